Background: an optimization exercise with open tools, aiming at a short achievable clock period and few clock cycles. Do not read the settings as production practice. In this exercise RTL edits were held to simulation tests only and were not proved equivalent to the original. The runs stand in the order in which they began. Some may have run side by side, so a run need not build on the results above it, and the first need not be the original design. The series may have gaps, and a smaller design here may also do less where the tests do not look. No activity file was given, so power comes from the tool's default toggle rates.

===== design/flow/run.sh =====
#!/bin/bash
# synth_recipe.tcl (not shown) runs the flow's synth.tcl, then flattens the netlist and writes it again
# the make line also repeats each setting of config.mk as NAME=value (left out here)
make -C /OpenROAD-flow-scripts/flow DESIGN_CONFIG=/design/flow/config.mk WORK_HOME=/design/flow/orfs CLKGATE_MAP_FILE= SYNTH_SCRIPT=/design/flow/synth_recipe.tcl finish

===== design/flow/config.mk =====
export PLATFORM = sky130hd
export DESIGN_NAME = cutevm
export DESIGN_NICKNAME = cutevm
export VERILOG_FILES = /design/flow/design.v
export SDC_FILE = /design/flow/constraint.sdc
export NUM_CORES = 4
export LEC_CHECK = 0
export CAP_MARGIN = 20
export CORE_MARGIN = 2
export CORE_UTILIZATION = 30
export PLACE_DENSITY = 0.5
export SLEW_MARGIN = 20

===== design/flow/constraint.sdc =====
create_clock -name core_clock -period 13.5 [get_ports {clk}]
set_input_delay 2.7000 -clock core_clock [delete_from_list [all_inputs] [get_ports {clk}]]
set_output_delay 2.7000 -clock core_clock [all_outputs]
set_load 0.01 [all_outputs]

===== design/flow/design.v =====
module cutevm (
    input  wire        clk,
    input  wire        rst,
    output reg         mem_valid,
    output reg         mem_we,
    output reg  [13:0] mem_addr,      
    output reg  [15:0] mem_wdata,
    input  wire        mem_ready,
    input  wire [15:0] mem_rdata,
    output reg         out_valid,
    output reg  [7:0]  out_data,
    input  wire        out_taken,
    output reg         halted,
    output reg         fatal,
    output reg         fatal_ovf,      
    output reg  [31:0] stop_ip,
    output reg  [7:0]  stop_info       
);
    localparam [16:0] MEM_SIZE = 17'h08000;
    localparam [7:0] OP_NOP  = 8'h00, OP_LIT  = 8'h01, OP_DUP  = 8'h02,
                     OP_OVER = 8'h03, OP_STR  = 8'h04, OP_LOAD = 8'h05,
                     OP_PUSH = 8'h06, OP_DROP = 8'h07, OP_JSR  = 8'h08,
                     OP_CMP  = 8'h09, OP_HALT = 8'h0A;
    localparam [30:0] CAUSE_ALIGN = 31'd1, CAUSE_BOUNDS = 31'd2,
                      CAUSE_UNMAPPED_IO = 31'd3, CAUSE_UNMAPPED_ADDR = 31'd4;
    localparam [2:0] S_START = 3'd0, S_FETCH = 3'd1, S_DECODE = 3'd2,
                     S_EXEC  = 3'd3, S_STOP  = 3'd4;
    localparam [3:0] U_END = 4'd0, U_NOP = 4'd1, U_POP = 4'd2, U_PUSH = 4'd3,
                     U_IMM = 4'd4, U_LOAD = 4'd5, U_STORE = 4'd6,
                     U_SETIP = 4'd7, U_CMP = 4'd8, U_HALT = 4'd9;
    localparam [2:0] X0L = 3'd0, X0H = 3'd1, X1L = 3'd2, X1H = 3'd3,
                     X2L = 3'd4, X2H = 3'd5;
    localparam SP = 1'b0, SR = 1'b1;
    reg [31:0] ip;
    reg [2:0]  cr;             
    reg [15:0] pbase, poff, rbase, roff;
    reg [31:0] sic_jv, sic_cause, sic_ra;
    reg        pending;
    reg [2:0]  state;
    reg [13:0] ir;             
    reg [3:0]  step;
    reg        phase;          
    reg [31:0] x0, x1, x2;
    wire [7:0] op     = ir[7:0];
    wire       f_keep = ir[8];
    wire       f_ret  = ir[9];
    wire       f_wide = ir[10];    
    wire [2:0] f_gate = ir[13:11];
    function [7:0] mk;
        input [3:0] kind;
        input       stk;
        input [2:0] half;
        mk = {kind, stk, half};
    endfunction
    localparam [7:0] UNOP = {U_NOP, 4'd0};
    localparam [7:0] UEND = {U_END, 4'd0};
    reg [7:0] uop;
    always @* begin
        uop = UEND;
        case (op)
            OP_LIT: case (step)
                4'd0: uop = mk(U_IMM, f_ret, X0L);
                4'd1: uop = f_wide ? mk(U_IMM, f_ret, X0H) : UNOP;
                4'd2: uop = mk(U_PUSH, f_ret, X0L);
                4'd3: uop = f_wide ? mk(U_PUSH, f_ret, X0H) : UNOP;
                default: uop = UEND;
            endcase
            OP_DUP: case (step)
                4'd0: uop = f_wide ? mk(U_POP, f_ret, X0H) : UNOP;
                4'd1: uop = mk(U_POP, f_ret, X0L);
                4'd2: uop = mk(U_PUSH, f_ret, X0L);
                4'd3: uop = f_wide ? mk(U_PUSH, f_ret, X0H) : UNOP;
                4'd4: uop = mk(U_PUSH, ~f_ret, X0L);
                4'd5: uop = f_wide ? mk(U_PUSH, ~f_ret, X0H) : UNOP;
                default: uop = UEND;
            endcase
            OP_OVER: case (step)
                4'd0:  uop = f_wide ? mk(U_POP, f_ret, X0H) : UNOP;
                4'd1:  uop = mk(U_POP, f_ret, X0L);
                4'd2:  uop = f_wide ? mk(U_POP, f_ret, X1H) : UNOP;
                4'd3:  uop = mk(U_POP, f_ret, X1L);
                4'd4:  uop = f_wide ? mk(U_POP, f_ret, X2H) : UNOP;
                4'd5:  uop = mk(U_POP, f_ret, X2L);
                4'd6:  uop = mk(U_PUSH, f_ret, X2L);
                4'd7:  uop = f_wide ? mk(U_PUSH, f_ret, X2H) : UNOP;
                4'd8:  uop = mk(U_PUSH, f_ret, X0L);
                4'd9:  uop = f_wide ? mk(U_PUSH, f_ret, X0H) : UNOP;
                4'd10: uop = mk(U_PUSH, f_ret, X1L);
                4'd11: uop = f_wide ? mk(U_PUSH, f_ret, X1H) : UNOP;
                default: uop = UEND;
            endcase
            OP_STR: case (step)
                4'd0: uop = mk(U_POP, f_ret, X0H);
                4'd1: uop = mk(U_POP, f_ret, X0L);
                4'd2: uop = f_keep ? mk(U_PUSH, f_ret, X0L) : UNOP;
                4'd3: uop = f_keep ? mk(U_PUSH, f_ret, X0H) : UNOP;
                4'd4: uop = f_wide ? mk(U_POP, f_ret, X1H) : UNOP;
                4'd5: uop = mk(U_POP, f_ret, X1L);
                4'd6: uop = f_keep ? mk(U_PUSH, f_ret, X1L) : UNOP;
                4'd7: uop = (f_keep && f_wide) ? mk(U_PUSH, f_ret, X1H) : UNOP;
                4'd8: uop = mk(U_STORE, f_ret, X0L);
                default: uop = UEND;
            endcase
            OP_LOAD: case (step)
                4'd0: uop = mk(U_POP, f_ret, X0H);
                4'd1: uop = mk(U_POP, f_ret, X0L);
                4'd2: uop = f_keep ? mk(U_PUSH, f_ret, X0L) : UNOP;
                4'd3: uop = f_keep ? mk(U_PUSH, f_ret, X0H) : UNOP;
                4'd4: uop = mk(U_LOAD, f_ret, X1L);
                4'd5: uop = mk(U_PUSH, f_ret, X1L);
                4'd6: uop = f_wide ? mk(U_PUSH, f_ret, X1H) : UNOP;
                default: uop = UEND;
            endcase
            OP_PUSH: case (step)
                4'd0: uop = f_wide ? mk(U_POP, f_ret, X0H) : UNOP;
                4'd1: uop = mk(U_POP, f_ret, X0L);
                4'd2: uop = f_keep ? mk(U_PUSH, f_ret, X0L) : UNOP;
                4'd3: uop = (f_keep && f_wide) ? mk(U_PUSH, f_ret, X0H) : UNOP;
                4'd4: uop = mk(U_PUSH, f_ret, X0L);
                4'd5: uop = f_wide ? mk(U_PUSH, f_ret, X0H) : UNOP;
                default: uop = UEND;
            endcase
            OP_DROP: case (step)
                4'd0: uop = f_wide ? mk(U_POP, f_ret, X0H) : UNOP;
                4'd1: uop = mk(U_POP, f_ret, X0L);
                default: uop = UEND;
            endcase
            OP_JSR: if (!f_ret) begin
                case (step)
                    4'd0: uop = mk(U_POP, SR, X0L);
                    4'd1: uop = f_keep ? mk(U_PUSH, SR, X0L) : UNOP;
                    4'd2: uop = mk(U_PUSH, SR, X2L);
                    4'd3: uop = mk(U_PUSH, SR, X2H);
                    4'd4: uop = mk(U_SETIP, SR, X0L);
                    default: uop = UEND;
                endcase
            end else begin
                case (step)
                    4'd0: uop = mk(U_PUSH, SP, X2L);
                    4'd1: uop = mk(U_PUSH, SP, X2H);
                    4'd2: uop = f_wide ? mk(U_POP, SR, X0H) : UNOP;
                    4'd3: uop = mk(U_POP, SR, X0L);
                    4'd4: uop = f_keep ? mk(U_PUSH, SR, X0L) : UNOP;
                    4'd5: uop = (f_keep && f_wide) ? mk(U_PUSH, SR, X0H) : UNOP;
                    4'd6: uop = mk(U_SETIP, SR, X0L);
                    default: uop = UEND;
                endcase
            end
            OP_CMP: case (step)
                4'd0: uop = f_wide ? mk(U_POP, f_ret, X0H) : UNOP;
                4'd1: uop = mk(U_POP, f_ret, X0L);
                4'd2: uop = f_keep ? mk(U_PUSH, f_ret, X0L) : UNOP;
                4'd3: uop = (f_keep && f_wide) ? mk(U_PUSH, f_ret, X0H) : UNOP;
                4'd4: uop = f_wide ? mk(U_POP, f_ret, X1H) : UNOP;
                4'd5: uop = mk(U_POP, f_ret, X1L);
                4'd6: uop = f_keep ? mk(U_PUSH, f_ret, X1L) : UNOP;
                4'd7: uop = (f_keep && f_wide) ? mk(U_PUSH, f_ret, X1H) : UNOP;
                4'd8: uop = mk(U_CMP, f_ret, X0L);
                default: uop = UEND;
            endcase
            OP_HALT: uop = mk(U_HALT, 1'b0, 3'd0);
            default: uop = UEND;     
        endcase
    end
    wire [3:0] u_kind = uop[7:4];
    wire       u_stk  = uop[3];
    wire [2:0] u_half = uop[2:0];
    wire [15:0] s_base = u_stk ? rbase : pbase;
    wire [15:0] s_off  = u_stk ? roff  : poff;
    reg [15:0] half_val;
    always @* begin
        case (u_half)
            X0L: half_val = x0[15:0];
            X0H: half_val = x0[31:16];
            X1L: half_val = x1[15:0];
            X1H: half_val = x1[31:16];
            X2L: half_val = x2[15:0];
            default: half_val = x2[31:16];
        endcase
    end
    reg        acc_en;         
    reg        acc_slot;       
    reg        acc_we;
    reg        acc_n4;         
    reg [31:0] acc_a;          
    reg [15:0] acc_wd;         
    always @* begin
        acc_en   = 1'b0;
        acc_slot = 1'b0;
        acc_we   = 1'b0;
        acc_n4   = 1'b0;
        acc_a    = 32'd0;
        acc_wd   = 16'd0;
        if (state == S_FETCH) begin
            acc_en = 1'b1;
            acc_a  = ip;
        end else if (state == S_EXEC) begin
            case (u_kind)
                U_POP: if (s_off >= 16'd2) begin
                    acc_en   = 1'b1;
                    acc_slot = 1'b1;
                    acc_we   = phase;
                    acc_a    = {15'd0, {1'b0, s_base} + {1'b0, s_off - 16'd2}};
                    acc_wd   = 16'd0;
                end
                U_PUSH: if (s_off < 16'd256) begin
                    acc_en   = 1'b1;
                    acc_slot = 1'b1;
                    acc_we   = 1'b1;
                    acc_a    = {15'd0, {1'b0, s_base} + {1'b0, s_off}};
                    acc_wd   = half_val;
                end
                U_IMM: begin
                    acc_en = 1'b1;
                    acc_a  = u_half[0] ? ip + 32'd4 : ip + 32'd2;
                end
                U_LOAD: begin
                    acc_en = 1'b1;
                    acc_n4 = f_wide;
                    acc_a  = x0;
                end
                U_STORE: begin
                    acc_en = 1'b1;
                    acc_we = 1'b1;
                    acc_n4 = f_wide;
                    acc_a  = x0;
                    acc_wd = phase ? x1[31:16] : x1[15:0];
                end
                default: ;
            endcase
        end
    end
    reg        acc_mem;        
    reg        acc_io;         
    reg        acc_fault;
    reg [30:0] acc_code;
    wire        acc_mis = acc_n4 ? (acc_a[1:0] != 2'b00) : acc_a[0];
    wire [32:0] acc_end = {1'b0, acc_a} + (acc_n4 ? 33'd4 : 33'd2);
    always @* begin
        acc_mem   = 1'b0;
        acc_io    = 1'b0;
        acc_fault = 1'b0;
        acc_code  = 31'd0;
        if (acc_en) begin
            if (acc_slot) begin
                if (acc_a[0]) begin
                    acc_fault = 1'b1; acc_code = CAUSE_ALIGN;
                end else if (acc_end > {16'd0, MEM_SIZE}) begin
                    acc_fault = 1'b1; acc_code = CAUSE_BOUNDS;
                end else
                    acc_mem = 1'b1;
            end else if (acc_a <= 32'h0000_03FF) begin
                if (acc_mis) begin
                    acc_fault = 1'b1; acc_code = CAUSE_ALIGN;
                end else
                    acc_io = 1'b1;
            end else if (acc_a <= 32'h0000_FFFF) begin
                if (acc_mis) begin
                    acc_fault = 1'b1; acc_code = CAUSE_ALIGN;
                end else if (acc_end > {16'd0, MEM_SIZE}) begin
                    acc_fault = 1'b1; acc_code = CAUSE_BOUNDS;
                end else
                    acc_mem = 1'b1;
            end else begin
                acc_fault = 1'b1; acc_code = CAUSE_UNMAPPED_ADDR;
            end
        end
    end
    always @* begin
        mem_valid = acc_mem;
        mem_we    = acc_we;
        mem_addr  = acc_a[14:1] + {13'd0, phase & acc_n4};
        mem_wdata = acc_wd;
    end
    wire bus_done = mem_ready;
    reg        io_hit;
    reg [31:0] io_val;
    always @* begin
        io_hit = 1'b1;
        io_val = 32'd0;
        case (acc_a[9:0])
            10'h000: io_val = {16'd0, pbase};
            10'h002: io_val = {16'd0, poff};
            10'h004: io_val = {16'd0, rbase};
            10'h006: io_val = {16'd0, roff};
            10'h00C: io_val = 32'd0;
            10'h100: io_val = 32'd0;
            10'h200: io_val = ip;
            10'h204: io_val = {29'd0, cr};
            10'h300: io_val = sic_jv;
            10'h304: io_val = sic_cause;
            10'h308: io_val = sic_ra;
            default: io_hit = 1'b0;
        endcase
    end
    wire [15:0] rd16 = acc_mem ? mem_rdata : ((acc_io && io_hit) ? io_val[15:0] : 16'd0);
    wire [31:0] ins_len = (op == OP_LIT) ? (f_wide ? 32'd6 : 32'd4) : 32'd2;
    wire gate_ok = (f_gate == 3'b000) || |(f_gate & cr);
    wire [31:0] st_val = f_wide ? x1 : {16'd0, x1[15:0]};
    task automatic raise;
        input [30:0] code;
        input        is_exc;
        begin
            sic_cause <= {is_exc, code};
            pending   <= 1'b1;
        end
    endtask
    task automatic set_half;
        input [2:0]  h;
        input [15:0] v;
        begin
            case (h)
                X0L: x0[15:0]  <= v;
                X0H: x0[31:16] <= v;
                X1L: x1[15:0]  <= v;
                X1H: x1[31:16] <= v;
                X2L: x2[15:0]  <= v;
                default: x2[31:16] <= v;
            endcase
        end
    endtask
    task automatic set_off;
        input        stk;
        input [15:0] v;
        begin
            if (stk) roff <= v;
            else     poff <= v;
        end
    endtask
    always @(posedge clk) begin
        if (rst) begin
            ip        <= 32'h0000_0600;
            cr        <= 3'b000;
            pbase     <= 16'h0400;
            poff      <= 16'd0;
            rbase     <= 16'h0500;
            roff      <= 16'd0;
            sic_jv    <= 32'd0;
            sic_cause <= 32'd0;
            sic_ra    <= 32'd0;
            pending   <= 1'b0;
            state     <= S_START;
            ir        <= 14'd0;
            step      <= 4'd0;
            phase     <= 1'b0;
            x0        <= 32'd0;
            x1        <= 32'd0;
            x2        <= 32'd0;
            out_valid <= 1'b0;
            out_data  <= 8'd0;
            halted    <= 1'b0;
            fatal     <= 1'b0;
            fatal_ovf <= 1'b0;
            stop_ip   <= 32'd0;
            stop_info <= 8'd0;
        end else begin
            if (out_valid && out_taken)
                out_valid <= 1'b0;
            case (state)
                S_START: if (!out_valid) begin
                    if (pending) begin
                        sic_ra  <= ip;
                        ip      <= {sic_jv[31:1], 1'b0};
                        pending <= 1'b0;
                    end
                    state <= S_FETCH;
                end
                S_FETCH: begin
                    if (acc_fault) begin
                        raise(acc_code, 1'b1);
                        ir    <= 14'd0;
                        state <= S_DECODE;
                    end else if (acc_io) begin
                        if (!io_hit)
                            raise(CAUSE_UNMAPPED_IO, 1'b1);
                        ir    <= rd16[13:0];
                        state <= S_DECODE;
                    end else if (bus_done) begin
                        ir    <= mem_rdata[13:0];
                        state <= S_DECODE;
                    end
                end
                S_DECODE: begin
                    x0    <= 32'd0;
                    x1    <= 32'd0;
                    x2    <= ip + 32'd2;
                    step  <= 4'd0;
                    phase <= 1'b0;
                    if (op > OP_HALT) begin
                        fatal     <= 1'b1;
                        fatal_ovf <= 1'b0;
                        stop_ip   <= ip;
                        stop_info <= op;
                        state     <= S_STOP;
                    end else if (gate_ok) begin
                        state <= S_EXEC;
                    end else begin
                        ip    <= ip + ins_len;
                        state <= S_START;
                    end
                end
                S_EXEC: begin
                    case (u_kind)
                        U_END: begin
                            if (op != OP_JSR)
                                ip <= ip + ins_len;
                            state <= S_START;
                        end
                        U_NOP: step <= step + 4'd1;
                        U_POP: begin
                            if (s_off < 16'd2) begin
                                set_off(u_stk, 16'd0);
                                set_half(u_half, 16'd0);
                                step <= step + 4'd1;
                            end else if (!phase) begin
                                if (acc_fault) begin
                                    raise(acc_code, 1'b1);
                                    set_half(u_half, 16'd0);
                                    phase <= 1'b1;
                                end else if (bus_done) begin
                                    set_half(u_half, mem_rdata);
                                    phase <= 1'b1;
                                end
                            end else begin
                                if (acc_fault || bus_done) begin
                                    if (acc_fault)
                                        raise(acc_code, 1'b1);
                                    set_off(u_stk, s_off - 16'd2);
                                    phase <= 1'b0;
                                    step  <= step + 4'd1;
                                end
                            end
                        end
                        U_PUSH: begin
                            if (s_off >= 16'd256) begin
                                fatal     <= 1'b1;
                                fatal_ovf <= 1'b1;
                                stop_ip   <= ip;
                                stop_info <= {7'd0, u_stk};
                                state     <= S_STOP;
                            end else if (acc_fault || bus_done) begin
                                if (acc_fault)
                                    raise(acc_code, 1'b1);
                                set_off(u_stk, s_off + 16'd2);
                                step <= step + 4'd1;
                            end
                        end
                        U_IMM: begin
                            if (acc_fault) begin
                                raise(acc_code, 1'b1);
                                set_half(u_half, 16'd0);
                                step <= step + 4'd1;
                            end else if (acc_io) begin
                                if (!io_hit)
                                    raise(CAUSE_UNMAPPED_IO, 1'b1);
                                set_half(u_half, rd16);
                                step <= step + 4'd1;
                            end else if (bus_done) begin
                                set_half(u_half, mem_rdata);
                                step <= step + 4'd1;
                            end
                        end
                        U_LOAD: begin
                            if (acc_fault) begin
                                raise(acc_code, 1'b1);
                                step <= step + 4'd1;
                            end else if (acc_io) begin
                                if (!io_hit)
                                    raise(CAUSE_UNMAPPED_IO, 1'b1);
                                else
                                    x1 <= f_wide ? io_val : {16'd0, io_val[15:0]};
                                step <= step + 4'd1;
                            end else if (bus_done) begin
                                if (!phase)
                                    x1[15:0] <= mem_rdata;
                                else
                                    x1[31:16] <= mem_rdata;
                                if (acc_n4 && !phase)
                                    phase <= 1'b1;
                                else begin
                                    phase <= 1'b0;
                                    step  <= step + 4'd1;
                                end
                            end
                        end
                        U_STORE: begin
                            if (acc_fault) begin
                                raise(acc_code, 1'b1);
                                step <= step + 4'd1;
                            end else if (acc_io) begin
                                case (acc_a[9:0])
                                    10'h000: pbase <= st_val[15:0];
                                    10'h002: poff  <= st_val[15:0];
                                    10'h004: rbase <= st_val[15:0];
                                    10'h006: roff  <= st_val[15:0];
                                    10'h00C: raise(st_val[30:0], 1'b0);
                                    10'h100: begin
                                        out_valid <= 1'b1;
                                        out_data  <= st_val[7:0];
                                    end
                                    10'h300: sic_jv    <= st_val;
                                    10'h304: sic_cause <= st_val;
                                    10'h308: sic_ra    <= st_val;
                                    default: raise(CAUSE_UNMAPPED_IO, 1'b1);
                                endcase
                                step <= step + 4'd1;
                            end else if (bus_done) begin
                                if (acc_n4 && !phase)
                                    phase <= 1'b1;
                                else begin
                                    phase <= 1'b0;
                                    step  <= step + 4'd1;
                                end
                            end
                        end
                        U_SETIP: begin
                            if (x0[0])
                                raise(CAUSE_ALIGN, 1'b1);
                            ip   <= {x0[31:1], 1'b0};
                            step <= step + 4'd1;
                        end
                        U_CMP: begin
                            if (f_wide)
                                cr <= {x0 < x1, x0 > x1, x0 == x1};
                            else
                                cr <= {x0[15:0] < x1[15:0], x0[15:0] > x1[15:0],
                                       x0[15:0] == x1[15:0]};
                            step <= step + 4'd1;
                        end
                        U_HALT: begin
                            halted    <= 1'b1;
                            stop_ip   <= ip;
                            stop_info <= 8'd0;
                            state     <= S_STOP;
                        end
                        default: state <= S_START;
                    endcase
                end
                default: ;
            endcase
        end
    end
endmodule

==> results of run 1 <==
==> cells by family (layout without fill, tap and decap cells) <==
group,count (synthesis),in the layout
multiplexers,177,177
XOR/XNOR,102,102
other,1,4
flip-flops,364,364
AO/OA/AOI/OAI,1482,1482
adder cells (fa/ha/maj),84,84
buffers and inverters,517,471
AND/OR/NAND/NOR,1826,1826
==> registers in the layout (all words and copies together) (netlist names), 3 cells and up <==
name       flops
cr             3
ip            31
ir            14
out_data       8
pbase         16
poff          16
rbase         16
roff          16
sic_cause     32
sic_jv        32
sic_ra        32
state          3
step           4
stop_info      8
stop_ip       31
x0            32
x1            32
x2            32
==> layer usage <==
metal	GRT usage [%]	vias to the layer above	routed length, um
met5	0	-	141
met4	23.51	20	16030
met3	11.98	802	26770
met2	49.46	3087	78890
met1	46.33	18930	78270
li1	-	16670	-
==> tightest hold or removal path, cell delays in order (launching register included) <==
cell	delay, ns
dfxtp_1	0.30
nand2_1	0.05
a21oi_1	0.05
==> layout make-up <==
type | count | area, um2
repair buffers | 275 | 2326
clock buffers | 62 | 1338
well taps | 1391 | 1740
inverters | 105 | 394.1
fillers | 11390 | 69120
clock inverters | 29 | 357.8
multi-input cells | 3672 | 22700
diodes | 3 | 7.507
flip-flops and latches | 364 | 7288
==> power by group <==
group	internal, mW	switching, mW
Combinational	0.727	1.95
Sequential	1.17	0.126
Clock	0.838	0.607
==> worst min-delay path by stage <==
stage                              start                         to  slack [ns]  cells past startpoint
2_1_floorplan     sic_jv[0]$_SDFFE_PP0P_     sic_jv[0]$_SDFFE_PP0P_        0.43                      2
3_3_place_gp       rbase[5]$_SDFFE_PP0P_      rbase[5]$_SDFFE_PP0P_        0.44                      2
3_5_place_dp       rbase[5]$_SDFFE_PP0P_      rbase[5]$_SDFFE_PP0P_        0.44                      2
4_1_cts            rbase[5]$_SDFFE_PP0P_      rbase[5]$_SDFFE_PP0P_        0.45                      2
5_1_grt            rbase[5]$_SDFFE_PP0P_      rbase[5]$_SDFFE_PP0P_        0.47                      2
6_report       stop_info[5]$_SDFFE_PP0P_  stop_info[5]$_SDFFE_PP0P_        0.45                      2
==> Yosys cell counts, types with 12 or more instances <==
cell type	instances	share of area, %
a211oi_1	50	1.2
a21boi_0	14	0.33
a21o_1	35	0.83
a21oi_1	413	6.5
a221o_1	39	1.2
a221oi_1	33	0.91
a222oi_1	38	1.2
a22o_1	58	1.6
a22oi_1	78	1.8
a311oi_1	28	0.77
a31o_2	12	0.33
a31oi_1	64	1.3
a32oi_1	18	0.50
and2_1	47	0.92
and3_1	42	0.83
buf_1	21	0.25
buf_2	49	0.77
clkbuf_1	333	3.9
dfxtp_1	364	23
ha_1	78	3.1
inv_1	104	1.2
mux2_2	59	2.1
mux2i_1	117	3.7
nand2_1	755	8.9
nand2b_1	43	0.85
nand3_1	149	2.3
nand4_1	68	1.3
nor2_1	377	4.5
nor2b_1	41	0.81
nor3_1	115	1.8
nor3b_1	14	0.33
nor4_1	37	0.73
o2111ai_1	26	0.72
o211ai_1	47	1.1
o21a_1	21	0.50
o21ai_0	240	3.8
o22ai_1	48	0.94
o2bb2ai_1	33	0.91
o31ai_1	29	0.68
o41ai_1	13	0.36
or2_2	18	0.35
or3_1	38	0.75
or4_1	20	0.47
xnor2_1	71	2.0
xor2_1	31	0.85
==> impl_metrics.env, run 1 <==
export IMPL_dp_worst_setup_slack_ns=1.337
export IMPL_yosys_area_share_simple_pct=26.81
export IMPL_yosys_warnings=1
export IMPL_wl_per_cell_um=33.91
export IMPL_initialDrtViolationCount=6946
export IMPL_numCtsBuffers=49
export IMPL_yosysSeqAreaShare_pct=22.92
export IMPL_grt_pass1_wl_mm=279.5
export IMPL_yosysUniqueCellTypes=110
export IMPL_first_pass_iters=9
export IMPL_syn_area_mm2=0.03180
export IMPL_layout_setup_ws_ns=0.6745
export IMPL_cp_buffers_inverters=4
export IMPL_required_ns=10.80
export IMPL_synth_seq_cells=364
export IMPL_synth_edf_count=0
export IMPL_cts_root_buf="clkbuf_16"
export IMPL_crit_start="step[3]$_SDFFE_PP0P_"
export IMPL_fin_crit_sh_pct=95.00
export IMPL_initial_core_util_pct=30.21
export IMPL_hold_viol_final=0
export IMPL_holdWs_ns=0.4512
export IMPL_fin_worst_skew_ns=0.04011
export IMPL_critical_path_endpoint="mem_valid"
export IMPL_drc_errors=0
export IMPL_postLayoutCoreUtil_pct=34.34
export IMPL_power_density_mw_per_mm2=149.8
export IMPL_clock_path_buffers=3
export IMPL_min_delay_path_class="reg2reg"
export IMPL_dp_hpwl_mm=145.8
export IMPL_avgSynthCellArea_um2=6.984
export IMPL_rsz0062_at_grt="false"
export IMPL_clock_sinks=364
export IMPL_syn_instance_count=4553
export IMPL_clk_pin_slew_ns=0.06
export IMPL_rows=119
export IMPL_die_area_mm2=0.1086
export IMPL_r2r_setup_slack_ns=1.87
export IMPL_gr_usage_all_layers_pct=35.58
export IMPL_max_stage_delay_ns=0.70
export IMPL_die_height_um=329.6
export IMPL_cts_hold_buf=0
export IMPL_detail_route_antenna_nets=0
export IMPL_nets=4569
export IMPL_r2r_start="step[3]$_SDFFE_PP0P_"
export IMPL_tritoncts="done"
export IMPL_synth_comb_area_leader="compound AO/OA/AOI/OAI gates"
export IMPL_cts_resized=0
export IMPL_cp_max_fo=23
export IMPL_grt_pass1_vias=36080
export IMPL_vias=39510
export IMPL_cpMaxStageDelayCell="dfxtp_1"
export IMPL_drt_wl_total_mm=200.1
export IMPL_io_buffers=102
export IMPL_final_common_cell="nand2_1"
export IMPL_drive_gt1_share_pct=9.718
export IMPL_reg2reg_depth=32
export IMPL_io_pin_count=104
export IMPL_synth_xor_area_share_pct=2.809
export IMPL_syn_num_nets=4655
export IMPL_synth_mux_area_share_pct=5.808
export IMPL_finalPower_mw=5.414
export IMPL_antenna_found_initial=18
export IMPL_gp_congestion=1.055
export IMPL_grt_overflow=0
export IMPL_cp_depth=29
export IMPL_synthFlopType="dfxtp_1"
export IMPL_path_common_cell="or3_1"
export IMPL_fp_coreArea_mm2=0.1053
export IMPL_synth_compound_area_share_pct=31.86
export IMPL_cp_top_family="simple AND/OR/NAND/NOR gates"
export IMPL_finalMaxSlewViolations=0
export IMPL_dpl_instance_area_mm2=0.03441
export IMPL_cp_end_kind="output port"
export IMPL_setup_tns_ns=0
export IMPL_grt_max_degree=85
export IMPL_relSlewSlack_pct=16.47
export IMPL_tightestPinTransition_ns=1.239
export IMPL_dp_cells=5804
export IMPL_ir_drop_v=0.0001235
export IMPL_die_w_um=329.6
export IMPL_post_route_cell_area_mm2=0.03615
export IMPL_crit_type="reg2out"
export IMPL_final_cell_mix="nand2_1, a21oi_1, nor2_1, dfxtp_1, o21ai_0"
export IMPL_arrival_ns=10.13
export IMPL_fmax_ghz=0.07797
export IMPL_clkLatencyLatePin_ns=0.67
export IMPL_fin_cells=5901
export IMPL_leakagePower_nw=12.38
export IMPL_finalSetupViolations=0
export IMPL_synthAdderAreaFrac_pct=3.384
export IMPL_maxCapViolCount=0
export IMPL_routed_via_density=6.695
export IMPL_synth_async_reset_ratio_pct=0
export IMPL_post_cts_buffers=0
export IMPL_fin_crit_ns=12.83
export IMPL_synthToLayoutAreaGrowth_pct=13.69
export IMPL_startpoint_type="flip-flop"
export IMPL_htreeDepth=2
export IMPL_outcome="complete, no violations"
export IMPL_r2r_end="sic_cause[10]$_SDFFE_PP0P_"
Testbench counts, summed over its fixed seeds: cycles 1,886,065.
==> inputs of run 2 (changes only) <==
--- a/design/flow/design.v
+++ b/design/flow/design.v
@@ -23,14 +23,16 @@
                      OP_CMP  = 8'h09, OP_HALT = 8'h0A;
     localparam [30:0] CAUSE_ALIGN = 31'd1, CAUSE_BOUNDS = 31'd2,
                       CAUSE_UNMAPPED_IO = 31'd3, CAUSE_UNMAPPED_ADDR = 31'd4;
-    localparam [2:0] S_START = 3'd0, S_FETCH = 3'd1, S_DECODE = 3'd2,
-                     S_EXEC  = 3'd3, S_STOP  = 3'd4;
+    localparam [2:0] F_FETCH = 3'd0, F_EXEC = 3'd1, F_FLUSH = 3'd2,
+                     S_DECODE = 3'd3, S_EXEC = 3'd4, F_STOP = 3'd5;
+    localparam [1:0] AF_FETCH = 2'd0, AF_SLOW = 2'd1, AF_STOP = 2'd2, AF_REGWR = 2'd3;
     localparam [3:0] U_END = 4'd0, U_NOP = 4'd1, U_POP = 4'd2, U_PUSH = 4'd3,
                      U_IMM = 4'd4, U_LOAD = 4'd5, U_STORE = 4'd6,
                      U_SETIP = 4'd7, U_CMP = 4'd8, U_HALT = 4'd9;
     localparam [2:0] X0L = 3'd0, X0H = 3'd1, X1L = 3'd2, X1H = 3'd3,
                      X2L = 3'd4, X2H = 3'd5;
     localparam SP = 1'b0, SR = 1'b1;
+    localparam integer K = 8;           
     reg [31:0] ip;
     reg [2:0]  cr;             
     reg [15:0] pbase, poff, rbase, roff;
@@ -41,11 +43,26 @@
     reg [3:0]  step;
     reg        phase;          
     reg [31:0] x0, x1, x2;
+    reg        xstep;          
+    reg [15:0] tmp;            
+    reg [1:0]  after;          
+    reg        stop_halt;      
+    reg [1:0]  rw_sel;         
+    reg [15:0] rw_val;
+    reg [16*K-1:0] pcv, rcv;
+    reg [K-1:0]    pcd, rcd;   
+    reg [3:0]      pd, rd;     
+    reg [127:0]    pz, rz;
     wire [7:0] op     = ir[7:0];
     wire       f_keep = ir[8];
     wire       f_ret  = ir[9];
     wire       f_wide = ir[10];    
     wire [2:0] f_gate = ir[13:11];
+    function [15:0] ent;
+        input [16*K-1:0] v;
+        input [3:0]      i;
+        ent = v[i*16 +: 16];
+    endfunction
     function [7:0] mk;
         input [3:0] kind;
         input       stk;
@@ -178,12 +195,835 @@
             default: half_val = x2[31:16];
         endcase
     end
-    reg        acc_en;         
-    reg        acc_slot;       
+    wire [3:0] tb_op = ir[3:0];
+    wire       tb_k  = ir[8];
+    wire       tb_r  = ir[9];
+    wire       tb_w  = ir[10];
+    reg        tb_valid;
+    reg [2:0]  tb_pp, tb_qp, tb_needp, tb_minp, tb_peakp;
+    reg [2:0]  tb_pr, tb_qr, tb_needr, tb_minr, tb_peakr;
+    reg [4:0]  tb_srcp0, tb_srcp1, tb_srcp2, tb_srcp3;
+    reg [4:0]  tb_srcr0, tb_srcr1, tb_srcr2, tb_srcr3;
+    reg [4:0]  tb_ahi, tb_alo, tb_bhi, tb_blo;
+    reg [2:0]  tb_rdoff;
+    always @* begin
+        tb_valid = 1'b0;
+        tb_pp = 3'd0; tb_qp = 3'd0; tb_needp = 3'd0; tb_minp = 3'd0; tb_peakp = 3'd0;
+        tb_srcp0 = {2'd2, 3'd6};
+        tb_srcp1 = {2'd2, 3'd6};
+        tb_srcp2 = {2'd2, 3'd6};
+        tb_srcp3 = {2'd2, 3'd6};
+        tb_pr = 3'd0; tb_qr = 3'd0; tb_needr = 3'd0; tb_minr = 3'd0; tb_peakr = 3'd0;
+        tb_srcr0 = {2'd2, 3'd6};
+        tb_srcr1 = {2'd2, 3'd6};
+        tb_srcr2 = {2'd2, 3'd6};
+        tb_srcr3 = {2'd2, 3'd6};
+        tb_ahi = {2'd2, 3'd6}; tb_alo = {2'd2, 3'd6}; tb_bhi = {2'd2, 3'd6}; tb_blo = {2'd2, 3'd6};
+        tb_rdoff = 3'd0;
+        case ({tb_op, tb_k, tb_r, tb_w})
+            {4'd0, 1'b0, 1'b0, 1'b0}: begin  
+                tb_valid = 1'b1;
+                tb_pp = 3'd0; tb_qp = 3'd0; tb_needp = 3'd0; tb_minp = 3'd0; tb_peakp = 3'd0;
+                tb_pr = 3'd0; tb_qr = 3'd0; tb_needr = 3'd0; tb_minr = 3'd0; tb_peakr = 3'd0;
+            end
+            {4'd0, 1'b0, 1'b0, 1'b1}: begin  
+                tb_valid = 1'b1;
+                tb_pp = 3'd0; tb_qp = 3'd0; tb_needp = 3'd0; tb_minp = 3'd0; tb_peakp = 3'd0;
+                tb_pr = 3'd0; tb_qr = 3'd0; tb_needr = 3'd0; tb_minr = 3'd0; tb_peakr = 3'd0;
+            end
+            {4'd0, 1'b0, 1'b1, 1'b0}: begin  
+                tb_valid = 1'b1;
+                tb_pp = 3'd0; tb_qp = 3'd0; tb_needp = 3'd0; tb_minp = 3'd0; tb_peakp = 3'd0;
+                tb_pr = 3'd0; tb_qr = 3'd0; tb_needr = 3'd0; tb_minr = 3'd0; tb_peakr = 3'd0;
+            end
+            {4'd0, 1'b0, 1'b1, 1'b1}: begin  
+                tb_valid = 1'b1;
+                tb_pp = 3'd0; tb_qp = 3'd0; tb_needp = 3'd0; tb_minp = 3'd0; tb_peakp = 3'd0;
+                tb_pr = 3'd0; tb_qr = 3'd0; tb_needr = 3'd0; tb_minr = 3'd0; tb_peakr = 3'd0;
+            end
+            {4'd0, 1'b1, 1'b0, 1'b0}: begin  
+                tb_valid = 1'b1;
+                tb_pp = 3'd0; tb_qp = 3'd0; tb_needp = 3'd0; tb_minp = 3'd0; tb_peakp = 3'd0;
+                tb_pr = 3'd0; tb_qr = 3'd0; tb_needr = 3'd0; tb_minr = 3'd0; tb_peakr = 3'd0;
+            end
+            {4'd0, 1'b1, 1'b0, 1'b1}: begin  
+                tb_valid = 1'b1;
+                tb_pp = 3'd0; tb_qp = 3'd0; tb_needp = 3'd0; tb_minp = 3'd0; tb_peakp = 3'd0;
+                tb_pr = 3'd0; tb_qr = 3'd0; tb_needr = 3'd0; tb_minr = 3'd0; tb_peakr = 3'd0;
+            end
+            {4'd0, 1'b1, 1'b1, 1'b0}: begin  
+                tb_valid = 1'b1;
+                tb_pp = 3'd0; tb_qp = 3'd0; tb_needp = 3'd0; tb_minp = 3'd0; tb_peakp = 3'd0;
+                tb_pr = 3'd0; tb_qr = 3'd0; tb_needr = 3'd0; tb_minr = 3'd0; tb_peakr = 3'd0;
+            end
+            {4'd0, 1'b1, 1'b1, 1'b1}: begin  
+                tb_valid = 1'b1;
+                tb_pp = 3'd0; tb_qp = 3'd0; tb_needp = 3'd0; tb_minp = 3'd0; tb_peakp = 3'd0;
+                tb_pr = 3'd0; tb_qr = 3'd0; tb_needr = 3'd0; tb_minr = 3'd0; tb_peakr = 3'd0;
+            end
+            {4'd1, 1'b0, 1'b0, 1'b0}: begin  
+                tb_valid = 1'b1;
+                tb_pp = 3'd0; tb_qp = 3'd1; tb_needp = 3'd0; tb_minp = 3'd0; tb_peakp = 3'd1;
+                tb_srcp0 = {2'd2, 3'd0};
+                tb_pr = 3'd0; tb_qr = 3'd0; tb_needr = 3'd0; tb_minr = 3'd0; tb_peakr = 3'd0;
+            end
+            {4'd1, 1'b0, 1'b0, 1'b1}: begin  
+                tb_valid = 1'b1;
+                tb_pp = 3'd0; tb_qp = 3'd2; tb_needp = 3'd0; tb_minp = 3'd0; tb_peakp = 3'd2;
+                tb_srcp0 = {2'd2, 3'd1};
+                tb_srcp1 = {2'd2, 3'd0};
+                tb_pr = 3'd0; tb_qr = 3'd0; tb_needr = 3'd0; tb_minr = 3'd0; tb_peakr = 3'd0;
+            end
+            {4'd1, 1'b0, 1'b1, 1'b0}: begin  
+                tb_valid = 1'b1;
+                tb_pp = 3'd0; tb_qp = 3'd0; tb_needp = 3'd0; tb_minp = 3'd0; tb_peakp = 3'd0;
+                tb_pr = 3'd0; tb_qr = 3'd1; tb_needr = 3'd0; tb_minr = 3'd0; tb_peakr = 3'd1;
+                tb_srcr0 = {2'd2, 3'd0};
+            end
+            {4'd1, 1'b0, 1'b1, 1'b1}: begin  
+                tb_valid = 1'b1;
+                tb_pp = 3'd0; tb_qp = 3'd0; tb_needp = 3'd0; tb_minp = 3'd0; tb_peakp = 3'd0;
+                tb_pr = 3'd0; tb_qr = 3'd2; tb_needr = 3'd0; tb_minr = 3'd0; tb_peakr = 3'd2;
+                tb_srcr0 = {2'd2, 3'd1};
+                tb_srcr1 = {2'd2, 3'd0};
+            end
+            {4'd1, 1'b1, 1'b0, 1'b0}: begin  
+                tb_valid = 1'b1;
+                tb_pp = 3'd0; tb_qp = 3'd1; tb_needp = 3'd0; tb_minp = 3'd0; tb_peakp = 3'd1;
+                tb_srcp0 = {2'd2, 3'd0};
+                tb_pr = 3'd0; tb_qr = 3'd0; tb_needr = 3'd0; tb_minr = 3'd0; tb_peakr = 3'd0;
+            end
+            {4'd1, 1'b1, 1'b0, 1'b1}: begin  
+                tb_valid = 1'b1;
+                tb_pp = 3'd0; tb_qp = 3'd2; tb_needp = 3'd0; tb_minp = 3'd0; tb_peakp = 3'd2;
+                tb_srcp0 = {2'd2, 3'd1};
+                tb_srcp1 = {2'd2, 3'd0};
+                tb_pr = 3'd0; tb_qr = 3'd0; tb_needr = 3'd0; tb_minr = 3'd0; tb_peakr = 3'd0;
+            end
+            {4'd1, 1'b1, 1'b1, 1'b0}: begin  
+                tb_valid = 1'b1;
+                tb_pp = 3'd0; tb_qp = 3'd0; tb_needp = 3'd0; tb_minp = 3'd0; tb_peakp = 3'd0;
+                tb_pr = 3'd0; tb_qr = 3'd1; tb_needr = 3'd0; tb_minr = 3'd0; tb_peakr = 3'd1;
+                tb_srcr0 = {2'd2, 3'd0};
+            end
+            {4'd1, 1'b1, 1'b1, 1'b1}: begin  
+                tb_valid = 1'b1;
+                tb_pp = 3'd0; tb_qp = 3'd0; tb_needp = 3'd0; tb_minp = 3'd0; tb_peakp = 3'd0;
+                tb_pr = 3'd0; tb_qr = 3'd2; tb_needr = 3'd0; tb_minr = 3'd0; tb_peakr = 3'd2;
+                tb_srcr0 = {2'd2, 3'd1};
+                tb_srcr1 = {2'd2, 3'd0};
+            end
+            {4'd2, 1'b0, 1'b0, 1'b0}: begin  
+                tb_valid = 1'b1;
+                tb_pp = 3'd0; tb_qp = 3'd0; tb_needp = 3'd1; tb_minp = 3'd1; tb_peakp = 3'd0;
+                tb_pr = 3'd0; tb_qr = 3'd1; tb_needr = 3'd0; tb_minr = 3'd0; tb_peakr = 3'd1;
+                tb_srcr0 = {2'd0, 3'd0};
+            end
+            {4'd2, 1'b0, 1'b0, 1'b1}: begin  
+                tb_valid = 1'b1;
+                tb_pp = 3'd0; tb_qp = 3'd0; tb_needp = 3'd2; tb_minp = 3'd2; tb_peakp = 3'd0;
+                tb_pr = 3'd0; tb_qr = 3'd2; tb_needr = 3'd0; tb_minr = 3'd0; tb_peakr = 3'd2;
+                tb_srcr0 = {2'd0, 3'd0};
+                tb_srcr1 = {2'd0, 3'd1};
+            end
+            {4'd2, 1'b0, 1'b1, 1'b0}: begin  
+                tb_valid = 1'b1;
+                tb_pp = 3'd0; tb_qp = 3'd1; tb_needp = 3'd0; tb_minp = 3'd0; tb_peakp = 3'd1;
+                tb_srcp0 = {2'd1, 3'd0};
+                tb_pr = 3'd0; tb_qr = 3'd0; tb_needr = 3'd1; tb_minr = 3'd1; tb_peakr = 3'd0;
+            end
+            {4'd2, 1'b0, 1'b1, 1'b1}: begin  
+                tb_valid = 1'b1;
+                tb_pp = 3'd0; tb_qp = 3'd2; tb_needp = 3'd0; tb_minp = 3'd0; tb_peakp = 3'd2;
+                tb_srcp0 = {2'd1, 3'd0};
+                tb_srcp1 = {2'd1, 3'd1};
+                tb_pr = 3'd0; tb_qr = 3'd0; tb_needr = 3'd2; tb_minr = 3'd2; tb_peakr = 3'd0;
+            end
+            {4'd2, 1'b1, 1'b0, 1'b0}: begin  
+                tb_valid = 1'b1;
+                tb_pp = 3'd0; tb_qp = 3'd0; tb_needp = 3'd1; tb_minp = 3'd1; tb_peakp = 3'd0;
+                tb_pr = 3'd0; tb_qr = 3'd1; tb_needr = 3'd0; tb_minr = 3'd0; tb_peakr = 3'd1;
+                tb_srcr0 = {2'd0, 3'd0};
+            end
+            {4'd2, 1'b1, 1'b0, 1'b1}: begin  
+                tb_valid = 1'b1;
+                tb_pp = 3'd0; tb_qp = 3'd0; tb_needp = 3'd2; tb_minp = 3'd2; tb_peakp = 3'd0;
+                tb_pr = 3'd0; tb_qr = 3'd2; tb_needr = 3'd0; tb_minr = 3'd0; tb_peakr = 3'd2;
+                tb_srcr0 = {2'd0, 3'd0};
+                tb_srcr1 = {2'd0, 3'd1};
+            end
+            {4'd2, 1'b1, 1'b1, 1'b0}: begin  
+                tb_valid = 1'b1;
+                tb_pp = 3'd0; tb_qp = 3'd1; tb_needp = 3'd0; tb_minp = 3'd0; tb_peakp = 3'd1;
+                tb_srcp0 = {2'd1, 3'd0};
+                tb_pr = 3'd0; tb_qr = 3'd0; tb_needr = 3'd1; tb_minr = 3'd1; tb_peakr = 3'd0;
+            end
+            {4'd2, 1'b1, 1'b1, 1'b1}: begin  
+                tb_valid = 1'b1;
+                tb_pp = 3'd0; tb_qp = 3'd2; tb_needp = 3'd0; tb_minp = 3'd0; tb_peakp = 3'd2;
+                tb_srcp0 = {2'd1, 3'd0};
+                tb_srcp1 = {2'd1, 3'd1};
+                tb_pr = 3'd0; tb_qr = 3'd0; tb_needr = 3'd2; tb_minr = 3'd2; tb_peakr = 3'd0;
+            end
+            {4'd3, 1'b0, 1'b0, 1'b0}: begin  
+                tb_valid = 1'b1;
+                tb_pp = 3'd2; tb_qp = 3'd2; tb_needp = 3'd2; tb_minp = 3'd3; tb_peakp = 3'd0;
+                tb_srcp0 = {2'd0, 3'd1};
+                tb_srcp1 = {2'd0, 3'd0};
+                tb_pr = 3'd0; tb_qr = 3'd0; tb_needr = 3'd0; tb_minr = 3'd0; tb_peakr = 3'd0;
+            end
+            {4'd3, 1'b0, 1'b0, 1'b1}: begin  
+                tb_valid = 1'b1;
+                tb_pp = 3'd4; tb_qp = 3'd4; tb_needp = 3'd4; tb_minp = 3'd6; tb_peakp = 3'd0;
+                tb_srcp0 = {2'd0, 3'd2};
+                tb_srcp1 = {2'd0, 3'd3};
+                tb_srcp2 = {2'd0, 3'd0};
+                tb_srcp3 = {2'd0, 3'd1};
+                tb_pr = 3'd0; tb_qr = 3'd0; tb_needr = 3'd0; tb_minr = 3'd0; tb_peakr = 3'd0;
+            end
+            {4'd3, 1'b0, 1'b1, 1'b0}: begin  
+                tb_valid = 1'b1;
+                tb_pp = 3'd0; tb_qp = 3'd0; tb_needp = 3'd0; tb_minp = 3'd0; tb_peakp = 3'd0;
+                tb_pr = 3'd2; tb_qr = 3'd2; tb_needr = 3'd2; tb_minr = 3'd3; tb_peakr = 3'd0;
+                tb_srcr0 = {2'd1, 3'd1};
+                tb_srcr1 = {2'd1, 3'd0};
+            end
+            {4'd3, 1'b0, 1'b1, 1'b1}: begin  
+                tb_valid = 1'b1;
+                tb_pp = 3'd0; tb_qp = 3'd0; tb_needp = 3'd0; tb_minp = 3'd0; tb_peakp = 3'd0;
+                tb_pr = 3'd4; tb_qr = 3'd4; tb_needr = 3'd4; tb_minr = 3'd6; tb_peakr = 3'd0;
+                tb_srcr0 = {2'd1, 3'd2};
+                tb_srcr1 = {2'd1, 3'd3};
+                tb_srcr2 = {2'd1, 3'd0};
+                tb_srcr3 = {2'd1, 3'd1};
+            end
+            {4'd3, 1'b1, 1'b0, 1'b0}: begin  
+                tb_valid = 1'b1;
+                tb_pp = 3'd2; tb_qp = 3'd2; tb_needp = 3'd2; tb_minp = 3'd3; tb_peakp = 3'd0;
+                tb_srcp0 = {2'd0, 3'd1};
+                tb_srcp1 = {2'd0, 3'd0};
+                tb_pr = 3'd0; tb_qr = 3'd0; tb_needr = 3'd0; tb_minr = 3'd0; tb_peakr = 3'd0;
+            end
+            {4'd3, 1'b1, 1'b0, 1'b1}: begin  
+                tb_valid = 1'b1;
+                tb_pp = 3'd4; tb_qp = 3'd4; tb_needp = 3'd4; tb_minp = 3'd6; tb_peakp = 3'd0;
+                tb_srcp0 = {2'd0, 3'd2};
+                tb_srcp1 = {2'd0, 3'd3};
+                tb_srcp2 = {2'd0, 3'd0};
+                tb_srcp3 = {2'd0, 3'd1};
+                tb_pr = 3'd0; tb_qr = 3'd0; tb_needr = 3'd0; tb_minr = 3'd0; tb_peakr = 3'd0;
+            end
+            {4'd3, 1'b1, 1'b1, 1'b0}: begin  
+                tb_valid = 1'b1;
+                tb_pp = 3'd0; tb_qp = 3'd0; tb_needp = 3'd0; tb_minp = 3'd0; tb_peakp = 3'd0;
+                tb_pr = 3'd2; tb_qr = 3'd2; tb_needr = 3'd2; tb_minr = 3'd3; tb_peakr = 3'd0;
+                tb_srcr0 = {2'd1, 3'd1};
+                tb_srcr1 = {2'd1, 3'd0};
+            end
+            {4'd3, 1'b1, 1'b1, 1'b1}: begin  
+                tb_valid = 1'b1;
+                tb_pp = 3'd0; tb_qp = 3'd0; tb_needp = 3'd0; tb_minp = 3'd0; tb_peakp = 3'd0;
+                tb_pr = 3'd4; tb_qr = 3'd4; tb_needr = 3'd4; tb_minr = 3'd6; tb_peakr = 3'd0;
+                tb_srcr0 = {2'd1, 3'd2};
+                tb_srcr1 = {2'd1, 3'd3};
+                tb_srcr2 = {2'd1, 3'd0};
+                tb_srcr3 = {2'd1, 3'd1};
+            end
+            {4'd4, 1'b0, 1'b0, 1'b0}: begin  
+                tb_valid = 1'b1;
+                tb_pp = 3'd3; tb_qp = 3'd0; tb_needp = 3'd3; tb_minp = 3'd3; tb_peakp = 3'd0;
+                tb_pr = 3'd0; tb_qr = 3'd0; tb_needr = 3'd0; tb_minr = 3'd0; tb_peakr = 3'd0;
+                tb_ahi = {2'd0, 3'd0}; tb_alo = {2'd0, 3'd1};
+                tb_bhi = {2'd2, 3'd6}; tb_blo = {2'd0, 3'd2};
+            end
+            {4'd4, 1'b0, 1'b0, 1'b1}: begin  
+                tb_valid = 1'b1;
+                tb_pp = 3'd4; tb_qp = 3'd0; tb_needp = 3'd4; tb_minp = 3'd4; tb_peakp = 3'd0;
+                tb_pr = 3'd0; tb_qr = 3'd0; tb_needr = 3'd0; tb_minr = 3'd0; tb_peakr = 3'd0;
+                tb_ahi = {2'd0, 3'd0}; tb_alo = {2'd0, 3'd1};
+                tb_bhi = {2'd0, 3'd2}; tb_blo = {2'd0, 3'd3};
+            end
+            {4'd4, 1'b0, 1'b1, 1'b0}: begin  
+                tb_valid = 1'b1;
+                tb_pp = 3'd0; tb_qp = 3'd0; tb_needp = 3'd0; tb_minp = 3'd0; tb_peakp = 3'd0;
+                tb_pr = 3'd3; tb_qr = 3'd0; tb_needr = 3'd3; tb_minr = 3'd3; tb_peakr = 3'd0;
+                tb_ahi = {2'd1, 3'd0}; tb_alo = {2'd1, 3'd1};
+                tb_bhi = {2'd2, 3'd6}; tb_blo = {2'd1, 3'd2};
+            end
+            {4'd4, 1'b0, 1'b1, 1'b1}: begin  
+                tb_valid = 1'b1;
+                tb_pp = 3'd0; tb_qp = 3'd0; tb_needp = 3'd0; tb_minp = 3'd0; tb_peakp = 3'd0;
+                tb_pr = 3'd4; tb_qr = 3'd0; tb_needr = 3'd4; tb_minr = 3'd4; tb_peakr = 3'd0;
+                tb_ahi = {2'd1, 3'd0}; tb_alo = {2'd1, 3'd1};
+                tb_bhi = {2'd1, 3'd2}; tb_blo = {2'd1, 3'd3};
+            end
+            {4'd4, 1'b1, 1'b0, 1'b0}: begin  
+                tb_valid = 1'b1;
+                tb_pp = 3'd0; tb_qp = 3'd0; tb_needp = 3'd2; tb_minp = 3'd2; tb_peakp = 3'd0;
+                tb_pr = 3'd0; tb_qr = 3'd0; tb_needr = 3'd0; tb_minr = 3'd0; tb_peakr = 3'd0;
+                tb_ahi = {2'd0, 3'd0}; tb_alo = {2'd0, 3'd1};
+                tb_bhi = {2'd2, 3'd6}; tb_blo = {2'd0, 3'd0};
+            end
+            {4'd4, 1'b1, 1'b0, 1'b1}: begin  
+                tb_valid = 1'b1;
+                tb_pp = 3'd0; tb_qp = 3'd0; tb_needp = 3'd2; tb_minp = 3'd2; tb_peakp = 3'd0;
+                tb_pr = 3'd0; tb_qr = 3'd0; tb_needr = 3'd0; tb_minr = 3'd0; tb_peakr = 3'd0;
+                tb_ahi = {2'd0, 3'd0}; tb_alo = {2'd0, 3'd1};
+                tb_bhi = {2'd0, 3'd0}; tb_blo = {2'd0, 3'd1};
+            end
+            {4'd4, 1'b1, 1'b1, 1'b0}: begin  
+                tb_valid = 1'b1;
+                tb_pp = 3'd0; tb_qp = 3'd0; tb_needp = 3'd0; tb_minp = 3'd0; tb_peakp = 3'd0;
+                tb_pr = 3'd0; tb_qr = 3'd0; tb_needr = 3'd2; tb_minr = 3'd2; tb_peakr = 3'd0;
+                tb_ahi = {2'd1, 3'd0}; tb_alo = {2'd1, 3'd1};
+                tb_bhi = {2'd2, 3'd6}; tb_blo = {2'd1, 3'd0};
+            end
+            {4'd4, 1'b1, 1'b1, 1'b1}: begin  
+                tb_valid = 1'b1;
+                tb_pp = 3'd0; tb_qp = 3'd0; tb_needp = 3'd0; tb_minp = 3'd0; tb_peakp = 3'd0;
+                tb_pr = 3'd0; tb_qr = 3'd0; tb_needr = 3'd2; tb_minr = 3'd2; tb_peakr = 3'd0;
+                tb_ahi = {2'd1, 3'd0}; tb_alo = {2'd1, 3'd1};
+                tb_bhi = {2'd1, 3'd0}; tb_blo = {2'd1, 3'd1};
+            end
+            {4'd5, 1'b0, 1'b0, 1'b0}: begin  
+                tb_valid = 1'b1;
+                tb_pp = 3'd2; tb_qp = 3'd1; tb_needp = 3'd2; tb_minp = 3'd2; tb_peakp = 3'd0;
+                tb_srcp0 = {2'd2, 3'd2};
+                tb_pr = 3'd0; tb_qr = 3'd0; tb_needr = 3'd0; tb_minr = 3'd0; tb_peakr = 3'd0;
+                tb_ahi = {2'd0, 3'd0}; tb_alo = {2'd0, 3'd1};
+                tb_rdoff = 3'd2;
+            end
+            {4'd5, 1'b0, 1'b0, 1'b1}: begin  
+                tb_valid = 1'b1;
+                tb_pp = 3'd2; tb_qp = 3'd2; tb_needp = 3'd2; tb_minp = 3'd2; tb_peakp = 3'd0;
+                tb_srcp0 = {2'd2, 3'd3};
+                tb_srcp1 = {2'd2, 3'd2};
+                tb_pr = 3'd0; tb_qr = 3'd0; tb_needr = 3'd0; tb_minr = 3'd0; tb_peakr = 3'd0;
+                tb_ahi = {2'd0, 3'd0}; tb_alo = {2'd0, 3'd1};
+                tb_rdoff = 3'd2;
+            end
+            {4'd5, 1'b0, 1'b1, 1'b0}: begin  
+                tb_valid = 1'b1;
+                tb_pp = 3'd0; tb_qp = 3'd0; tb_needp = 3'd0; tb_minp = 3'd0; tb_peakp = 3'd0;
+                tb_pr = 3'd2; tb_qr = 3'd1; tb_needr = 3'd2; tb_minr = 3'd2; tb_peakr = 3'd0;
+                tb_srcr0 = {2'd2, 3'd2};
+                tb_ahi = {2'd1, 3'd0}; tb_alo = {2'd1, 3'd1};
+                tb_rdoff = 3'd2;
+            end
+            {4'd5, 1'b0, 1'b1, 1'b1}: begin  
+                tb_valid = 1'b1;
+                tb_pp = 3'd0; tb_qp = 3'd0; tb_needp = 3'd0; tb_minp = 3'd0; tb_peakp = 3'd0;
+                tb_pr = 3'd2; tb_qr = 3'd2; tb_needr = 3'd2; tb_minr = 3'd2; tb_peakr = 3'd0;
+                tb_srcr0 = {2'd2, 3'd3};
+                tb_srcr1 = {2'd2, 3'd2};
+                tb_ahi = {2'd1, 3'd0}; tb_alo = {2'd1, 3'd1};
+                tb_rdoff = 3'd2;
+            end
+            {4'd5, 1'b1, 1'b0, 1'b0}: begin  
+                tb_valid = 1'b1;
+                tb_pp = 3'd0; tb_qp = 3'd1; tb_needp = 3'd2; tb_minp = 3'd2; tb_peakp = 3'd1;
+                tb_srcp0 = {2'd2, 3'd2};
+                tb_pr = 3'd0; tb_qr = 3'd0; tb_needr = 3'd0; tb_minr = 3'd0; tb_peakr = 3'd0;
+                tb_ahi = {2'd0, 3'd0}; tb_alo = {2'd0, 3'd1};
+                tb_rdoff = 3'd0;
+            end
+            {4'd5, 1'b1, 1'b0, 1'b1}: begin  
+                tb_valid = 1'b1;
+                tb_pp = 3'd0; tb_qp = 3'd2; tb_needp = 3'd2; tb_minp = 3'd2; tb_peakp = 3'd2;
+                tb_srcp0 = {2'd2, 3'd3};
+                tb_srcp1 = {2'd2, 3'd2};
+                tb_pr = 3'd0; tb_qr = 3'd0; tb_needr = 3'd0; tb_minr = 3'd0; tb_peakr = 3'd0;
+                tb_ahi = {2'd0, 3'd0}; tb_alo = {2'd0, 3'd1};
+                tb_rdoff = 3'd0;
+            end
+            {4'd5, 1'b1, 1'b1, 1'b0}: begin  
+                tb_valid = 1'b1;
+                tb_pp = 3'd0; tb_qp = 3'd0; tb_needp = 3'd0; tb_minp = 3'd0; tb_peakp = 3'd0;
+                tb_pr = 3'd0; tb_qr = 3'd1; tb_needr = 3'd2; tb_minr = 3'd2; tb_peakr = 3'd1;
+                tb_srcr0 = {2'd2, 3'd2};
+                tb_ahi = {2'd1, 3'd0}; tb_alo = {2'd1, 3'd1};
+                tb_rdoff = 3'd0;
+            end
+            {4'd5, 1'b1, 1'b1, 1'b1}: begin  
+                tb_valid = 1'b1;
+                tb_pp = 3'd0; tb_qp = 3'd0; tb_needp = 3'd0; tb_minp = 3'd0; tb_peakp = 3'd0;
+                tb_pr = 3'd0; tb_qr = 3'd2; tb_needr = 3'd2; tb_minr = 3'd2; tb_peakr = 3'd2;
+                tb_srcr0 = {2'd2, 3'd3};
+                tb_srcr1 = {2'd2, 3'd2};
+                tb_ahi = {2'd1, 3'd0}; tb_alo = {2'd1, 3'd1};
+                tb_rdoff = 3'd0;
+            end
+            {4'd6, 1'b0, 1'b0, 1'b0}: begin  
+                tb_valid = 1'b1;
+                tb_pp = 3'd0; tb_qp = 3'd0; tb_needp = 3'd0; tb_minp = 3'd1; tb_peakp = 3'd0;
+                tb_pr = 3'd0; tb_qr = 3'd0; tb_needr = 3'd0; tb_minr = 3'd0; tb_peakr = 3'd0;
+            end
+            {4'd6, 1'b0, 1'b0, 1'b1}: begin  
+                tb_valid = 1'b1;
+                tb_pp = 3'd0; tb_qp = 3'd0; tb_needp = 3'd0; tb_minp = 3'd2; tb_peakp = 3'd0;
+                tb_pr = 3'd0; tb_qr = 3'd0; tb_needr = 3'd0; tb_minr = 3'd0; tb_peakr = 3'd0;
+            end
+            {4'd6, 1'b0, 1'b1, 1'b0}: begin  
+                tb_valid = 1'b1;
+                tb_pp = 3'd0; tb_qp = 3'd0; tb_needp = 3'd0; tb_minp = 3'd0; tb_peakp = 3'd0;
+                tb_pr = 3'd0; tb_qr = 3'd0; tb_needr = 3'd0; tb_minr = 3'd1; tb_peakr = 3'd0;
+            end
+            {4'd6, 1'b0, 1'b1, 1'b1}: begin  
+                tb_valid = 1'b1;
+                tb_pp = 3'd0; tb_qp = 3'd0; tb_needp = 3'd0; tb_minp = 3'd0; tb_peakp = 3'd0;
+                tb_pr = 3'd0; tb_qr = 3'd0; tb_needr = 3'd0; tb_minr = 3'd2; tb_peakr = 3'd0;
+            end
+            {4'd6, 1'b1, 1'b0, 1'b0}: begin  
+                tb_valid = 1'b1;
+                tb_pp = 3'd0; tb_qp = 3'd1; tb_needp = 3'd1; tb_minp = 3'd1; tb_peakp = 3'd1;
+                tb_srcp0 = {2'd0, 3'd0};
+                tb_pr = 3'd0; tb_qr = 3'd0; tb_needr = 3'd0; tb_minr = 3'd0; tb_peakr = 3'd0;
+            end
+            {4'd6, 1'b1, 1'b0, 1'b1}: begin  
+                tb_valid = 1'b1;
+                tb_pp = 3'd0; tb_qp = 3'd2; tb_needp = 3'd2; tb_minp = 3'd2; tb_peakp = 3'd2;
+                tb_srcp0 = {2'd0, 3'd0};
+                tb_srcp1 = {2'd0, 3'd1};
+                tb_pr = 3'd0; tb_qr = 3'd0; tb_needr = 3'd0; tb_minr = 3'd0; tb_peakr = 3'd0;
+            end
+            {4'd6, 1'b1, 1'b1, 1'b0}: begin  
+                tb_valid = 1'b1;
+                tb_pp = 3'd0; tb_qp = 3'd0; tb_needp = 3'd0; tb_minp = 3'd0; tb_peakp = 3'd0;
+                tb_pr = 3'd0; tb_qr = 3'd1; tb_needr = 3'd1; tb_minr = 3'd1; tb_peakr = 3'd1;
+                tb_srcr0 = {2'd1, 3'd0};
+            end
+            {4'd6, 1'b1, 1'b1, 1'b1}: begin  
+                tb_valid = 1'b1;
+                tb_pp = 3'd0; tb_qp = 3'd0; tb_needp = 3'd0; tb_minp = 3'd0; tb_peakp = 3'd0;
+                tb_pr = 3'd0; tb_qr = 3'd2; tb_needr = 3'd2; tb_minr = 3'd2; tb_peakr = 3'd2;
+                tb_srcr0 = {2'd1, 3'd0};
+                tb_srcr1 = {2'd1, 3'd1};
+            end
+            {4'd7, 1'b0, 1'b0, 1'b0}: begin  
+                tb_valid = 1'b1;
+                tb_pp = 3'd1; tb_qp = 3'd0; tb_needp = 3'd1; tb_minp = 3'd1; tb_peakp = 3'd0;
+                tb_pr = 3'd0; tb_qr = 3'd0; tb_needr = 3'd0; tb_minr = 3'd0; tb_peakr = 3'd0;
+            end
+            {4'd7, 1'b0, 1'b0, 1'b1}: begin  
+                tb_valid = 1'b1;
+                tb_pp = 3'd2; tb_qp = 3'd0; tb_needp = 3'd2; tb_minp = 3'd2; tb_peakp = 3'd0;
+                tb_pr = 3'd0; tb_qr = 3'd0; tb_needr = 3'd0; tb_minr = 3'd0; tb_peakr = 3'd0;
+            end
+            {4'd7, 1'b0, 1'b1, 1'b0}: begin  
+                tb_valid = 1'b1;
+                tb_pp = 3'd0; tb_qp = 3'd0; tb_needp = 3'd0; tb_minp = 3'd0; tb_peakp = 3'd0;
+                tb_pr = 3'd1; tb_qr = 3'd0; tb_needr = 3'd1; tb_minr = 3'd1; tb_peakr = 3'd0;
+            end
+            {4'd7, 1'b0, 1'b1, 1'b1}: begin  
+                tb_valid = 1'b1;
+                tb_pp = 3'd0; tb_qp = 3'd0; tb_needp = 3'd0; tb_minp = 3'd0; tb_peakp = 3'd0;
+                tb_pr = 3'd2; tb_qr = 3'd0; tb_needr = 3'd2; tb_minr = 3'd2; tb_peakr = 3'd0;
+            end
+            {4'd7, 1'b1, 1'b0, 1'b0}: begin  
+                tb_valid = 1'b1;
+                tb_pp = 3'd1; tb_qp = 3'd0; tb_needp = 3'd1; tb_minp = 3'd1; tb_peakp = 3'd0;
+                tb_pr = 3'd0; tb_qr = 3'd0; tb_needr = 3'd0; tb_minr = 3'd0; tb_peakr = 3'd0;
+            end
+            {4'd7, 1'b1, 1'b0, 1'b1}: begin  
+                tb_valid = 1'b1;
+                tb_pp = 3'd2; tb_qp = 3'd0; tb_needp = 3'd2; tb_minp = 3'd2; tb_peakp = 3'd0;
+                tb_pr = 3'd0; tb_qr = 3'd0; tb_needr = 3'd0; tb_minr = 3'd0; tb_peakr = 3'd0;
+            end
+            {4'd7, 1'b1, 1'b1, 1'b0}: begin  
+                tb_valid = 1'b1;
+                tb_pp = 3'd0; tb_qp = 3'd0; tb_needp = 3'd0; tb_minp = 3'd0; tb_peakp = 3'd0;
+                tb_pr = 3'd1; tb_qr = 3'd0; tb_needr = 3'd1; tb_minr = 3'd1; tb_peakr = 3'd0;
+            end
+            {4'd7, 1'b1, 1'b1, 1'b1}: begin  
+                tb_valid = 1'b1;
+                tb_pp = 3'd0; tb_qp = 3'd0; tb_needp = 3'd0; tb_minp = 3'd0; tb_peakp = 3'd0;
+                tb_pr = 3'd2; tb_qr = 3'd0; tb_needr = 3'd2; tb_minr = 3'd2; tb_peakr = 3'd0;
+            end
+            {4'd8, 1'b0, 1'b0, 1'b0}: begin  
+                tb_valid = 1'b1;
+                tb_pp = 3'd0; tb_qp = 3'd0; tb_needp = 3'd0; tb_minp = 3'd0; tb_peakp = 3'd0;
+                tb_pr = 3'd1; tb_qr = 3'd2; tb_needr = 3'd1; tb_minr = 3'd1; tb_peakr = 3'd1;
+                tb_srcr0 = {2'd2, 3'd5};
+                tb_srcr1 = {2'd2, 3'd4};
+                tb_ahi = {2'd2, 3'd6}; tb_alo = {2'd1, 3'd0};
+            end
+            {4'd8, 1'b0, 1'b0, 1'b1}: begin  
+                tb_valid = 1'b1;
+                tb_pp = 3'd0; tb_qp = 3'd0; tb_needp = 3'd0; tb_minp = 3'd0; tb_peakp = 3'd0;
+                tb_pr = 3'd1; tb_qr = 3'd2; tb_needr = 3'd1; tb_minr = 3'd1; tb_peakr = 3'd1;
+                tb_srcr0 = {2'd2, 3'd5};
+                tb_srcr1 = {2'd2, 3'd4};
+                tb_ahi = {2'd2, 3'd6}; tb_alo = {2'd1, 3'd0};
+            end
+            {4'd8, 1'b0, 1'b1, 1'b0}: begin  
+                tb_valid = 1'b1;
+                tb_pp = 3'd0; tb_qp = 3'd2; tb_needp = 3'd0; tb_minp = 3'd0; tb_peakp = 3'd2;
+                tb_srcp0 = {2'd2, 3'd5};
+                tb_srcp1 = {2'd2, 3'd4};
+                tb_pr = 3'd1; tb_qr = 3'd0; tb_needr = 3'd1; tb_minr = 3'd1; tb_peakr = 3'd0;
+                tb_ahi = {2'd2, 3'd6}; tb_alo = {2'd1, 3'd0};
+            end
+            {4'd8, 1'b0, 1'b1, 1'b1}: begin  
+                tb_valid = 1'b1;
+                tb_pp = 3'd0; tb_qp = 3'd2; tb_needp = 3'd0; tb_minp = 3'd0; tb_peakp = 3'd2;
+                tb_srcp0 = {2'd2, 3'd5};
+                tb_srcp1 = {2'd2, 3'd4};
+                tb_pr = 3'd2; tb_qr = 3'd0; tb_needr = 3'd2; tb_minr = 3'd2; tb_peakr = 3'd0;
+                tb_ahi = {2'd1, 3'd0}; tb_alo = {2'd1, 3'd1};
+            end
+            {4'd8, 1'b1, 1'b0, 1'b0}: begin  
+                tb_valid = 1'b1;
+                tb_pp = 3'd0; tb_qp = 3'd0; tb_needp = 3'd0; tb_minp = 3'd0; tb_peakp = 3'd0;
+                tb_pr = 3'd0; tb_qr = 3'd2; tb_needr = 3'd1; tb_minr = 3'd1; tb_peakr = 3'd2;
+                tb_srcr0 = {2'd2, 3'd5};
+                tb_srcr1 = {2'd2, 3'd4};
+                tb_ahi = {2'd2, 3'd6}; tb_alo = {2'd1, 3'd0};
+            end
+            {4'd8, 1'b1, 1'b0, 1'b1}: begin  
+                tb_valid = 1'b1;
+                tb_pp = 3'd0; tb_qp = 3'd0; tb_needp = 3'd0; tb_minp = 3'd0; tb_peakp = 3'd0;
+                tb_pr = 3'd0; tb_qr = 3'd2; tb_needr = 3'd1; tb_minr = 3'd1; tb_peakr = 3'd2;
+                tb_srcr0 = {2'd2, 3'd5};
+                tb_srcr1 = {2'd2, 3'd4};
+                tb_ahi = {2'd2, 3'd6}; tb_alo = {2'd1, 3'd0};
+            end
+            {4'd8, 1'b1, 1'b1, 1'b0}: begin  
+                tb_valid = 1'b1;
+                tb_pp = 3'd0; tb_qp = 3'd2; tb_needp = 3'd0; tb_minp = 3'd0; tb_peakp = 3'd2;
+                tb_srcp0 = {2'd2, 3'd5};
+                tb_srcp1 = {2'd2, 3'd4};
+                tb_pr = 3'd0; tb_qr = 3'd0; tb_needr = 3'd1; tb_minr = 3'd1; tb_peakr = 3'd0;
+                tb_ahi = {2'd2, 3'd6}; tb_alo = {2'd1, 3'd0};
+            end
+            {4'd8, 1'b1, 1'b1, 1'b1}: begin  
+                tb_valid = 1'b1;
+                tb_pp = 3'd0; tb_qp = 3'd2; tb_needp = 3'd0; tb_minp = 3'd0; tb_peakp = 3'd2;
+                tb_srcp0 = {2'd2, 3'd5};
+                tb_srcp1 = {2'd2, 3'd4};
+                tb_pr = 3'd0; tb_qr = 3'd0; tb_needr = 3'd2; tb_minr = 3'd2; tb_peakr = 3'd0;
+                tb_ahi = {2'd1, 3'd0}; tb_alo = {2'd1, 3'd1};
+            end
+            {4'd9, 1'b0, 1'b0, 1'b0}: begin  
+                tb_valid = 1'b1;
+                tb_pp = 3'd2; tb_qp = 3'd0; tb_needp = 3'd2; tb_minp = 3'd2; tb_peakp = 3'd0;
+                tb_pr = 3'd0; tb_qr = 3'd0; tb_needr = 3'd0; tb_minr = 3'd0; tb_peakr = 3'd0;
+                tb_ahi = {2'd2, 3'd6}; tb_alo = {2'd0, 3'd0};
+                tb_bhi = {2'd2, 3'd6}; tb_blo = {2'd0, 3'd1};
+            end
+            {4'd9, 1'b0, 1'b0, 1'b1}: begin  
+                tb_valid = 1'b1;
+                tb_pp = 3'd4; tb_qp = 3'd0; tb_needp = 3'd4; tb_minp = 3'd4; tb_peakp = 3'd0;
+                tb_pr = 3'd0; tb_qr = 3'd0; tb_needr = 3'd0; tb_minr = 3'd0; tb_peakr = 3'd0;
+                tb_ahi = {2'd0, 3'd0}; tb_alo = {2'd0, 3'd1};
+                tb_bhi = {2'd0, 3'd2}; tb_blo = {2'd0, 3'd3};
+            end
+            {4'd9, 1'b0, 1'b1, 1'b0}: begin  
+                tb_valid = 1'b1;
+                tb_pp = 3'd0; tb_qp = 3'd0; tb_needp = 3'd0; tb_minp = 3'd0; tb_peakp = 3'd0;
+                tb_pr = 3'd2; tb_qr = 3'd0; tb_needr = 3'd2; tb_minr = 3'd2; tb_peakr = 3'd0;
+                tb_ahi = {2'd2, 3'd6}; tb_alo = {2'd1, 3'd0};
+                tb_bhi = {2'd2, 3'd6}; tb_blo = {2'd1, 3'd1};
+            end
+            {4'd9, 1'b0, 1'b1, 1'b1}: begin  
+                tb_valid = 1'b1;
+                tb_pp = 3'd0; tb_qp = 3'd0; tb_needp = 3'd0; tb_minp = 3'd0; tb_peakp = 3'd0;
+                tb_pr = 3'd4; tb_qr = 3'd0; tb_needr = 3'd4; tb_minr = 3'd4; tb_peakr = 3'd0;
+                tb_ahi = {2'd1, 3'd0}; tb_alo = {2'd1, 3'd1};
+                tb_bhi = {2'd1, 3'd2}; tb_blo = {2'd1, 3'd3};
+            end
+            {4'd9, 1'b1, 1'b0, 1'b0}: begin  
+                tb_valid = 1'b1;
+                tb_pp = 3'd0; tb_qp = 3'd0; tb_needp = 3'd1; tb_minp = 3'd1; tb_peakp = 3'd0;
+                tb_pr = 3'd0; tb_qr = 3'd0; tb_needr = 3'd0; tb_minr = 3'd0; tb_peakr = 3'd0;
+                tb_ahi = {2'd2, 3'd6}; tb_alo = {2'd0, 3'd0};
+                tb_bhi = {2'd2, 3'd6}; tb_blo = {2'd0, 3'd0};
+            end
+            {4'd9, 1'b1, 1'b0, 1'b1}: begin  
+                tb_valid = 1'b1;
+                tb_pp = 3'd0; tb_qp = 3'd0; tb_needp = 3'd2; tb_minp = 3'd2; tb_peakp = 3'd0;
+                tb_pr = 3'd0; tb_qr = 3'd0; tb_needr = 3'd0; tb_minr = 3'd0; tb_peakr = 3'd0;
+                tb_ahi = {2'd0, 3'd0}; tb_alo = {2'd0, 3'd1};
+                tb_bhi = {2'd0, 3'd0}; tb_blo = {2'd0, 3'd1};
+            end
+            {4'd9, 1'b1, 1'b1, 1'b0}: begin  
+                tb_valid = 1'b1;
+                tb_pp = 3'd0; tb_qp = 3'd0; tb_needp = 3'd0; tb_minp = 3'd0; tb_peakp = 3'd0;
+                tb_pr = 3'd0; tb_qr = 3'd0; tb_needr = 3'd1; tb_minr = 3'd1; tb_peakr = 3'd0;
+                tb_ahi = {2'd2, 3'd6}; tb_alo = {2'd1, 3'd0};
+                tb_bhi = {2'd2, 3'd6}; tb_blo = {2'd1, 3'd0};
+            end
+            {4'd9, 1'b1, 1'b1, 1'b1}: begin  
+                tb_valid = 1'b1;
+                tb_pp = 3'd0; tb_qp = 3'd0; tb_needp = 3'd0; tb_minp = 3'd0; tb_peakp = 3'd0;
+                tb_pr = 3'd0; tb_qr = 3'd0; tb_needr = 3'd2; tb_minr = 3'd2; tb_peakr = 3'd0;
+                tb_ahi = {2'd1, 3'd0}; tb_alo = {2'd1, 3'd1};
+                tb_bhi = {2'd1, 3'd0}; tb_blo = {2'd1, 3'd1};
+            end
+            {4'd10, 1'b0, 1'b0, 1'b0}: begin  
+                tb_valid = 1'b1;
+                tb_pp = 3'd0; tb_qp = 3'd0; tb_needp = 3'd0; tb_minp = 3'd0; tb_peakp = 3'd0;
+                tb_pr = 3'd0; tb_qr = 3'd0; tb_needr = 3'd0; tb_minr = 3'd0; tb_peakr = 3'd0;
+            end
+            {4'd10, 1'b0, 1'b0, 1'b1}: begin  
+                tb_valid = 1'b1;
+                tb_pp = 3'd0; tb_qp = 3'd0; tb_needp = 3'd0; tb_minp = 3'd0; tb_peakp = 3'd0;
+                tb_pr = 3'd0; tb_qr = 3'd0; tb_needr = 3'd0; tb_minr = 3'd0; tb_peakr = 3'd0;
+            end
+            {4'd10, 1'b0, 1'b1, 1'b0}: begin  
+                tb_valid = 1'b1;
+                tb_pp = 3'd0; tb_qp = 3'd0; tb_needp = 3'd0; tb_minp = 3'd0; tb_peakp = 3'd0;
+                tb_pr = 3'd0; tb_qr = 3'd0; tb_needr = 3'd0; tb_minr = 3'd0; tb_peakr = 3'd0;
+            end
+            {4'd10, 1'b0, 1'b1, 1'b1}: begin  
+                tb_valid = 1'b1;
+                tb_pp = 3'd0; tb_qp = 3'd0; tb_needp = 3'd0; tb_minp = 3'd0; tb_peakp = 3'd0;
+                tb_pr = 3'd0; tb_qr = 3'd0; tb_needr = 3'd0; tb_minr = 3'd0; tb_peakr = 3'd0;
+            end
+            {4'd10, 1'b1, 1'b0, 1'b0}: begin  
+                tb_valid = 1'b1;
+                tb_pp = 3'd0; tb_qp = 3'd0; tb_needp = 3'd0; tb_minp = 3'd0; tb_peakp = 3'd0;
+                tb_pr = 3'd0; tb_qr = 3'd0; tb_needr = 3'd0; tb_minr = 3'd0; tb_peakr = 3'd0;
+            end
+            {4'd10, 1'b1, 1'b0, 1'b1}: begin  
+                tb_valid = 1'b1;
+                tb_pp = 3'd0; tb_qp = 3'd0; tb_needp = 3'd0; tb_minp = 3'd0; tb_peakp = 3'd0;
+                tb_pr = 3'd0; tb_qr = 3'd0; tb_needr = 3'd0; tb_minr = 3'd0; tb_peakr = 3'd0;
+            end
+            {4'd10, 1'b1, 1'b1, 1'b0}: begin  
+                tb_valid = 1'b1;
+                tb_pp = 3'd0; tb_qp = 3'd0; tb_needp = 3'd0; tb_minp = 3'd0; tb_peakp = 3'd0;
+                tb_pr = 3'd0; tb_qr = 3'd0; tb_needr = 3'd0; tb_minr = 3'd0; tb_peakr = 3'd0;
+            end
+            {4'd10, 1'b1, 1'b1, 1'b1}: begin  
+                tb_valid = 1'b1;
+                tb_pp = 3'd0; tb_qp = 3'd0; tb_needp = 3'd0; tb_minp = 3'd0; tb_peakp = 3'd0;
+                tb_pr = 3'd0; tb_qr = 3'd0; tb_needr = 3'd0; tb_minr = 3'd0; tb_peakr = 3'd0;
+            end
+            default: ;
+        endcase
+    end
+    wire [16:0] pb17 = {1'b0, pbase};
+    wire [16:0] rb17 = {1'b0, rbase};
+    wire p_sane = !pbase[0] && !poff[0] && (poff <= 16'd256) && (pb17 + 17'd256 <= MEM_SIZE);
+    wire r_sane = !rbase[0] && !roff[0] && (roff <= 16'd256) && (rb17 + 17'd256 <= MEM_SIZE);
+    wire no_alias = (pb17 + 17'd256 <= rb17) || (rb17 + 17'd256 <= pb17);
+    wire sane = p_sane && r_sane && no_alias;
+    wire [16:0] p_top = pb17 + {1'b0, poff};
+    wire [16:0] r_top = rb17 + {1'b0, roff};
+    wire [16:0] p_bot = p_top - {12'd0, pd, 1'b0};
+    wire [16:0] r_bot = r_top - {12'd0, rd, 1'b0};
+    wire off_ok = ({13'd0, tb_minp, 1'b0} <= poff) && ({13'd0, tb_minr, 1'b0} <= roff) &&
+                  (tb_peakp == 3'd0 || {1'b0, poff} + {13'd0, tb_peakp, 1'b0} <= 17'd256) &&
+                  (tb_peakr == 3'd0 || {1'b0, roff} + {13'd0, tb_peakr, 1'b0} <= 17'd256);
+    wire p_fill  = ({1'b0, tb_needp} > pd);
+    wire r_fill  = ({1'b0, tb_needr} > rd);
+    wire [4:0] p_after = {1'b0, pd} - {2'd0, tb_pp} + {2'd0, tb_qp};
+    wire [4:0] r_after = {1'b0, rd} - {2'd0, tb_pr} + {2'd0, tb_qr};
+    wire p_spill = (p_after > K);
+    wire r_spill = (r_after > K);
+    reg  [K-1:0] p_zneed, r_zneed;
+    reg  [2:0]   p_zi, r_zi;
+    integer zi;
+    always @* begin
+        p_zneed = {K{1'b0}};
+        r_zneed = {K{1'b0}};
+        for (zi = 0; zi < 6; zi = zi + 1) begin
+            if ({1'b0, zi[2:0]} < ({1'b0, tb_pp} - {1'b0, tb_qp}) && tb_pp > tb_qp && zi < pd)
+                p_zneed[zi] = !pz[(poff[7:1] - 7'd1 - zi[6:0])];
+            if ({1'b0, zi[2:0]} < ({1'b0, tb_pr} - {1'b0, tb_qr}) && tb_pr > tb_qr && zi < rd)
+                r_zneed[zi] = !rz[(roff[7:1] - 7'd1 - zi[6:0])];
+        end
+        p_zi = 3'd0;
+        r_zi = 3'd0;
+        for (zi = 5; zi >= 0; zi = zi - 1) begin
+            if (p_zneed[zi]) p_zi = zi[2:0];
+            if (r_zneed[zi]) r_zi = zi[2:0];
+        end
+    end
+    function [15:0] srcval;
+        input [4:0]      s;
+        input [16*K-1:0] pv;
+        input [16*K-1:0] rv;
+        input [31:0]     imm;
+        input [31:0]     ld;
+        input [31:0]     ret;
+        begin
+            case (s[4:3])
+                2'd0: srcval = pv[s[2:0]*16 +: 16];
+                2'd1: srcval = rv[s[2:0]*16 +: 16];
+                default: case (s[2:0])
+                    3'd0: srcval = imm[15:0];
+                    3'd1: srcval = imm[31:16];
+                    3'd2: srcval = ld[15:0];
+                    3'd3: srcval = ld[31:16];
+                    3'd4: srcval = ret[15:0];
+                    3'd5: srcval = ret[31:16];
+                    default: srcval = 16'd0;
+                endcase
+            endcase
+        end
+    endfunction
+    wire [31:0] ret_addr = ip + 32'd2;
+    wire [31:0] opa = {srcval(tb_ahi, pcv, rcv, 32'd0, 32'd0, 32'd0), srcval(tb_alo, pcv, rcv, 32'd0, 32'd0, 32'd0)};
+    wire [31:0] opb = {srcval(tb_bhi, pcv, rcv, 32'd0, 32'd0, 32'd0), srcval(tb_blo, pcv, rcv, 32'd0, 32'd0, 32'd0)};
+    wire [31:0] ins_len = (op == OP_LIT) ? (f_wide ? 32'd6 : 32'd4) : 32'd2;
+    wire gate_ok = (f_gate == 3'b000) || |(f_gate & cr);
+    reg        ma_en;          
+    reg        ma_we;
+    reg        ma_n4;
+    reg [31:0] ma_a;           
+    reg [31:0] ma_wv;          
+    wire [2:0] ikind = (op == OP_LIT) ? 3'd1 : (op == OP_LOAD) ? 3'd2 :
+                       (op == OP_STR) ? 3'd3 : 3'd0;
+    wire        ma_mis = ma_n4 ? (ma_a[1:0] != 2'b00) : ma_a[0];
+    wire [32:0] ma_end = {1'b0, ma_a} + (ma_n4 ? 33'd4 : 33'd2);
+    wire        ma_io  = (ma_a <= 32'h0000_03FF);
+    wire        ma_win = (ma_a <= 32'h0000_FFFF);
+    reg         ma_fault;
+    reg  [30:0] ma_code;
+    reg         ma_mem;
+    always @* begin
+        ma_fault = 1'b0;
+        ma_code  = 31'd0;
+        ma_mem   = 1'b0;
+        if (ma_io) begin
+            if (ma_mis) begin ma_fault = 1'b1; ma_code = CAUSE_ALIGN; end
+        end else if (ma_win) begin
+            if (ma_mis) begin ma_fault = 1'b1; ma_code = CAUSE_ALIGN; end
+            else if (ma_end > {16'd0, MEM_SIZE}) begin ma_fault = 1'b1; ma_code = CAUSE_BOUNDS; end
+            else ma_mem = 1'b1;
+        end else begin
+            ma_fault = 1'b1; ma_code = CAUSE_UNMAPPED_ADDR;
+        end
+    end
+    wire ma_isio = ma_io && !ma_mis;
+    wire [16:0] ma_lo = ma_a[16:0];
+    wire [16:0] ma_hi = ma_end[16:0];
+    wire ma_hit = ma_mem && (((pd != 4'd0) && (ma_lo < p_top) && (ma_hi > p_bot)) ||
+                             ((rd != 4'd0) && (ma_lo < r_top) && (ma_hi > r_bot)));
+    wire [15:0] poff_rd = (!f_ret && state == F_EXEC) ? poff - {12'd0, tb_rdoff, 1'b0} : poff;
+    wire [15:0] roff_rd = ( f_ret && state == F_EXEC) ? roff - {12'd0, tb_rdoff, 1'b0} : roff;
+    reg        fio_hit;
+    reg [31:0] fio_val;
+    always @* begin
+        fio_hit = 1'b1;
+        fio_val = 32'd0;
+        case (ma_a[9:0])
+            10'h000: fio_val = {16'd0, pbase};
+            10'h002: fio_val = {16'd0, poff_rd};
+            10'h004: fio_val = {16'd0, rbase};
+            10'h006: fio_val = {16'd0, roff_rd};
+            10'h00C: fio_val = 32'd0;
+            10'h100: fio_val = 32'd0;
+            10'h200: fio_val = (state == F_FETCH) ? fetch_a : ip;
+            10'h204: fio_val = {29'd0, cr};
+            10'h300: fio_val = sic_jv;
+            10'h304: fio_val = sic_cause;
+            10'h308: fio_val = sic_ra;
+            default: fio_hit = 1'b0;
+        endcase
+    end
+    wire [31:0] fio_rv = ma_n4 ? fio_val : {16'd0, fio_val[15:0]};
+    wire out_busy = out_valid && !out_taken;
+    wire [31:0] fetch_a = pending ? {sic_jv[31:1], 1'b0} : ip;
+    always @* begin
+        ma_en = 1'b0;
+        ma_we = 1'b0;
+        ma_n4 = 1'b0;
+        ma_a  = 32'd0;
+        ma_wv = 32'd0;
+        if (state == F_FETCH) begin
+            ma_en = 1'b1;
+            ma_a  = fetch_a;
+        end else if (state == F_EXEC) begin
+            case (ikind)
+                3'd1: begin
+                    ma_en = 1'b1;
+                    ma_a  = xstep ? ip + 32'd4 : ip + 32'd2;
+                end
+                3'd2: begin
+                    ma_en = 1'b1;
+                    ma_n4 = f_wide;
+                    ma_a  = opa;
+                end
+                3'd3: begin
+                    ma_en = 1'b1;
+                    ma_we = 1'b1;
+                    ma_n4 = f_wide;
+                    ma_a  = opa;
+                    ma_wv = f_wide ? opb : {16'd0, opb[15:0]};
+                end
+                default: ;
+            endcase
+        end
+    end
+    wire ex_stop    = (op > OP_HALT) || (op == OP_HALT);
+    wire ex_simple  = !gate_ok || (op == OP_NOP);
+    wire ex_abandon = !sane || !off_ok;
+    wire ex_fill    = p_fill || r_fill;
+    wire ex_spill   = p_spill || r_spill;
+    wire ex_zero    = (p_zneed != {K{1'b0}}) || (r_zneed != {K{1'b0}});
+    reg         sl_en, sl_we, sl_stk;
+    reg  [16:0] sl_a;
+    reg  [15:0] sl_wd;
+    always @* begin
+        sl_en  = 1'b0;
+        sl_we  = 1'b0;
+        sl_stk = 1'b0;
+        sl_a   = 17'd0;
+        sl_wd  = 16'd0;
+        if (state == F_FLUSH) begin
+            if (pd != 4'd0) begin
+                sl_en  = pcd[pd - 4'd1];
+                sl_we  = 1'b1;
+                sl_a   = p_bot;
+                sl_wd  = ent(pcv, pd - 4'd1);
+            end else if (rd != 4'd0) begin
+                sl_en  = rcd[rd - 4'd1];
+                sl_we  = 1'b1;
+                sl_stk = 1'b1;
+                sl_a   = r_bot;
+                sl_wd  = ent(rcv, rd - 4'd1);
+            end
+        end else if (state == F_EXEC && !ex_stop && !ex_simple && !ex_abandon) begin
+            if (p_fill) begin
+                sl_en = 1'b1;
+                sl_a  = p_bot - 17'd2;
+            end else if (r_fill) begin
+                sl_en  = 1'b1;
+                sl_stk = 1'b1;
+                sl_a   = r_bot - 17'd2;
+            end else if (p_spill) begin
+                sl_en  = pcd[pd - 4'd1];
+                sl_we  = 1'b1;
+                sl_a   = p_bot;
+                sl_wd  = ent(pcv, pd - 4'd1);
+            end else if (r_spill) begin
+                sl_en  = rcd[rd - 4'd1];
+                sl_we  = 1'b1;
+                sl_stk = 1'b1;
+                sl_a   = r_bot;
+                sl_wd  = ent(rcv, rd - 4'd1);
+            end else if (p_zneed != {K{1'b0}}) begin
+                sl_en  = 1'b1;
+                sl_we  = 1'b1;
+                sl_a   = p_top - {12'd0, p_zi + 3'd1, 1'b0};
+            end else if (r_zneed != {K{1'b0}}) begin
+                sl_en  = 1'b1;
+                sl_we  = 1'b1;
+                sl_stk = 1'b1;
+                sl_a   = r_top - {12'd0, r_zi + 3'd1, 1'b0};
+            end
+        end
+    end
+    wire ex_slot = ex_fill || ex_spill || ex_zero;
+    wire ex_data = (state == F_EXEC) && !ex_stop && !ex_simple && !ex_abandon && !ex_slot;
+    reg        acc_en;
+    reg        acc_slot;
     reg        acc_we;
-    reg        acc_n4;         
-    reg [31:0] acc_a;          
-    reg [15:0] acc_wd;         
+    reg        acc_n4;
+    reg [31:0] acc_a;
+    reg [15:0] acc_wd;
     always @* begin
         acc_en   = 1'b0;
         acc_slot = 1'b0;
@@ -191,10 +1031,7 @@
         acc_n4   = 1'b0;
         acc_a    = 32'd0;
         acc_wd   = 16'd0;
-        if (state == S_FETCH) begin
-            acc_en = 1'b1;
-            acc_a  = ip;
-        end else if (state == S_EXEC) begin
+        if (state == S_EXEC) begin
             case (u_kind)
                 U_POP: if (s_off >= 16'd2) begin
                     acc_en   = 1'b1;
@@ -230,8 +1067,8 @@
             endcase
         end
     end
-    reg        acc_mem;        
-    reg        acc_io;         
+    reg        acc_mem;
+    reg        acc_io;
     reg        acc_fault;
     reg [30:0] acc_code;
     wire        acc_mis = acc_n4 ? (acc_a[1:0] != 2'b00) : acc_a[0];
@@ -266,13 +1103,6 @@
             end
         end
     end
-    always @* begin
-        mem_valid = acc_mem;
-        mem_we    = acc_we;
-        mem_addr  = acc_a[14:1] + {13'd0, phase & acc_n4};
-        mem_wdata = acc_wd;
-    end
-    wire bus_done = mem_ready;
     reg        io_hit;
     reg [31:0] io_val;
     always @* begin
@@ -294,9 +1124,85 @@
         endcase
     end
     wire [15:0] rd16 = acc_mem ? mem_rdata : ((acc_io && io_hit) ? io_val[15:0] : 16'd0);
-    wire [31:0] ins_len = (op == OP_LIT) ? (f_wide ? 32'd6 : 32'd4) : 32'd2;
-    wire gate_ok = (f_gate == 3'b000) || |(f_gate & cr);
     wire [31:0] st_val = f_wide ? x1 : {16'd0, x1[15:0]};
+    wire fx_mem = ((state == F_FETCH) || (ex_data && ikind != 3'd0)) && ma_mem && !ma_hit;
+    wire [16:0] fx_a = ma_a[16:0] + {15'd0, xstep & ma_n4, 1'b0};
+    wire [15:0] fx_wd = xstep ? ma_wv[31:16] : ma_wv[15:0];
+    always @* begin
+        mem_valid = 1'b0;
+        mem_we    = 1'b0;
+        mem_addr  = 14'd0;
+        mem_wdata = 16'd0;
+        if (state == S_EXEC) begin
+            mem_valid = acc_mem;
+            mem_we    = acc_we;
+            mem_addr  = acc_a[14:1] + {13'd0, phase & acc_n4};
+            mem_wdata = acc_wd;
+        end else if (sl_en) begin
+            mem_valid = 1'b1;
+            mem_we    = sl_we;
+            mem_addr  = sl_a[14:1];
+            mem_wdata = sl_wd;
+        end else if (fx_mem) begin
+            mem_valid = 1'b1;
+            mem_we    = ma_we;
+            mem_addr  = fx_a[14:1];
+            mem_wdata = fx_wd;
+        end
+    end
+    wire bus_done = mem_ready;
+    wire bus_xfer = mem_valid && mem_ready;
+    wire [16:0] bz_p = {2'b0, mem_addr, 1'b0} - pb17;
+    wire [16:0] bz_r = {2'b0, mem_addr, 1'b0} - rb17;
+    wire        bz_val = mem_we ? (mem_wdata == 16'd0) : (mem_rdata == 16'd0);
+    wire [15:0] fx_rd16 = ma_mem ? mem_rdata : ((ma_isio && fio_hit) ? fio_val[15:0] : 16'd0);
+    reg [31:0] c_imm, c_ld;
+    always @* begin
+        c_imm = f_wide ? {fx_rd16, tmp} : {16'd0, fx_rd16};
+        if (ma_fault)
+            c_ld = 32'd0;
+        else if (ma_isio)
+            c_ld = fio_hit ? fio_rv : 32'd0;
+        else
+            c_ld = ma_n4 ? {mem_rdata, tmp} : {16'd0, mem_rdata};
+    end
+    reg [16*K-1:0] n_pcv, n_rcv;
+    reg [K-1:0]    n_pcd, n_rcd;
+    function [4:0] pick4;
+        input [1:0] i;
+        input [4:0] s0, s1, s2, s3;
+        case (i)
+            2'd0: pick4 = s0;
+            2'd1: pick4 = s1;
+            2'd2: pick4 = s2;
+            default: pick4 = s3;
+        endcase
+    endfunction
+    integer ci;
+    always @* begin
+        for (ci = 0; ci < K; ci = ci + 1) begin
+            if (ci < tb_qp) begin
+                n_pcv[ci*16 +: 16] = srcval(pick4(ci[1:0], tb_srcp0, tb_srcp1, tb_srcp2, tb_srcp3), pcv, rcv, c_imm, c_ld, ret_addr);
+                n_pcd[ci] = 1'b1;
+            end else if (ci - tb_qp + tb_pp < K) begin
+                n_pcv[ci*16 +: 16] = pcv[(ci - tb_qp + tb_pp)*16 +: 16];
+                n_pcd[ci] = pcd[ci - tb_qp + tb_pp];
+            end else begin
+                n_pcv[ci*16 +: 16] = 16'd0;
+                n_pcd[ci] = 1'b0;
+            end
+            if (ci < tb_qr) begin
+                n_rcv[ci*16 +: 16] = srcval(pick4(ci[1:0], tb_srcr0, tb_srcr1, tb_srcr2, tb_srcr3), pcv, rcv, c_imm, c_ld, ret_addr);
+                n_rcd[ci] = 1'b1;
+            end else if (ci - tb_qr + tb_pr < K) begin
+                n_rcv[ci*16 +: 16] = rcv[(ci - tb_qr + tb_pr)*16 +: 16];
+                n_rcd[ci] = rcd[ci - tb_qr + tb_pr];
+            end else begin
+                n_rcv[ci*16 +: 16] = 16'd0;
+                n_rcd[ci] = 1'b0;
+            end
+        end
+    end
     task automatic raise;
         input [30:0] code;
         input        is_exc;
@@ -327,6 +1233,22 @@
             else     poff <= v;
         end
     endtask
+    task automatic commit;
+        begin
+            pcv  <= n_pcv;
+            pcd  <= n_pcd;
+            rcv  <= n_rcv;
+            rcd  <= n_rcd;
+            pd   <= p_after[3:0];
+            rd   <= r_after[3:0];
+            poff <= poff - {12'd0, tb_pp, 1'b0} + {12'd0, tb_qp, 1'b0};
+            roff <= roff - {12'd0, tb_pr, 1'b0} + {12'd0, tb_qr, 1'b0};
+            if (op != OP_JSR)
+                ip <= ip + ins_len;
+            xstep <= 1'b0;
+            state <= F_FETCH;
+        end
+    endtask
     always @(posedge clk) begin
         if (rst) begin
             ip        <= 32'h0000_0600;
@@ -339,13 +1261,27 @@
             sic_cause <= 32'd0;
             sic_ra    <= 32'd0;
             pending   <= 1'b0;
-            state     <= S_START;
+            state     <= F_FETCH;
             ir        <= 14'd0;
             step      <= 4'd0;
             phase     <= 1'b0;
             x0        <= 32'd0;
             x1        <= 32'd0;
             x2        <= 32'd0;
+            xstep     <= 1'b0;
+            tmp       <= 16'd0;
+            after     <= AF_FETCH;
+            stop_halt <= 1'b0;
+            rw_sel    <= 2'd0;
+            rw_val    <= 16'd0;
+            pcv       <= {16*K{1'b0}};
+            rcv       <= {16*K{1'b0}};
+            pcd       <= {K{1'b0}};
+            rcd       <= {K{1'b0}};
+            pd        <= 4'd0;
+            rd        <= 4'd0;
+            pz        <= {128{1'b1}};
+            rz        <= {128{1'b1}};
             out_valid <= 1'b0;
             out_data  <= 8'd0;
             halted    <= 1'b0;
@@ -356,28 +1292,197 @@
         end else begin
             if (out_valid && out_taken)
                 out_valid <= 1'b0;
+            if (bus_xfer) begin
+                if (bz_p[16:8] == 9'd0)
+                    pz[bz_p[7:1]] <= bz_val;
+                if (bz_r[16:8] == 9'd0)
+                    rz[bz_r[7:1]] <= bz_val;
+            end
             case (state)
-                S_START: if (!out_valid) begin
+                F_FETCH: begin
                     if (pending) begin
                         sic_ra  <= ip;
                         ip      <= {sic_jv[31:1], 1'b0};
                         pending <= 1'b0;
                     end
-                    state <= S_FETCH;
-                end
-                S_FETCH: begin
-                    if (acc_fault) begin
-                        raise(acc_code, 1'b1);
+                    if (ma_hit) begin
+                        after <= AF_FETCH;
+                        state <= F_FLUSH;
+                    end else if (ma_fault) begin
+                        raise(ma_code, 1'b1);
                         ir    <= 14'd0;
-                        state <= S_DECODE;
-                    end else if (acc_io) begin
-                        if (!io_hit)
+                        state <= F_EXEC;
+                    end else if (ma_isio) begin
+                        if (!fio_hit)
                             raise(CAUSE_UNMAPPED_IO, 1'b1);
-                        ir    <= rd16[13:0];
-                        state <= S_DECODE;
+                        ir    <= fio_val[13:0];
+                        state <= F_EXEC;
                     end else if (bus_done) begin
                         ir    <= mem_rdata[13:0];
-                        state <= S_DECODE;
+                        state <= F_EXEC;
+                    end
+                end
+                F_EXEC: begin
+                    if (op > OP_HALT) begin
+                        stop_halt <= 1'b0;
+                        after     <= AF_STOP;
+                        state     <= F_FLUSH;
+                    end else if (!gate_ok) begin
+                        ip    <= ip + ins_len;
+                        state <= F_FETCH;
+                    end else if (op == OP_NOP) begin
+                        ip    <= ip + 32'd2;
+                        state <= F_FETCH;
+                    end else if (op == OP_HALT) begin
+                        stop_halt <= 1'b1;
+                        after     <= AF_STOP;
+                        state     <= F_FLUSH;
+                    end else if (ex_abandon) begin
+                        after <= AF_SLOW;
+                        state <= F_FLUSH;
+                    end else if (ex_slot) begin
+                        if (!sl_en || bus_done) begin
+                            if (p_fill) begin
+                                pcv[pd*16 +: 16] <= mem_rdata;
+                                pcd[pd] <= 1'b0;
+                                pd <= pd + 4'd1;
+                            end else if (r_fill) begin
+                                rcv[rd*16 +: 16] <= mem_rdata;
+                                rcd[rd] <= 1'b0;
+                                rd <= rd + 4'd1;
+                            end else if (p_spill) begin
+                                pd <= pd - 4'd1;
+                            end else if (r_spill) begin
+                                rd <= rd - 4'd1;
+                            end else if (p_zneed != {K{1'b0}}) begin
+                                pcd[p_zi] <= 1'b1;
+                            end else begin
+                                rcd[r_zi] <= 1'b1;
+                            end
+                        end
+                    end else begin
+                        case (ikind)
+                            3'd1: begin  
+                                if (ma_hit) begin
+                                    after <= AF_SLOW;
+                                    state <= F_FLUSH;
+                                end else if (ma_fault || ma_isio || bus_done) begin
+                                    if (ma_fault)
+                                        raise(ma_code, 1'b1);
+                                    else if (ma_isio && !fio_hit)
+                                        raise(CAUSE_UNMAPPED_IO, 1'b1);
+                                    if (f_wide && !xstep) begin
+                                        tmp   <= fx_rd16;
+                                        xstep <= 1'b1;
+                                    end else
+                                        commit;
+                                end
+                            end
+                            3'd2: begin  
+                                if (ma_hit) begin
+                                    after <= AF_SLOW;
+                                    state <= F_FLUSH;
+                                end else if (ma_fault) begin
+                                    raise(ma_code, 1'b1);
+                                    commit;
+                                end else if (ma_isio) begin
+                                    if (!fio_hit)
+                                        raise(CAUSE_UNMAPPED_IO, 1'b1);
+                                    commit;
+                                end else if (bus_done) begin
+                                    if (ma_n4 && !xstep) begin
+                                        tmp   <= mem_rdata;
+                                        xstep <= 1'b1;
+                                    end else
+                                        commit;
+                                end
+                            end
+                            3'd3: begin  
+                                if (ma_hit) begin
+                                    after <= AF_SLOW;
+                                    state <= F_FLUSH;
+                                end else if (ma_fault) begin
+                                    raise(ma_code, 1'b1);
+                                    commit;
+                                end else if (ma_isio) begin
+                                    case (ma_a[9:0])
+                                        10'h000, 10'h002, 10'h004, 10'h006: begin
+                                            commit;
+                                            rw_sel <= ma_a[2:1];
+                                            rw_val <= ma_wv[15:0];
+                                            after  <= AF_REGWR;
+                                            state  <= F_FLUSH;
+                                        end
+                                        10'h00C: begin
+                                            raise(ma_wv[30:0], 1'b0);
+                                            commit;
+                                        end
+                                        10'h100: if (!out_busy) begin
+                                            out_valid <= 1'b1;
+                                            out_data  <= ma_wv[7:0];
+                                            commit;
+                                        end
+                                        10'h300: begin sic_jv <= ma_wv; commit; end
+                                        10'h304: begin sic_cause <= ma_wv; commit; end
+                                        10'h308: begin sic_ra <= ma_wv; commit; end
+                                        default: begin
+                                            raise(CAUSE_UNMAPPED_IO, 1'b1);
+                                            commit;
+                                        end
+                                    endcase
+                                end else if (bus_done) begin
+                                    if (ma_n4 && !xstep)
+                                        xstep <= 1'b1;
+                                    else
+                                        commit;
+                                end
+                            end
+                            default: begin
+                                commit;
+                                if (op == OP_JSR) begin
+                                    if (opa[0])
+                                        raise(CAUSE_ALIGN, 1'b1);
+                                    ip <= {opa[31:1], 1'b0};
+                                end
+                                if (op == OP_CMP)
+                                    cr <= {opa < opb, opa > opb, opa == opb};
+                            end
+                        endcase
+                    end
+                end
+                F_FLUSH: begin
+                    if (pd != 4'd0) begin
+                        if (!sl_en || bus_done)
+                            pd <= pd - 4'd1;
+                    end else if (rd != 4'd0) begin
+                        if (!sl_en || bus_done)
+                            rd <= rd - 4'd1;
+                    end else begin
+                        case (after)
+                            AF_FETCH: state <= F_FETCH;
+                            AF_SLOW:  state <= S_DECODE;
+                            AF_REGWR: begin
+                                case (rw_sel)
+                                    2'd0: begin pbase <= rw_val; pz <= {128{1'b0}}; end
+                                    2'd1: poff  <= rw_val;
+                                    2'd2: begin rbase <= rw_val; rz <= {128{1'b0}}; end
+                                    default: roff <= rw_val;
+                                endcase
+                                state <= F_FETCH;
+                            end
+                            default: begin
+                                if (stop_halt) begin
+                                    halted    <= 1'b1;
+                                    stop_info <= 8'd0;
+                                end else begin
+                                    fatal     <= 1'b1;
+                                    fatal_ovf <= 1'b0;
+                                    stop_info <= op;
+                                end
+                                stop_ip <= ip;
+                                state   <= F_STOP;
+                            end
+                        endcase
                     end
                 end
                 S_DECODE: begin
@@ -386,25 +1491,14 @@
                     x2    <= ip + 32'd2;
                     step  <= 4'd0;
                     phase <= 1'b0;
-                    if (op > OP_HALT) begin
-                        fatal     <= 1'b1;
-                        fatal_ovf <= 1'b0;
-                        stop_ip   <= ip;
-                        stop_info <= op;
-                        state     <= S_STOP;
-                    end else if (gate_ok) begin
-                        state <= S_EXEC;
-                    end else begin
-                        ip    <= ip + ins_len;
-                        state <= S_START;
-                    end
+                    state <= S_EXEC;
                 end
                 S_EXEC: begin
                     case (u_kind)
                         U_END: begin
                             if (op != OP_JSR)
                                 ip <= ip + ins_len;
-                            state <= S_START;
+                            state <= F_FETCH;
                         end
                         U_NOP: step <= step + 4'd1;
                         U_POP: begin
@@ -437,7 +1531,7 @@
                                 fatal_ovf <= 1'b1;
                                 stop_ip   <= ip;
                                 stop_info <= {7'd0, u_stk};
-                                state     <= S_STOP;
+                                state     <= F_STOP;
                             end else if (acc_fault || bus_done) begin
                                 if (acc_fault)
                                     raise(acc_code, 1'b1);
@@ -489,12 +1583,12 @@
                                 step <= step + 4'd1;
                             end else if (acc_io) begin
                                 case (acc_a[9:0])
-                                    10'h000: pbase <= st_val[15:0];
+                                    10'h000: begin pbase <= st_val[15:0]; pz <= {128{1'b0}}; end
                                     10'h002: poff  <= st_val[15:0];
-                                    10'h004: rbase <= st_val[15:0];
+                                    10'h004: begin rbase <= st_val[15:0]; rz <= {128{1'b0}}; end
                                     10'h006: roff  <= st_val[15:0];
                                     10'h00C: raise(st_val[30:0], 1'b0);
-                                    10'h100: begin
+                                    10'h100: if (!out_busy) begin
                                         out_valid <= 1'b1;
                                         out_data  <= st_val[7:0];
                                     end
@@ -503,7 +1597,8 @@
                                     10'h308: sic_ra    <= st_val;
                                     default: raise(CAUSE_UNMAPPED_IO, 1'b1);
                                 endcase
-                                step <= step + 4'd1;
+                                if (acc_a[9:0] != 10'h100 || !out_busy)
+                                    step <= step + 4'd1;
                             end else if (bus_done) begin
                                 if (acc_n4 && !phase)
                                     phase <= 1'b1;
@@ -531,9 +1626,9 @@
                             halted    <= 1'b1;
                             stop_ip   <= ip;
                             stop_info <= 8'd0;
-                            state     <= S_STOP;
+                            state     <= F_STOP;
                         end
-                        default: state <= S_START;
+                        default: state <= F_FETCH;
                     endcase
                 end
                 default: ;
==> run 2 against run 1 <==
- the flow now stops in synthesis
==> impl_metrics.env, run 2 <==
export IMPL_firstError="ERROR: TCL interpreter returned an error: Source files actually used in the design:"
export IMPL_lastStage="synthesis"
export IMPL_outcome="did not finish"
export IMPL_yosys_warnings=1
Testbench counts for the RTL of run 2, summed over its fixed seeds: cycles 479,267.
==> inputs of run 3 (changes only) <==
==> design/flow/config.mk (replaced) <==
export PLATFORM = sky130hd
export DESIGN_NAME = cutevm
export DESIGN_NICKNAME = cutevm
export VERILOG_FILES = /design/flow/design.v
export SDC_FILE = /design/flow/constraint.sdc
export NUM_CORES = 4
export LEC_CHECK = 0
export CAP_MARGIN = 35
export CORE_MARGIN = 2
export CORE_UTILIZATION = 30
export PLACE_DENSITY = 0.5
export SETUP_SLACK_MARGIN = 0.4
export SLEW_MARGIN = 30
export SYNTH_MEMORY_MAX_BITS = 32768
export TNS_END_PERCENT = 100
==> run 3 against run 2 <==
- the run now finishes clean
==> impl_metrics.env, run 3 <==
export IMPL_outcome="complete, no violations"
export IMPL_routed_via_density=6.941
export IMPL_syn_instance_count=17040
export IMPL_synth_edf_count=0
export IMPL_finalSetupViolations=0
export IMPL_fin_cells=22530
export IMPL_r2r_end="rz[34]$_SDFF_PP1_"
export IMPL_synth_area_leaders="dfxtp_1, mux4_2, mux2i_1"
export IMPL_rows=242
export IMPL_dpl_instance_area_mm2=0.1412
export IMPL_finalMaxSlewViolations=0
export IMPL_initial_core_util_pct=30.09
export IMPL_die_area_mm2=0.4402
export IMPL_fin_worst_skew_ns=0.07869
export IMPL_crit_type="reg2out"
export IMPL_cpMaxStageDelayCell="and2_4"
export IMPL_layout_setup_ws_ns=0.2562
export IMPL_grt_pass1_vias=140400
export IMPL_die_height_um=663.5
export IMPL_die_w_um=663.5
export IMPL_synth_common_cells="nand2_1, a21oi_1, nor2_1, clkbuf_1, o21ai_0"
export IMPL_syn_num_nets=17690
export IMPL_final_cell_mix="nand2_1, a21oi_1, nor2_1"
export IMPL_yosysMostFrequentCell="nand2_1"
export IMPL_synth_top_cell_by_area="dfxtp_1"
export IMPL_yosys_warnings=1
export IMPL_final_common_cell="nand2_1"
export IMPL_first_pass_iters=17
export IMPL_rsz0062_at_grt="true"
export IMPL_clock_sinks=999
export IMPL_clkLatencyLatePin_ns=0.95
export IMPL_synthToLayoutAreaGrowth_pct=12.88
export IMPL_grt_pass1_wl_mm=1221
export IMPL_nets=17230
export IMPL_antenna_found_initial=124
export IMPL_max_stage_delay_ns=0.79
export IMPL_synth_async_reset_ratio_pct=0
export IMPL_postLayoutCoreUtil_pct=33.96
export IMPL_cp_max_fo=49
export IMPL_drc_errors=0
export IMPL_holdWs_ns=0.4487
export IMPL_cp_end_kind="output port"
export IMPL_initialDrtViolationCount=26380
export IMPL_setup_tns_ns=0
export IMPL_cp_top_family="simple AND/OR/NAND/NOR gates"
export IMPL_wl_per_cell_um=40.12
export IMPL_htreeDepth=4
export IMPL_post_route_cell_area_mm2=0.1473
export IMPL_r2r_start="ir[0]$_SDFFE_PP0P_"
export IMPL_power_density_mw_per_mm2=268.4
export IMPL_yosysUniqueCellTypes=113
export IMPL_gr_usage_all_layers_pct=39.04
export IMPL_drt_wl_total_mm=903.6
export IMPL_tritoncts="done"
export IMPL_dp_worst_setup_slack_ns=0.2497
export IMPL_startpoint_type="flip-flop"
export IMPL_fillers=46110
export IMPL_min_from="stop_info[4]$_SDFFE_PP0P_"
export IMPL_io_buffers=103
export IMPL_numCtsBuffers=149
export IMPL_cp_buffers_inverters=7
export IMPL_hold_viol_final=0
export IMPL_finalPower_mw=39.53
export IMPL_hold_path_end="stop_info[4]$_SDFFE_PP0P_"
export IMPL_syn_area_mm2=0.1305
export IMPL_relSlewSlack_pct=16.55
export IMPL_dp_cells=22120
export IMPL_ir_drop_v=0.0003740
export IMPL_clk_pin_slew_ns=0.07
export IMPL_min_delay_path_class="reg2reg"
export IMPL_vias=156400
export IMPL_fin_crit_ns=13.24
export IMPL_dp_hpwl_mm=674.8
export IMPL_drive_gt1_share_pct=16.15
export IMPL_maxCapViolCount=0
export IMPL_detail_route_antenna_nets=0
export IMPL_r2r_setup_slack_ns=0.89
export IMPL_io_pin_count=104
export IMPL_reg2reg_depth=41
export IMPL_arrival_ns=10.54
export IMPL_hold_depth=2
export IMPL_required_ns=10.80
export IMPL_gp_congestion=1.101
export IMPL_cts_root_buf="clkbuf_16"
export IMPL_synthFlopType="dfxtp_1"
export IMPL_leakagePower_nw=52.06
export IMPL_avgSynthCellArea_um2=7.655
export IMPL_path_common_cell="buf_4"
export IMPL_yosysTopAreaCellShare_pct=15.33
export IMPL_grt_max_degree=187
export IMPL_synth_seq_cells=999
export IMPL_tightestPinTransition_ns=1.239
export IMPL_fp_coreArea_mm2=0.4336
export IMPL_fmax_ghz=0.07551
export IMPL_clock_path_buffers=4
export IMPL_yosysSeqAreaShare_pct=15.33
export IMPL_grt_overflow=0
export IMPL_fin_crit_sh_pct=98.10
==> run 3: cells by family (layout without fill, tap and decap cells) <==
kind of cell | count (synthesis) | count (layout) | synth area share [%]
DFF | 999 | 999 | 15.33
other | 0 | 89 | 0
buffers and inverters | 2227 | 1884 | 6.499
and+or+nand+nor | 5227 | 5229 | 18.27
xor gates and xnor gates | 482 | 482 | 3.236
adders and majority gates | 628 | 628 | 6.255
AOI/OAI and AO/OA | 5600 | 5600 | 28.14
muxes | 1880 | 1880 | 22.27
==> run 3: what timing repair did <==
action | in CTS | in global routing
endpoints found under the setup margin | 4 | 107
setup buffers | 0 | 7
pin swaps | 2 | 6
cloned | 1 | 1
hold buffers | 0 | 0
gates resized for setup | 22 | 31
==> run 3: worst max path at each step <==
stage                         startpoint                 end  cells past startpoint
global route        step[0]$_SDFFE_PP0P_           mem_valid                     29
detailed placement    ir[3]$_SDFFE_PP0P_           mem_valid                     28
CTS                 step[0]$_SDFFE_PP0P_           mem_valid                     30
floorplan           poff[1]$_SDFFE_PP0P_  pz[103]$_SDFF_PP1_                     52
global placement    roff[1]$_SDFFE_PP0P_  pz[107]$_SDFF_PP1_                     48
finish                ir[1]$_SDFFE_PP0P_           mem_valid                     27
==> run 3: cell type report <==
class | count | area [um2] | area share (%)
multi-input cells | 13820 | 103700 | 70.38
flip-flops and latches | 999 | 20060 | 13.62
repair buffers | 1169 | 9387 | 6.374
well taps | 5734 | 7174 | 4.872
clock buffers | 200 | 4213 | 2.861
inverters | 450 | 1694 | 1.150
clock inverters | 65 | 864.6 | 0.5871
diodes | 89 | 222.7 | 0.1512
==> run 3: worst register-to-register path, delay by kind of cell, from the launching register on <==
kind / cells / cell delay [ns]
buffers and inverters: 5 / 1.39
xor gates and xnor gates: 1 / 0.51
muxes: 2 / 0.36
and+or+nand+nor: 15 / 5.08
AOI/OAI and AO/OA: 16 / 3.73
DFF: 1 / 0.81
adders and majority gates: 2 / 0.58
==> run 3: per-layer routing <==
metal / global-route usage, % / up-vias / share of wire [%]
li1: - / 63260 / -
met1: 47.76 / 76840 / 37
met2: 54.56 / 12870 / 40
met3: 15.64 / 3327 / 14
met4: 29.24 / 50 / 9.2
met5: 0.7271 / - / 0.099
==> run 3: report_power, final <==
part / switching (mW) / total, mW / internal, mW / leakage [nW]
clock network: 1.91 / 4.40 / 2.49 / 2.47
logic: 21.4 / 31.0 / 9.63 / 41.5
registers: 0.806 / 4.12 / 3.31 / 8.10

## afterwards: timing with drivers on the ports
How much do the figures lean on ideal ports? The routed layouts below were timed once more, with nothing changed but the port constraints. Step 1: set_driving_cell puts a clkbuf_16 on clk and a buf_2 on each other input, an assumption about the parent block. Step 2 times the ports against the registers' clock, not the clock port: input delays grow and output delays shrink by t, the midpoint of the rising clock arrivals with the driver on. a / b / c = ideal ports / drivers / drivers and shift; a / b = the first two.
run | t (ns) | setup WS [ns] | worst hold slack (ns)
run 1 | 0.727 | 0.674 / 0.598 / 1.325 | 0.451 / 0.451 / 0.451
run 3 | 1.018 | 0.256 / 0.153 / 0.891 | 0.449 / 0.449 / 0.449
After both steps setup and hold are still met in every run listed.
